What follows belongs to an exercise in optimizing a design on an open flow for small area; a production flow would make more cautious choices.
In this exercise RTL edits were held to simulation tests only and were not proved equivalent to the original.
Order is by start time. A run may have started before the one above it ended, and the first run may already hold edits.
Some runs may be left out. An edit can pass the tests and still lose a function that they never use.
No activity file was given, so power comes from the tool's default toggle rates.

==> design/flow/design.v <==
module dxpc (
    input  wire        clk,
    input  wire        rst,           
    input  wire [15:0] t_byte,        
    input  wire        buf_we,
    input  wire [7:0]  buf_waddr,
    input  wire [7:0]  buf_wdata,
    input  wire        cmd_valid,
    output wire        cmd_ready,
    input  wire [3:0]  cmd_op,
    input  wire [7:0]  cmd_id,
    input  wire [7:0]  cmd_cmd,
    input  wire [7:0]  cmd_addr,
    input  wire [7:0]  cmd_count,
    input  wire [7:0]  cmd_width,
    input  wire [15:0] cmd_value,
    input  wire [7:0]  cmd_len,
    output wire        tx_valid,
    output wire [7:0]  tx_data,
    input  wire        tx_ready,
    input  wire        rx_valid,
    input  wire [7:0]  rx_data,
    output wire        rx_ready,
    output wire        res_valid,
    input  wire        res_ready,
    output wire [3:0]  res_status,
    output wire [2:0]  res_kind,
    output wire [3:0]  info_state,
    output wire [7:0]  info_byte,
    output wire [7:0]  info_expected,
    output wire [7:0]  info_received,
    output wire [7:0]  info_code,
    output wire [7:0]  info_count,
    output wire [7:0]  res_pid,
    output wire [7:0]  res_plen,
    output wire [7:0]  res_pcmd,
    output wire [7:0]  res_pn,
    output wire [15:0] res_v16,
    output wire [31:0] res_ts,
    input  wire [7:0]  rd_idx,
    output wire [7:0]  rd_data,
    output wire [15:0] rd_pos
);
    localparam [7:0] OP_PING        = 8'h01;
    localparam [7:0] OP_READ        = 8'h02;
    localparam [7:0] OP_WRITE       = 8'h03;
    localparam [7:0] OP_SYNC_WRITE  = 8'h83;
    localparam [7:0] OP_SYNC_READ   = 8'h84;
    localparam [7:0] ID_BROADCAST   = 8'hFE;
    localparam [7:0] ID_CONTROLLER  = 8'hFD;
    localparam [7:0] REG_TORQUE     = 8'h18;
    localparam [7:0] REG_GOAL       = 8'h1E;
    localparam [7:0] REG_PRESENT    = 8'h24;
    localparam [7:0] NO_ERROR       = 8'h00;
    localparam [8:0] MAX_PARAMS     = 9'd253;
    localparam       DEPTH          = 253;
    localparam [3:0] H_SEND = 4'h1, H_RECV = 4'h2, H_PING = 4'h3,
                     H_READ = 4'h4, H_WRITE = 4'h5, H_SWRITE = 4'h6,
                     H_SREAD = 4'h7, H_TON = 4'h8, H_TOFF = 4'h9,
                     H_SETPOS = 4'hA, H_READPOS = 4'hB, H_FLUSH = 4'hC;
    localparam [3:0] S_OK = 4'd0, S_TIMEOUT = 4'd1, S_FRAMING = 4'd2,
                     S_CHECKSUM = 4'd3, S_EMPTY = 4'd4, S_MALFLEN = 4'd5,
                     S_DEVICE = 4'd6, S_MALREQ = 4'd7, S_LENGTH = 4'd8,
                     S_ILLEGAL = 4'd9;
    localparam [2:0] K_NONE = 3'd0, K_PACKET = 3'd1, K_BYTE = 3'd2,
                     K_WORD = 3'd3, K_RAW = 3'd4, K_SYNC = 3'd5;
    localparam [3:0] PS_IDLE = 4'd0, PS_AH1 = 4'd1, PS_AH2 = 4'd2,
                     PS_RID = 4'd3, PS_RLEN = 4'd4, PS_RCMD = 4'd5,
                     PS_RPAR = 4'd6, PS_RCHK = 4'd7, PS_DONE = 4'd8,
                     PS_FAIL = 4'd9;
    localparam [2:0] PH_IDLE = 3'd0, PH_CHECK = 3'd1, PH_SCAN = 3'd2,
                     PH_TX = 3'd3, PH_RX = 3'd4, PH_INTERP = 3'd5,
                     PH_RESULT = 3'd6;
    reg [2:0]  phase;
    reg [3:0]  c_op;
    reg [7:0]  c_id, c_cmd, c_addr, c_count, c_width, c_len;
    reg [15:0] c_value;
    reg [7:0]  f_id, f_cmd;
    reg [1:0]  f_npre;            
    reg [7:0]  f_pre0, f_pre1, f_pre2;
    reg [7:0]  f_blen;            
    reg        f_resp;            
    reg [8:0]  tx_idx;            
    reg [7:0]  tx_sum;
    reg [7:0]  sc_k;              
    reg [15:0] sc_j;              
    reg        sc_bad;
    reg [3:0]  ps;
    reg [7:0]  p_id, p_len, p_cmd, p_chk, p_sum, p_n;
    reg [15:0] tmr;
    reg [3:0]  f_kind;
    reg [3:0]  fi_state;
    reg [7:0]  fi_byte, fi_expected, fi_received, fi_code, fi_count;
    reg [3:0]  r_status;
    reg [2:0]  r_kind;
    reg [3:0]  r_state;
    reg [7:0]  r_byte, r_expected, r_received, r_code, r_count;
    reg [7:0]  pbuf [0:DEPTH-1];
    wire [8:0] f_n   = {7'd0, f_npre} + {1'b0, f_blen};
    wire [7:0] f_len = f_n[7:0] + 8'd2;
    wire [8:0] tx_last = f_n + 9'd5;
    wire [8:0] par_i  = tx_idx - 9'd5;                  
    wire [8:0] body_i = par_i - {7'd0, f_npre};         
    wire [7:0] body_b = (body_i < DEPTH) ? pbuf[body_i[7:0]] : 8'h00;
    reg  [7:0] par_b;
    always @(*) begin
        if (par_i < {7'd0, f_npre}) begin
            case (par_i[1:0])
                2'd0:    par_b = f_pre0;
                2'd1:    par_b = f_pre1;
                default: par_b = f_pre2;
            endcase
        end else begin
            par_b = body_b;
        end
    end
    reg [7:0] tx_byte;
    always @(*) begin
        if (tx_idx == 9'd0 || tx_idx == 9'd1)
            tx_byte = 8'hFF;
        else if (tx_idx == 9'd2)
            tx_byte = f_id;
        else if (tx_idx == 9'd3)
            tx_byte = f_len;
        else if (tx_idx == 9'd4)
            tx_byte = f_cmd;
        else if (tx_idx == tx_last)
            tx_byte = 8'hFF - tx_sum;
        else
            tx_byte = par_b;
    end
    assign tx_valid = (phase == PH_TX) && (c_op != H_FLUSH) && (tx_idx <= tx_last);
    assign tx_data  = tx_byte;
    wire read_state = (ps >= PS_AH1) && (ps <= PS_RCHK);
    assign rx_ready = (phase == PH_RX) && read_state;
    wire pop        = rx_ready && rx_valid;
    wire timeout    = rx_ready && !rx_valid && (tmr + 16'd1 >= t_byte);
    wire [7:0] sc_b = (sc_j < DEPTH) ? pbuf[sc_j[7:0]] : 8'h00;
    wire [15:0] sw_group = {8'd0, c_width} + 16'd1;
    wire [15:0] sw_body  = c_len * sw_group;
    wire [15:0] sr_need  = c_len * c_width;
    assign cmd_ready = (phase == PH_IDLE);
    wire   accept    = cmd_valid && cmd_ready;
    wire   valid_tgt = (c_id != 8'hFF);
    task automatic finish_with;
        input [3:0] st;
        input [2:0] kd;
        begin
            r_status   <= st;
            r_kind     <= kd;
            r_state    <= 4'd0;
            r_byte     <= 8'd0;
            r_expected <= 8'd0;
            r_received <= 8'd0;
            r_code     <= 8'd0;
            r_count    <= 8'd0;
            phase      <= PH_RESULT;
            ps         <= PS_IDLE;
        end
    endtask
    always @(posedge clk) begin
        if (rst) begin
            phase      <= PH_IDLE;
            ps         <= PS_IDLE;
            c_op       <= 4'd0;
            c_id       <= 8'd0;
            c_cmd      <= 8'd0;
            c_addr     <= 8'd0;
            c_count    <= 8'd0;
            c_width    <= 8'd0;
            c_len      <= 8'd0;
            c_value    <= 16'd0;
            f_id       <= 8'd0;
            f_cmd      <= 8'd0;
            f_npre     <= 2'd0;
            f_pre0     <= 8'd0;
            f_pre1     <= 8'd0;
            f_pre2     <= 8'd0;
            f_blen     <= 8'd0;
            f_resp     <= 1'b0;
            tx_idx     <= 9'd0;
            tx_sum     <= 8'd0;
            sc_k       <= 8'd0;
            sc_j       <= 16'd0;
            sc_bad     <= 1'b0;
            p_id       <= 8'd0;
            p_len      <= 8'd0;
            p_cmd      <= 8'd0;
            p_chk      <= 8'd0;
            p_sum      <= 8'd0;
            p_n        <= 8'd0;
            tmr        <= 16'd0;
            f_kind     <= 4'd0;
            fi_state   <= 4'd0;
            fi_byte    <= 8'd0;
            fi_expected <= 8'd0;
            fi_received <= 8'd0;
            fi_code    <= 8'd0;
            fi_count   <= 8'd0;
            r_status   <= 4'd0;
            r_kind     <= 3'd0;
            r_state    <= 4'd0;
            r_byte     <= 8'd0;
            r_expected <= 8'd0;
            r_received <= 8'd0;
            r_code     <= 8'd0;
            r_count    <= 8'd0;
        end else begin
            case (phase)
            PH_IDLE: begin
                if (accept) begin
                    c_op    <= cmd_op;
                    c_id    <= cmd_id;
                    c_cmd   <= cmd_cmd;
                    c_addr  <= cmd_addr;
                    c_count <= cmd_count;
                    c_width <= cmd_width;
                    c_value <= cmd_value;
                    c_len   <= cmd_len;
                    sc_k    <= 8'd0;
                    sc_j    <= 16'd0;
                    sc_bad  <= 1'b0;
                    phase   <= PH_CHECK;
                end
            end
            PH_CHECK: begin
                tx_idx <= 9'd0;
                tx_sum <= 8'd0;
                f_npre <= 2'd0;
                f_blen <= 8'd0;
                f_pre0 <= 8'd0;
                f_pre1 <= 8'd0;
                f_pre2 <= 8'd0;
                f_resp <= 1'b0;
                f_id   <= c_id;
                f_cmd  <= c_cmd;
                case (c_op)
                H_SEND: begin
                    if (!valid_tgt) begin
                        finish_with(S_MALREQ, K_NONE); r_code <= 8'd1;
                    end else if ({1'b0, c_len} > MAX_PARAMS) begin
                        finish_with(S_MALREQ, K_NONE); r_code <= 8'd3;
                    end else begin
                        f_blen <= c_len;
                        phase  <= PH_TX;
                    end
                end
                H_RECV: begin
                    phase <= PH_RX;
                end
                H_PING, H_READ, H_READPOS: begin
                    if (!valid_tgt) begin
                        finish_with(S_MALREQ, K_NONE); r_code <= 8'd1;
                    end else if (c_id == ID_BROADCAST) begin
                        finish_with(S_MALREQ, K_NONE); r_code <= 8'd2;
                    end else begin
                        f_resp <= 1'b1;
                        phase  <= PH_TX;
                        if (c_op == H_PING) begin
                            f_cmd <= OP_PING;
                        end else if (c_op == H_READ) begin
                            f_cmd  <= OP_READ;
                            f_npre <= 2'd2;
                            f_pre0 <= c_addr;
                            f_pre1 <= c_count;
                        end else begin
                            f_cmd  <= OP_READ;
                            f_npre <= 2'd2;
                            f_pre0 <= REG_PRESENT;
                            f_pre1 <= 8'd2;
                        end
                    end
                end
                H_WRITE, H_TON, H_TOFF, H_SETPOS: begin
                    if (!valid_tgt) begin
                        finish_with(S_MALREQ, K_NONE); r_code <= 8'd1;
                    end else if (c_op == H_WRITE &&
                                 {1'b0, c_len} + 9'd1 > MAX_PARAMS) begin
                        finish_with(S_MALREQ, K_NONE); r_code <= 8'd3;
                    end else begin
                        f_cmd  <= OP_WRITE;
                        f_resp <= (c_id != ID_BROADCAST);
                        phase  <= PH_TX;
                        case (c_op)
                        H_WRITE: begin
                            f_npre <= 2'd1;
                            f_pre0 <= c_addr;
                            f_blen <= c_len;
                        end
                        H_TON: begin
                            f_npre <= 2'd2;
                            f_pre0 <= REG_TORQUE;
                            f_pre1 <= 8'd1;
                        end
                        H_TOFF: begin
                            f_npre <= 2'd2;
                            f_pre0 <= REG_TORQUE;
                            f_pre1 <= 8'd0;
                        end
                        default: begin
                            f_npre <= 2'd3;
                            f_pre0 <= REG_GOAL;
                            f_pre1 <= c_value[7:0];
                            f_pre2 <= c_value[15:8];
                        end
                        endcase
                    end
                end
                H_SWRITE, H_SREAD: begin
                    phase <= PH_SCAN;
                end
                H_FLUSH: begin
                    phase <= PH_TX;
                end
                default: begin
                    finish_with(S_ILLEGAL, K_NONE);
                    r_code <= {4'd0, c_op};
                end
                endcase
            end
            PH_SCAN: begin
                if (sc_k < c_len && sc_j < DEPTH) begin
                    if (sc_b > 8'd253)
                        sc_bad <= 1'b1;
                    sc_k <= sc_k + 8'd1;
                    if (c_op == H_SWRITE)
                        sc_j <= sc_j + sw_group;
                    else
                        sc_j <= sc_j + 16'd1;
                end else begin
                    if (sc_bad) begin
                        finish_with(S_MALREQ, K_NONE); r_code <= 8'd6;
                    end else if (c_op == H_SWRITE) begin
                        if (c_len != 8'd0 && c_width[0]) begin
                            finish_with(S_MALREQ, K_NONE); r_code <= 8'd4;
                        end else if (sw_body + 16'd2 > {7'd0, MAX_PARAMS}) begin
                            finish_with(S_MALREQ, K_NONE); r_code <= 8'd3;
                        end else begin
                            f_id   <= ID_BROADCAST;
                            f_cmd  <= OP_SYNC_WRITE;
                            f_npre <= 2'd2;
                            f_pre0 <= c_addr;
                            f_pre1 <= c_width;
                            f_blen <= sw_body[7:0];
                            f_resp <= 1'b0;
                            phase  <= PH_TX;
                        end
                    end else begin
                        if (c_width < 8'd2) begin
                            finish_with(S_MALREQ, K_NONE); r_code <= 8'd5;
                        end else if ({1'b0, c_len} > MAX_PARAMS) begin
                            finish_with(S_MALREQ, K_NONE); r_code <= 8'd3;
                        end else begin
                            f_id   <= ID_CONTROLLER;
                            f_cmd  <= OP_SYNC_READ;
                            f_npre <= 2'd0;
                            f_blen <= c_len;
                            f_resp <= 1'b1;
                            phase  <= PH_TX;
                        end
                    end
                end
            end
            PH_TX: begin
                if (c_op == H_FLUSH) begin
                    finish_with(S_OK, K_NONE);
                end else if (tx_valid) begin
                    if (tx_ready) begin
                        if (tx_idx >= 9'd2)
                            tx_sum <= tx_sum + tx_byte;
                        tx_idx <= tx_idx + 9'd1;
                    end
                end else begin
                    if (f_resp)
                        phase <= PH_RX;
                    else
                        finish_with(S_OK, K_NONE);
                end
            end
            PH_RX: begin
                if (ps == PS_IDLE) begin
                    ps          <= PS_AH1;
                    p_id        <= 8'd0;
                    p_len       <= 8'd0;
                    p_cmd       <= 8'd0;
                    p_chk       <= 8'd0;
                    p_sum       <= 8'd0;
                    p_n         <= 8'd0;
                    tmr         <= 16'd0;
                    f_kind      <= 4'd0;
                    fi_state    <= 4'd0;
                    fi_byte     <= 8'd0;
                    fi_expected <= 8'd0;
                    fi_received <= 8'd0;
                    fi_code     <= 8'd0;
                    fi_count    <= 8'd0;
                end else if (ps == PS_DONE || ps == PS_FAIL) begin
                    phase <= PH_INTERP;
                end else if (pop) begin
                    tmr <= 16'd0;
                    case (ps)
                    PS_AH1, PS_AH2: begin
                        if (rx_data == 8'hFF) begin
                            ps <= (ps == PS_AH1) ? PS_AH2 : PS_RID;
                        end else begin
                            ps       <= PS_FAIL;
                            f_kind   <= S_FRAMING;
                            fi_state <= ps;
                            fi_byte  <= rx_data;
                        end
                    end
                    PS_RID: begin
                        p_id  <= rx_data;
                        p_sum <= rx_data;
                        ps    <= PS_RLEN;
                    end
                    PS_RLEN: begin
                        p_len <= rx_data;
                        p_sum <= p_sum + rx_data;
                        if (rx_data < 8'd2) begin
                            ps      <= PS_FAIL;
                            f_kind  <= S_LENGTH;
                            fi_byte <= rx_data;
                        end else begin
                            ps <= PS_RCMD;
                        end
                    end
                    PS_RCMD: begin
                        p_cmd <= rx_data;
                        p_sum <= p_sum + rx_data;
                        ps    <= (p_len <= 8'd2) ? PS_RCHK : PS_RPAR;
                    end
                    PS_RPAR: begin
                        pbuf[p_n] <= rx_data;
                        p_n       <= p_n + 8'd1;
                        p_sum     <= p_sum + rx_data;
                        if (p_n + 8'd1 == p_len - 8'd2)
                            ps <= PS_RCHK;
                    end
                    default: begin  
                        p_chk <= rx_data;
                        if (p_sum + rx_data != 8'hFF) begin
                            ps          <= PS_FAIL;
                            f_kind      <= S_CHECKSUM;
                            fi_expected <= 8'hFF - p_sum;
                            fi_received <= rx_data;
                        end else begin
                            ps <= PS_DONE;
                        end
                    end
                    endcase
                end else if (timeout) begin
                    ps       <= PS_FAIL;
                    f_kind   <= S_TIMEOUT;
                    fi_state <= ps;
                end else if (read_state) begin
                    tmr <= tmr + 16'd1;
                end
            end
            PH_INTERP: begin
                if (ps == PS_FAIL) begin
                    r_status   <= f_kind;
                    r_kind     <= K_NONE;
                    r_state    <= fi_state;
                    r_byte     <= fi_byte;
                    r_expected <= fi_expected;
                    r_received <= fi_received;
                    r_code     <= fi_code;
                    r_count    <= fi_count;
                    phase      <= PH_RESULT;
                    ps         <= PS_IDLE;
                end else begin
                    case (c_op)
                    H_RECV: finish_with(S_OK, K_PACKET);
                    H_READ, H_READPOS: begin
                        if (p_n == 8'd0)      finish_with(S_EMPTY, K_NONE);
                        else if (p_n == 8'd1) finish_with(S_OK, K_BYTE);
                        else if (p_n == 8'd2) finish_with(S_OK, K_WORD);
                        else                  finish_with(S_OK, K_RAW);
                    end
                    H_SREAD: begin
                        if (p_cmd != NO_ERROR) begin
                            finish_with(S_DEVICE, K_NONE); r_code <= p_cmd;
                        end else if (p_n < 8'd4) begin
                            finish_with(S_MALFLEN, K_NONE); r_count <= p_n;
                        end else if ({8'd0, p_n - 8'd4} != sr_need) begin
                            finish_with(S_MALFLEN, K_NONE); r_count <= p_n;
                        end else begin
                            finish_with(S_OK, K_SYNC);
                        end
                    end
                    default: begin  
                        if (p_cmd == NO_ERROR) begin
                            finish_with(S_OK, K_NONE);
                        end else begin
                            finish_with(S_DEVICE, K_NONE); r_code <= p_cmd;
                        end
                    end
                    endcase
                end
            end
            PH_RESULT: begin
                if (res_ready)
                    phase <= PH_IDLE;
            end
            default: phase <= PH_IDLE;
            endcase
            if (phase == PH_IDLE && buf_we && buf_waddr < DEPTH)
                pbuf[buf_waddr] <= buf_wdata;
        end
    end
    assign res_valid     = (phase == PH_RESULT);
    assign res_status    = r_status;
    assign res_kind      = r_kind;
    assign info_state    = r_state;
    assign info_byte     = r_byte;
    assign info_expected = r_expected;
    assign info_received = r_received;
    assign info_code     = r_code;
    assign info_count    = r_count;
    assign res_pid       = p_id;
    assign res_plen      = p_len;
    assign res_pcmd      = p_cmd;
    assign res_pn        = p_n;
    assign res_v16       = (r_kind == K_BYTE) ? {8'h00, pbuf[0]} : {pbuf[1], pbuf[0]};
    assign res_ts        = {pbuf[3], pbuf[2], pbuf[1], pbuf[0]};
    assign rd_data       = (rd_idx < DEPTH) ? pbuf[rd_idx] : 8'h00;
    wire [15:0] pos_i    = 16'd4 + rd_idx * c_width;
    wire [7:0]  pos_lo   = (pos_i < DEPTH)         ? pbuf[pos_i[7:0]]         : 8'h00;
    wire [7:0]  pos_hi   = (pos_i + 16'd1 < DEPTH) ? pbuf[pos_i[7:0] + 8'd1]  : 8'h00;
    assign rd_pos        = {pos_hi, pos_lo};
endmodule
==> design/flow/run.sh <==
#!/bin/bash
# synth_recipe.tcl (not shown) runs the flow's synth.tcl, then flattens the netlist and writes it again
# the make line also repeats each setting of config.mk as NAME=value (left out here)
make -C /OpenROAD-flow-scripts/flow DESIGN_CONFIG=/design/flow/config.mk WORK_HOME=/design/flow/orfs CLKGATE_MAP_FILE= SYNTH_SCRIPT=/design/flow/synth_recipe.tcl finish
==> design/flow/config.mk <==
export PLATFORM = sky130hd
export DESIGN_NAME = dxpc
export DESIGN_NICKNAME = dxpc
export VERILOG_FILES = /design/flow/design.v
export SDC_FILE = /design/flow/constraint.sdc
export NUM_CORES = 4
export LEC_CHECK = 0
export CAP_MARGIN = 20
export CORE_MARGIN = 2
export CORE_UTILIZATION = 22
export PLACE_DENSITY = 0.35
export SLEW_MARGIN = 20
==> design/flow/constraint.sdc <==
create_clock -name core_clock -period 12.0 [get_ports {clk}]
set_input_delay 2.4000 -clock core_clock [delete_from_list [all_inputs] [get_ports {clk}]]
set_output_delay 2.4000 -clock core_clock [all_outputs]
set_load 0.01 [all_outputs]
==> results of run 1 <==
-- metal layers --
metal | GRT usage (%) | wire [µm]
met1 | 29.3 | 342000
met2 | 35.3 | 395000
met3 | 4.46 | 68000
met4 | 11.6 | 52300
met5 | 0.123 | 345
-- state kept, by name, summed over array words and instances, names as in the netlist, 9 cells and up, named ones only --
register,flops
pbuf,2048
c_value,16
sc_j,16
tmr,16
tx_idx,9
-- layout make-up --
class | count | area, µm²
flip-flops and latches | 2362 | 67800
diodes | 104 | 260
multi-input cells | 7897 | 89000
clock inverters | 181 | 1860
well taps | 9638 | 12100
fillers | 75100 | 542000
inverters | 217 | 825
repair buffers | 838 | 8310
clock buffers | 376 | 8090
-- Yosys cell counts (191+ instances only) --
master,n
sky130_fd_sc_hd__nand4_1,255
sky130_fd_sc_hd__o21ai_0,245
sky130_fd_sc_hd__mux4_2,2466
sky130_fd_sc_hd__edfxtp_1,2048
sky130_fd_sc_hd__nand2_1,1581
sky130_fd_sc_hd__nand3_1,412
sky130_fd_sc_hd__clkbuf_1,668
sky130_fd_sc_hd__a21oi_1,295
sky130_fd_sc_hd__buf_1,210
sky130_fd_sc_hd__dfxtp_1,314
sky130_fd_sc_hd__nor2_1,638
sky130_fd_sc_hd__inv_1,212
sky130_fd_sc_hd__ha_1,191
-- worst min-delay path by stage --
stage / to / depth (start not counted)
floorplan: c_cmd[0]$_SDFFE_PP0P_ / 2
global placement: c_value[9]$_SDFFE_PP0P_ / 2
detailed placement: r_received[2]$_SDFFE_PP0P_ / 1
CTS: f_pre0[0]$_SDFFE_PP0P_ / 2
global route: r_received[2]$_SDFFE_PP0P_ / 1
finish: c_value[9]$_SDFFE_PP0P_ / 2
-- per-stage QoR --
| stage | util (%) | worst slack, ps | cells |
|---|---|---|---|
| after floorplan | - | 974 | 11500 |
| after global placement | 24.4 | 362 | 20900 |
| after detailed placement | 24.4 | 560 | 21000 |
| after CTS | 25.7 | 120 | 21500 |
| after global routing | 25.8 | 16.4 | 21600 |
| final | 25.8 | 367 | 21600 |
-- kinds of logic (layout without fill, tap and decap cells) --
family	after synthesis	after routing	share of synthesized area, %
simple gates	3528	3528	10.0
mux	2619	2619	35.5
flops	2362	2362	42.1
compound gates	1289	1289	5.42
buf+inv	1255	1612	3.10
fa+ha+maj	310	310	2.97
xor+xnor	151	151	0.845
other cells	0	104	0
-- power breakdown --
| group | total, mW | switching (mW) | leakage, nW | internal, mW |
|---|---|---|---|---|
| sequential | 9.44 | 0.158 | 20.9 | 9.29 |
| clock | 9.57 | 4.16 | 4.84 | 5.41 |
| combinational | 15.1 | 10.1 | 33.4 | 4.93 |
-- tightest hold or removal path: cells and delay by family (launching register included) --
family	cells	cell delay (ps)
flip-flops	1	310
AO/OA/AOI/OAI	1	50
AND/OR/NAND/NOR	1	50
==> run summary, run 1 <==
- The number of failing setup endpoints in the final timing report is 0.
- Tracing the worst setup path back leads to its startpoint at tx_idx[0]$_SDFFE_PP0P_.
- The placement row count is 314.
- After synthesis, the netlist uses 99 different library cells.
- The hold slack is 461 ps.
- The placement-stage cell area is 178000 µm².
- Setup repair after global routing left no endpoint under its margin.
- The number of global-route vias before repair was 119000.
- The most common flop cell mapped by yosys is sky130_fd_sc_hd__edfxtp_1.
- Measured along the y axis, the die boundary spans 859 µm.
- Summed over all failing endpoints, the final setup total negative slack is 0 ps.
- The critical register-to-register path startpoint is tx_idx[0]$_SDFFE_PP0P_.
- The DRC marker count from the first detailed-route iteration is 16700.
- The total clock buffers created by CTS is 307.
- The worst setup path is of the register to output port kind.
- The synthesized netlist occupies a cell area of 161000 µm².
- The final cycle utilization of the critical path is 96.9%.
- Ranked by total cell area, the synthesized netlist is headed by sky130_fd_sc_hd__edfxtp_1 38%, sky130_fd_sc_hd__mux4_2 35%, sky130_fd_sc_hd__dfxtp_1 3.9%.
- The setup slack of the most critical reg-to-reg path is 2380 ps.
- The average via count per standard cell is 5.70.
- The count of final hold-check violations came to 0.
- Compared with the post-synthesis result, the final layout area differs by 17.0%.
- For this run, the number of Yosys warnings is 1.
- The final net count is 12100.
- The sum of buffers and inverters on the critical path is 9.
- The flow ran to the end and the layout has no timing, DRC or antenna violations.
- After detailed routing, the number of remaining DRC violations is 0.
- The length of the first detailed-routing pass in iterations is 8.
- The peak supply drop is 0.211 mV.
- Synthesis inferred 2362 register bits.
- The top cell family by delay on the critical path is buffers and inverters.
- The post-route cell area is 188000 µm².
- The startpoint identified for the worst hold timing path is c_value[9]$_SDFFE_PP0P_.
- In this run the number of H-tree levels came out at 5.
- In this run the worst setup path terminates at tx_data[3].
- The clock latency on the worst-skew pair is 1070 ps.
- Measured along the x axis, the die boundary spans 859 µm.
- The worst-margin pin slew is 1230 ps.
- The max-slew violation count is 0.
- A synthesized cell averages 14.0 µm².
- The number of sinks on the clock net is 2362.
- In this run the remaining antenna-violating nets after routing total 0.
- Post-CTS timing repair inserted 0 buffers for setup.
- For the final database, setup skew stands at 100 ps.
- Dividing the detail-routed wire length by the instance count gives 39.7 µm.
- The worst setup path is launched from a register.
- The global placer's final weighted congestion is 0.927.
- The residual overflow from global routing is 0.
- The half-perimeter wire length after placement is 602000 µm.
- The starting utilization of the core area is 22.0%.
- No sink is reached through more buffers than the 4 on the longest clock path.
- Of all nets on the critical path, the largest fanout is 17.
- The core region is 730000 µm².
- The initial antenna violation count came to 75.
- After detailed routing, the total wire length is 858000 µm.
- Leaving out fill and tap cells, the most frequent cell in the layout is sky130_fd_sc_hd__mux4_2.
- Walking the worst path, the cells encountered are inv_1 > ha_1 > clkinv_1 > fa_4 > buf_4 > buf_4 > mux4_2 > nand2_1 > and3_1 > a311oi_1 > buf_4 > a2111oi_1 > buf_4 > nor4_1 > nand2_1 > a21oi_1 > buf_4 > nor4_1 > o21ai_0 > buf_4 > clkdlybuf4s50_1.
- The cell area power density is 181 nW/µm².
- The number of I/O pins is 290.
- Entering global routing, the biggest net connects 147 pins.
- In the synthesized netlist the async set-or-reset flop fraction comes to 0%.
- The fraction of layout instances using a drive strength above 1 is 30.9%.
- The maximum operating frequency is 0.0860 GHz.
- STA puts the critical path data required time at 9600 ps.
- The count of flip-flops with a built-in enable after synthesis is 2048.
- After technology mapping, the gate count stands at 11500.
- The headroom to the max-slew limit is 17.8%.
- In this design, the stage delay of the slowest critical-path cell is 1540 ps.
- The combined global-route utilization of all metal layers is 22.4%.
- The library cell contributing the largest single delay on the critical path is sky130_fd_sc_hd__fa_4.
- The global-route wire length before repair is 1150000 µm.
- The number of nets in the synthesized netlist is 11900.
- The area enclosed by the die boundary is 738000 µm².
- The total number of cells along the worst setup path is 21.
- The post-route minimum period is 11630 ps.
- In this run the static leakage power is 59.1 nW.
- The largest total area in the synthesized netlist belongs to sky130_fd_sc_hd__edfxtp_1.
- The kind of capture point of the worst setup path is an output port.
- TritonCTS built the clock tree.
- The completed layout was analyzed and its total power is 34.1 mW.
- The reg-to-reg critical path endpoint is tx_sum[7]$_SDFFE_PP0P_.
- Leaving out fill and tap cells, the most frequent cells in the layout are 2466 x sky130_fd_sc_hd__mux4_2, 2048 x sky130_fd_sc_hd__edfxtp_1, 1567 x sky130_fd_sc_hd__nand2_1, 593 x sky130_fd_sc_hd__nor2_1, 447 x sky130_fd_sc_hd__buf_4.
- The top cell type by area accounts for 38.2% of the synthesized area.
- The count of cells along the worst register-to-register path is 28.
- The most numerous cell type found on the critical path is sky130_fd_sc_hd__buf_4.
- The count of vias placed by the detailed router is 123000.
- For the worst setup path, the data arrival time is 9230 ps.
- The number of hold buffers added after cts is 0.
- The number of port buffers is 289.
- The CTS root buffer is sky130_fd_sc_hd__clkbuf_16.
- After clock tree synthesis, the clock-pin slew on the worst setup and hold paths is 60 ps.
- Sequential cells were found to cover 42.1% of the synthesized design area.
- Max-cap violations in this run came to 0.
- Post-CTS repair changed the size of 0 cells.
- The classification of the worst-slack hold path is register to register.
==> inputs of run 2 (changes only) <==
==> design/flow/design.v (replaced) <==
module dxpc (
    input  wire        clk,
    input  wire        rst,           
    input  wire [15:0] t_byte,        
    input  wire        buf_we,
    input  wire [7:0]  buf_waddr,
    input  wire [7:0]  buf_wdata,
    input  wire        cmd_valid,
    output wire        cmd_ready,
    input  wire [3:0]  cmd_op,
    input  wire [7:0]  cmd_id,
    input  wire [7:0]  cmd_cmd,
    input  wire [7:0]  cmd_addr,
    input  wire [7:0]  cmd_count,
    input  wire [7:0]  cmd_width,
    input  wire [15:0] cmd_value,
    input  wire [7:0]  cmd_len,
    output wire        tx_valid,
    output wire [7:0]  tx_data,
    input  wire        tx_ready,
    input  wire        rx_valid,
    input  wire [7:0]  rx_data,
    output wire        rx_ready,
    output wire        res_valid,
    input  wire        res_ready,
    output wire [3:0]  res_status,
    output wire [2:0]  res_kind,
    output wire [3:0]  info_state,
    output wire [7:0]  info_byte,
    output wire [7:0]  info_expected,
    output wire [7:0]  info_received,
    output wire [7:0]  info_code,
    output wire [7:0]  info_count,
    output wire [7:0]  res_pid,
    output wire [7:0]  res_plen,
    output wire [7:0]  res_pcmd,
    output wire [7:0]  res_pn,
    output wire [15:0] res_v16,
    output wire [31:0] res_ts,
    input  wire [7:0]  rd_idx,
    output wire [7:0]  rd_data,
    output wire [15:0] rd_pos
);
    localparam [3:0] H_SEND = 4'h1, H_RECV = 4'h2, H_PING = 4'h3,
                     H_READ = 4'h4, H_WRITE = 4'h5, H_SWRITE = 4'h6,
                     H_SREAD = 4'h7, H_TON = 4'h8, H_TOFF = 4'h9,
                     H_SETPOS = 4'hA, H_READPOS = 4'hB, H_FLUSH = 4'hC;
    localparam [3:0] S_OK = 4'd0, S_TIMEOUT = 4'd1, S_FRAMING = 4'd2,
                     S_CHECKSUM = 4'd3, S_EMPTY = 4'd4, S_MALFLEN = 4'd5,
                     S_DEVICE = 4'd6, S_MALREQ = 4'd7, S_LENGTH = 4'd8,
                     S_ILLEGAL = 4'd9;
    localparam [2:0] PH_IDLE = 3'd0, PH_CHECK = 3'd1, PH_SCAN = 3'd2,
                     PH_TX = 3'd3, PH_RX = 3'd4, PH_INTERP = 3'd5,
                     PH_MUL = 3'd6, PH_RESULT = 3'd7;
    localparam [3:0] T_H1 = 4'd0, T_H2 = 4'd1, T_ID = 4'd2, T_LEN = 4'd3,
                     T_CMD = 4'd4, T_P0 = 4'd5, T_P1 = 4'd6, T_P2 = 4'd7,
                     T_BODY = 4'd8, T_CHK = 4'd9;
    localparam [3:0] PS_AH1 = 4'd1, PS_AH2 = 4'd2, PS_RID = 4'd3,
                     PS_RLEN = 4'd4, PS_RCMD = 4'd5, PS_RPAR = 4'd6,
                     PS_RCHK = 4'd7;
    reg [2:0]  phase;
    reg [3:0]  sub;           
    reg [3:0]  op;
    reg [7:0]  c_id;          
    reg [7:0]  c_x;           
    reg [7:0]  c_y;           
    reg [7:0]  c_z;           
    reg [8:0]  ax;            
    reg [15:0] cnt;           
    reg [7:0]  sum;           
    reg [7:0]  p_len;
    reg [3:0]  st;            
    wire o_send    = (op == H_SEND);
    wire o_recv    = (op == H_RECV);
    wire o_ping    = (op == H_PING);
    wire o_read    = (op == H_READ);
    wire o_write   = (op == H_WRITE);
    wire o_swrite  = (op == H_SWRITE);
    wire o_sread   = (op == H_SREAD);
    wire o_ton     = (op == H_TON);
    wire o_toff    = (op == H_TOFF);
    wire o_setpos  = (op == H_SETPOS);
    wire o_readpos = (op == H_READPOS);
    wire o_flush   = (op == H_FLUSH);
    wire o_rsvd    = (op == 4'h0) || (op >= 4'hD);
    wire id_ff = (c_id == 8'hFF);
    wire id_fe = (c_id == 8'hFE);
    wire [7:0] n = p_len - 8'd2;     
    reg [8*127-1:0] me;
    reg [8*126-1:0] mo;
    wire [7:0] w1 = c_y;
    wire [7:0] w2 = {c_y[6:0], 1'b0};
    wire [7:0] w3 = w1 + w2;
    function [7:0] pick;
        input [1:0] d;
        input [7:0] m1, m2, m3;
        begin
            case (d)
                2'd0:    pick = 8'd0;
                2'd1:    pick = m1;
                2'd2:    pick = m2;
                default: pick = m3;
            endcase
        end
    endfunction
    wire [7:0] pp0 = pick(rd_idx[1:0], w1, w2, w3);
    wire [5:0] pp1 = pick(rd_idx[3:2], w1, w2, w3);
    wire [3:0] pp2 = pick(rd_idx[5:4], w1, w2, w3);
    wire [1:0] pp3 = pick(rd_idx[7:6], w1, w2, w3);
    wire [7:0] pos_a = 8'd4 + pp0 + {pp1, 2'b00} + {pp2, 4'b0000} + {pp3, 6'b000000};
    reg  [7:0] a;
    always @(*) begin
        if (phase == PH_IDLE)
            a = buf_waddr;
        else if (phase == PH_RESULT)
            a = o_sread ? pos_a : rd_idx;
        else
            a = ax[7:0];
    end
    wire [6:0] x = a[7:1];
    wire       c = a[0];
    reg  [15:0] lo_o, lo_e;
    reg  [7:0]  hi_o, hi_e;
    wire        carry = c && (x[3:0] == 4'd15);
    integer i, j;
    always @(*) begin
        for (i = 0; i < 16; i = i + 1)
            lo_o[i] = (x[3:0] == i);
        for (i = 0; i < 8; i = i + 1)
            hi_o[i] = (x[6:4] == i);
        for (i = 0; i < 16; i = i + 1)
            lo_e[i] = c ? lo_o[(i + 15) % 16] : lo_o[i];
        hi_e[0] = !carry && hi_o[0];
        for (i = 1; i < 8; i = i + 1)
            hi_e[i] = carry ? hi_o[i - 1] : hi_o[i];
    end
    wire rx_ready_w = (phase == PH_RX);
    wire pop        = rx_ready_w && rx_valid;
    wire we = (phase == PH_IDLE) ? buf_we : (pop && sub == PS_RPAR);
    wire [7:0] wd = (phase == PH_IDLE) ? buf_wdata : rx_data;
    wire [7:0] hw_e = hi_e & {8{we && !c}};
    wire [7:0] hw_o = hi_o & {8{we && c}};
    reg [7:0] eo, oo, ge, go;
    always @(*) begin
        eo = 8'd0;
        oo = 8'd0;
        for (i = 0; i < 8; i = i + 1) begin
            ge = 8'd0;
            go = 8'd0;
            for (j = 0; j < 16; j = j + 1) begin
                if (16 * i + j < 127)
                    ge = ge | (me[8*(16*i+j) +: 8] & {8{lo_e[j]}});
                if (16 * i + j < 126)
                    go = go | (mo[8*(16*i+j) +: 8] & {8{lo_o[j]}});
            end
            eo = eo | (ge & {8{hi_e[i]}});
            oo = oo | (go & {8{hi_o[i]}});
        end
    end
    always @(posedge clk) begin
        for (i = 0; i < 127; i = i + 1)
            if (hw_e[i / 16] && lo_e[i % 16])
                me[8*i +: 8] <= wd;
        for (i = 0; i < 126; i = i + 1)
            if (hw_o[i / 16] && lo_o[i % 16])
                mo[8*i +: 8] <= wd;
    end
    wire [7:0] rbyte = a[0] ? oo : eo;
    wire       addw  = (phase == PH_MUL) || (phase == PH_SCAN && o_swrite);
    wire       cin   = (phase != PH_MUL);
    wire [8:0] ax_add = ax + {1'b0, addw ? c_y : 8'd0} + {8'd0, cin};
    wire       ax_end = (ax_add[7:0] == ((phase == PH_TX) ? c_z : n));
    wire [15:0] cnt_inc = cnt + 16'd1;
    wire       has_body = o_send || o_write || o_swrite || o_sread;
    wire [7:0] blen     = has_body ? c_z : 8'd0;
    wire [1:0] npre     = o_setpos ? 2'd3 :
                          (o_read || o_readpos || o_ton || o_toff || o_swrite) ? 2'd2 :
                          o_write ? 2'd1 : 2'd0;
    wire [7:0] f_len    = blen + {6'd0, npre} + 8'd2;
    wire       resp     = o_ping || o_read || o_readpos || o_sread ||
                          ((o_write || o_ton || o_toff || o_setpos) && !id_fe);
    wire [3:0] t_rest   = (blen != 8'd0) ? T_BODY : T_CHK;
    reg [7:0] tx_byte;
    always @(*) begin
        case (sub)
            T_ID:    tx_byte = o_swrite ? 8'hFE : o_sread ? 8'hFD : c_id;
            T_LEN:   tx_byte = f_len;
            T_CMD:   tx_byte = o_send ? c_x : o_ping ? 8'h01 :
                               (o_read || o_readpos) ? 8'h02 :
                               o_swrite ? 8'h83 : o_sread ? 8'h84 : 8'h03;
            T_P0:    tx_byte = o_readpos ? 8'h24 : (o_ton || o_toff) ? 8'h18 :
                               o_setpos ? 8'h1E : c_x;
            T_P1:    tx_byte = o_readpos ? 8'h02 : o_ton ? 8'h01 : o_toff ? 8'h00 : c_y;
            T_P2:    tx_byte = c_z;
            T_BODY:  tx_byte = rbyte;
            T_CHK:   tx_byte = ~sum;
            default: tx_byte = 8'hFF;
        endcase
    end
    assign tx_valid = (phase == PH_TX) && cnt[8];
    assign tx_data  = cnt[7:0];
    assign rx_ready = rx_ready_w;
    assign cmd_ready = (phase == PH_IDLE);
    assign res_valid = (phase == PH_RESULT);
    wire [7:0] sum_add = sum + ((phase == PH_TX) ? cnt[7:0] : rx_data);
    always @(posedge clk) begin
        if (rst) begin
            phase <= PH_IDLE;
        end else begin
            case (phase)
            PH_IDLE: begin
                if (cmd_valid) begin
                    op    <= cmd_op;
                    c_id  <= cmd_id;
                    c_x   <= (cmd_op == H_SEND) ? cmd_cmd : cmd_addr;
                    c_y   <= (cmd_op == H_READ) ? cmd_count :
                             (cmd_op == H_SETPOS) ? cmd_value[7:0] : cmd_width;
                    c_z   <= (cmd_op == H_SETPOS) ? cmd_value[15:8] : cmd_len;
                    phase <= PH_CHECK;
                end
            end
            PH_CHECK: begin
                sub <= T_H1;
                sum <= 8'd0;
                ax  <= 9'd0;
                cnt <= 16'd0;
                phase <= PH_TX;
                if (o_rsvd) begin
                    st <= S_ILLEGAL; c_id <= {4'd0, op}; phase <= PH_RESULT;
                end else if (o_flush) begin
                    st <= S_OK; phase <= PH_RESULT;
                end else if (o_recv) begin
                    sub <= PS_AH1; cnt <= 16'd1; phase <= PH_RX;
                end else if (o_swrite || o_sread) begin
                    phase <= PH_SCAN;
                end else if (id_ff) begin
                    st <= S_MALREQ; c_id <= 8'd1; phase <= PH_RESULT;
                end else if ((o_ping || o_read || o_readpos) && id_fe) begin
                    st <= S_MALREQ; c_id <= 8'd2; phase <= PH_RESULT;
                end else if ((o_send && c_z > 8'd253) || (o_write && c_z >= 8'd253)) begin
                    st <= S_MALREQ; c_id <= 8'd3; phase <= PH_RESULT;
                end
            end
            PH_SCAN: begin
                if (cnt[7:0] != c_z && ax < 9'd253) begin
                    if (rbyte > 8'd253) begin
                        st <= S_MALREQ; c_id <= 8'd6; phase <= PH_RESULT;
                    end
                    ax  <= ax_add;
                    cnt <= cnt_inc;
                end else begin
                    ax  <= 9'd0;
                    cnt <= 16'd0;
                    if (o_swrite) begin
                        c_z <= ax[7:0];
                        if (c_z != 8'd0 && c_y[0]) begin
                            st <= S_MALREQ; c_id <= 8'd4; phase <= PH_RESULT;
                        end else if (ax >= 9'd252) begin
                            st <= S_MALREQ; c_id <= 8'd3; phase <= PH_RESULT;
                        end else begin
                            phase <= PH_TX;
                        end
                    end else begin
                        if (c_y < 8'd2) begin
                            st <= S_MALREQ; c_id <= 8'd5; phase <= PH_RESULT;
                        end else if (c_z > 8'd253) begin
                            st <= S_MALREQ; c_id <= 8'd3; phase <= PH_RESULT;
                        end else begin
                            phase <= PH_TX;
                        end
                    end
                end
            end
            PH_TX: begin
                if (!cnt[8]) begin
                    cnt[7:0] <= tx_byte;
                    cnt[8]   <= 1'b1;
                end else if (tx_ready) begin
                    cnt[8] <= 1'b0;
                    sum <= sum_add;
                    case (sub)
                        T_H1:   begin sub <= T_H2; sum <= 8'd0; end
                        T_H2:   begin sub <= T_ID; sum <= 8'd0; end
                        T_ID:   sub <= T_LEN;
                        T_LEN:  sub <= T_CMD;
                        T_CMD:  sub <= (npre != 2'd0) ? T_P0 : t_rest;
                        T_P0:   sub <= (npre > 2'd1) ? T_P1 : t_rest;
                        T_P1:   sub <= (npre > 2'd2) ? T_P2 : t_rest;
                        T_P2:   sub <= t_rest;
                        T_BODY: begin
                            ax <= ax_add;
                            if (ax_end) sub <= T_CHK;
                        end
                        default: begin
                            ax <= 9'd0;
                            if (resp) begin
                                sub <= PS_AH1; cnt <= 16'd1; phase <= PH_RX;
                            end else begin
                                st <= S_OK; phase <= PH_RESULT;
                            end
                        end
                    endcase
                end
            end
            PH_RX: begin
                if (pop) begin
                    cnt <= 16'd1;
                    sum <= sum_add;
                    case (sub)
                        PS_AH1, PS_AH2: begin
                            if (rx_data == 8'hFF) begin
                                sub <= sub + 4'd1;
                            end else begin
                                st <= S_FRAMING; c_id <= rx_data; phase <= PH_RESULT;
                            end
                        end
                        PS_RID: begin
                            c_id <= rx_data;
                            sum  <= rx_data;
                            sub  <= PS_RLEN;
                        end
                        PS_RLEN: begin
                            p_len <= rx_data;
                            if (rx_data < 8'd2) begin
                                st <= S_LENGTH; c_id <= rx_data; phase <= PH_RESULT;
                            end else begin
                                sub <= PS_RCMD;
                            end
                        end
                        PS_RCMD: begin
                            c_x   <= rx_data;
                            sub   <= (p_len == 8'd2) ? PS_RCHK : PS_RPAR;
                        end
                        PS_RPAR: begin
                            ax <= ax_add;
                            if (ax_end) sub <= PS_RCHK;
                        end
                        default: begin  
                            sum <= sum;
                            if (sum_add != 8'hFF) begin
                                st <= S_CHECKSUM; c_id <= rx_data; phase <= PH_RESULT;
                            end else begin
                                phase <= PH_INTERP;
                            end
                        end
                    endcase
                end else if (cnt == t_byte) begin
                    st <= S_TIMEOUT; phase <= PH_RESULT;
                end else begin
                    cnt <= cnt_inc;
                end
            end
            PH_INTERP: begin
                phase <= PH_RESULT;
                ax    <= 9'd4;
                cnt   <= 16'd0;
                if (o_recv) begin
                    st <= S_OK;
                end else if (o_read || o_readpos) begin
                    st <= (n == 8'd0) ? S_EMPTY : S_OK;
                end else if (o_sread) begin
                    if (c_x != 8'd0) begin
                        st <= S_DEVICE;
                    end else if (n < 8'd4) begin
                        st <= S_MALFLEN;
                    end else begin
                        phase <= PH_MUL;
                    end
                end else begin
                    st <= (c_x == 8'd0) ? S_OK : S_DEVICE;
                end
            end
            PH_MUL: begin
                if (cnt[7:0] == c_z) begin
                    st <= (ax == {1'b0, n}) ? S_OK : S_MALFLEN;
                    phase <= PH_RESULT;
                end else if (ax[8]) begin
                    st <= S_MALFLEN;
                    phase <= PH_RESULT;
                end else begin
                    ax  <= ax_add;
                    cnt <= cnt_inc;
                end
            end
            default: begin  
                if (res_ready)
                    phase <= PH_IDLE;
            end
            endcase
        end
    end
    wire s_ok = (st == S_OK);
    wire rdkind = o_read || o_readpos;
    assign res_status    = st;
    assign res_kind      = !s_ok ? 3'd0 :
                           o_recv ? 3'd1 :
                           rdkind ? ((n == 8'd1) ? 3'd2 : (n == 8'd2) ? 3'd3 : 3'd4) :
                           o_sread ? 3'd5 : 3'd0;
    assign info_state    = (st == S_TIMEOUT || st == S_FRAMING) ? sub : 4'd0;
    assign info_byte     = (st == S_FRAMING || st == S_LENGTH) ? c_id : 8'd0;
    assign info_expected = (st == S_CHECKSUM) ? ~sum : 8'd0;
    assign info_received = (st == S_CHECKSUM) ? c_id : 8'd0;
    assign info_code     = (st == S_MALREQ || st == S_ILLEGAL) ? c_id :
                           (st == S_DEVICE) ? c_x : 8'd0;
    assign info_count    = (st == S_MALFLEN) ? n : 8'd0;
    assign res_pid       = c_id;
    assign res_plen      = p_len;
    assign res_pcmd      = c_x;
    assign res_pn        = n;
    assign res_v16       = {(n == 8'd1) ? 8'h00 : mo[7:0], me[7:0]};
    assign res_ts        = {mo[15:8], me[15:8], mo[7:0], me[7:0]};
    assign rd_data       = rbyte;
    assign rd_pos        = a[0] ? {eo, oo} : {oo, eo};
endmodule
==> design/flow/flow/run.sh (new file) <==
#!/bin/bash
# Own layout flow: the standard ORFS flow (standard.sh), with these changes:
#  - synthesis maps logic with the ABC script in flow/abc_area.script
#    (ABC_AREA=1 in config.mk selects it); registers are mapped by the
#    standard synthesis steps before ABC, so they are the standard ones;
#  - ports are buffered with sky130_fd_sc_hd__buf_1;
#  - a fanout limit (flow/pre_place.tcl) before global placement, so repair
#    splits the very wide buffer-write-data nets;
#  - CTS with larger sink clusters and without dummy loads.
# Each step's full output is in orfs/logs/; make's output in flow_run.log.
set -euo pipefail
cd "$(dirname "$0")/.."
WORK=$(pwd)
rm -rf "$WORK/scripts_mod"
cp -r "$FLOW_HOME/scripts" "$WORK/scripts_mod"
cp "$WORK/flow/abc_area.script" "$WORK/scripts_mod/abc_area.script"
export SCRIPTS_DIR="$WORK/scripts_mod"
export PRE_GLOBAL_PLACE_TCL="$WORK/flow/pre_place.tcl"
export PRE_RESIZE_TCL="$WORK/flow/pre_place.tcl"
export CTS_ARGS="-sink_clustering_enable -repair_clock_nets -dont_use_dummy_load -sink_clustering_size 20 -sink_clustering_max_diameter 80"
export BUFFER_PORTS_ARGS="-buffer_cell sky130_fd_sc_hd__buf_1"
bash standard.sh > "$WORK/flow_run.log" 2>&1
==> design/flow/flow/abc_area.script (new file) <==
strash
&get -n
&st
&b
&dch
&nf -a
&st
&b
&dch
&nf -a
&put
topo
==> design/flow/flow/pre_place.tcl (new file) <==
set_max_fanout 24 [current_design]
==> design/flow/standard.sh (new file) <==
#!/bin/bash
# synth_recipe.tcl (not shown) runs the flow's synth.tcl, then flattens the netlist and writes it again
# the make line also repeats each setting of config.mk as NAME=value (left out here)
make -C /OpenROAD-flow-scripts/flow DESIGN_CONFIG=/design/flow/config.mk WORK_HOME=/design/flow/orfs CLKGATE_MAP_FILE= SYNTH_SCRIPT=/design/flow/synth_recipe.tcl "${@:-finish}"
==> design/flow/config.mk (replaced) <==
export PLATFORM = sky130hd
export DESIGN_NAME = dxpc
export DESIGN_NICKNAME = dxpc
export VERILOG_FILES = /design/flow/design.v
export SDC_FILE = /design/flow/constraint.sdc
export NUM_CORES = 4
export LEC_CHECK = 0
export ABC_AREA = 1
export CAP_MARGIN = 20
export CORE_MARGIN = 2
export CORE_UTILIZATION = 55
export PLACE_DENSITY = 0.65
export SETUP_SLACK_MARGIN = 0.2
export SLEW_MARGIN = 20
removed: design/flow/run.sh
==> run summary, run 2 <==
- The number of distinct library cells after synthesis is 68 (was 99).
- The average via count per standard cell is 7.13 (was 5.70).
- The global-route wire length before repair is 383000 µm (was 1150000 µm).
- The critical register-to-register path startpoint was c_y[2]$_DFFE_PP_ (was tx_idx[0]$_SDFFE_PP0P_).
- The die outline width is 389 µm (was 859 µm).
- The sequential share of power came to 40.3% (was 27.7%).
- The pin count of the biggest net entering global routing is 25 (was 147).
- The global placer's final weighted congestion is 0.998 (was 0.927).
- The critical path start-end classification is primary input to output port (was register to output port).
- The largest registers in the layout are me x1016, mo x1008, cnt x16.
- The synthesized area per cell was 16.6 µm² (was 14.0 µm²).
- The reg-to-reg critical path endpoint is st[3]$_DFFE_PP_ (was tx_sum[7]$_SDFFE_PP0P_).
- The setup slack of the most critical reg-to-reg path was 2470 ps (was 2380 ps).
- The post-CTS clock slew at the launch and capture registers of the worst setup and hold paths is 80 ps (was 60 ps).
- The portion of the post-synthesis area used by sequential elements was 77.7% (was 42.1%).
- The area overhead of the layout relative to synthesis came to 11.2% (was 17.0%).
- The library cell contributing the largest single delay on the critical path is sky130_fd_sc_hd__nor4b_2 (was sky130_fd_sc_hd__fa_4).
- The post-synthesis instance area is 81600 µm² (was 161000 µm²).
- The power dissipated by switching net loads is 9.81 mW (was 14.5 mW).
- Leading post-synthesis cells by cell area: sky130_fd_sc_hd__edfxtp_1 78%, sky130_fd_sc_hd__a222oi_1 4.1%, sky130_fd_sc_hd__a22oi_1 3.2% (was sky130_fd_sc_hd__edfxtp_1 38%, sky130_fd_sc_hd__mux4_2 35%, sky130_fd_sc_hd__dfxtp_1 3.9%).
- The area enclosed by the die boundary is 152000 µm² (was 738000 µm²).
- Most used cells in the layout excluding fill and tap cells: 2109 x sky130_fd_sc_hd__edfxtp_1, 393 x sky130_fd_sc_hd__nor2_1, 363 x sky130_fd_sc_hd__nand2_1, 358 x sky130_fd_sc_hd__buf_4, 351 x sky130_fd_sc_hd__a22oi_1 (was 2466 x sky130_fd_sc_hd__mux4_2, 2048 x sky130_fd_sc_hd__edfxtp_1, 1567 x sky130_fd_sc_hd__nand2_1, 593 x sky130_fd_sc_hd__nor2_1, 447 x sky130_fd_sc_hd__buf_4).
- The post-route minimum period is 11520 ps (was 11630 ps).
- The most common flop cell mapped by yosys is sky130_fd_sc_hd__edfxtp_1 (unchanged).
- The arrival time of the worst setup path is 9120 ps (was 9230 ps).
- The total clock buffers created by CTS came to 119 (was 307).
- The most common library cell in the layout ignoring fill and taps is sky130_fd_sc_hd__edfxtp_1 (was sky130_fd_sc_hd__mux4_2).
- The kind of capture point of the worst setup path is an output port (unchanged).
- The part of the total power dissipated in the clock network is 16.7% (was 28.1%).
- The flip-flop and latch count after synthesis is 2112 (was 2362).
- The number of I/O pins is 290 (unchanged).
- The DRC marker count from the first detailed-route iteration is 9450 (was 16700).
- The total wire length after detailed routing is 274000 µm (was 858000 µm).
- The number of port buffers is 289 (unchanged).
- The peak supply drop is 0.241 mV (was 0.211 mV).
- The final cycle utilization of the critical path was 96.0% (was 96.9%).
- The reported leakage power came to 28.1 nW (was 59.1 nW).
- The core outline area was 147000 µm² (was 730000 µm²).
- Setup repair after global routing missed its margin: false (unchanged).
- The combined global-route utilization of all metal layers is 35.6% (was 22.4%).
- The number of failing setup endpoints in the final timing report is 0 (unchanged).
- The clock latency on the worst-skew pair came to 790 ps (was 1070 ps).
- The maximum clock path buffer count is 3 (was 4).
- The number of global-route vias before repair is 50300 (was 119000).
- The cell-internal power is 13.9 mW (was 19.6 mW).
- The number of H-tree levels was 3 (was 5).
- The wire length per cell is 36.2 µm (was 39.7 µm).
- The max-cap violation count is 0 (unchanged).
- Run status: complete, no violations (unchanged).
- The combinational share of power is 42.9% (was 44.2%).
- The vertical extent of the die came to 389 µm (was 859 µm).
- The number of sinks on the clock net is 2112 (was 2362).
- The initial antenna violation count is 6 (was 75).
- The residual overflow from global routing was 0 (unchanged).
- The setup clock skew after layout is 94.1 ps (was 100 ps).
- The terminating pin of the worst hold path is cnt[15]$_DFFE_PP_ (was c_value[9]$_SDFFE_PP0P_).
- The final sum of negative setup slack was 0 ps (unchanged).
- The sum of buffers and inverters on the critical path is 4 (was 9).
- The total nets after synthesis is 5102 (was 11900).
- The count of cells along the worst register-to-register path is 29 (was 28).
- The fraction of registers with async set or reset after synthesis is 0% (unchanged).
- The starting utilization of the core area is 55.3% (was 22.0%).
- The top-area cell type share of the netlist area is 77.6% (was 38.2%).
- The fraction of layout instances using a drive strength above 1 is 9.61% (was 30.9%).
- The source of the worst hold timing path is cnt[15]$_DFFE_PP_ (was c_value[9]$_SDFFE_PP0P_).
- The maximum operating frequency is 0.0868 GHz (was 0.0860 GHz).
- The number of cells produced by synthesis is 4924 (was 11500).
- The max-slew violation count is 0 (unchanged).
- The headroom to the max-slew limit is 18.2% (was 17.8%).
- The placement row count came to 141 (was 314).
- Ranking of synthesized cells by instance count: 2109 x sky130_fd_sc_hd__edfxtp_1, 419 x sky130_fd_sc_hd__nor2_1, 363 x sky130_fd_sc_hd__nand2_1, 351 x sky130_fd_sc_hd__a22oi_1, 337 x sky130_fd_sc_hd__a222oi_1 (was 2466 x sky130_fd_sc_hd__mux4_2, 2048 x sky130_fd_sc_hd__edfxtp_1, 1581 x sky130_fd_sc_hd__nand2_1, 668 x sky130_fd_sc_hd__clkbuf_1, 638 x sky130_fd_sc_hd__nor2_1).
- The number of hold buffers added after cts came to 0 (unchanged).
- The classification of the worst-slack hold path is register to register (unchanged).
- The count of vias placed by the detailed router came to 54000 (was 123000).
- The count of flip-flops with a built-in enable after synthesis came to 2109 (was 2048).
- The maximum net fanout on the critical path is 12 (was 17).
- CP Cell Sequence: buf_1 > nand2_1 > nor2_1 > nor3_1 > ha_1 > ha_1 > nor2_1 > o22ai_1 > nor2_1 > and3_1 > buf_4 > buf_4 > a222oi_1 > nand4b_1 > o21ai_0 > o211ai_1 > nor4b_2 > a41oi_1 > buf_4 (was inv_1 > ha_1 > clkinv_1 > fa_4 > buf_4 > buf_4 > mux4_2 > nand2_1 > and3_1 > a311oi_1 > buf_4 > a2111oi_1 > buf_4 > nor4_1 > nand2_1 > a21oi_1 > buf_4 > nor4_1 > o21ai_0 > buf_4 > clkdlybuf4s50_1).
- The delay of the slowest critical-path stage is 970 ps (was 1540 ps).
- The flip-flop count of the largest register after layout came to 1016 (was 2048).
- The data required time at the worst endpoint was 9600 ps (about the same).
- The Yosys warning count was 1 (unchanged).
- The critical path launch point type was a primary input (was register).
- The number of cells on the worst hold path was 2 (unchanged).
- The total power is 23.8 mW (was 34.1 mW).
- The largest area contributor in the synthesized netlist was sky130_fd_sc_hd__edfxtp_1 (unchanged).
- The register bank with the most flops is me (was pbuf).
- The length of the first detailed-routing pass in iterations was 10 (was 8).
- The worst-margin pin slew was 1220 ps (was 1230 ps).
- The count of final hold-check violations is 0 (unchanged).
- The proportion of total power due to net switching was 41.3% (was 42.4%).
- The cell area power density is 262 nW/µm² (was 181 nW/µm²).
- The half-perimeter wire length after placement is 183000 µm (was 602000 µm).
- The top cell family by delay on the critical path is simple AND/OR/NAND/NOR gates (was buffers and inverters).
- The remaining antenna violation count is 0 (unchanged).
- The most repeated cell in the gate-level netlist after synthesis was sky130_fd_sc_hd__edfxtp_1 (was sky130_fd_sc_hd__mux4_2).
- The CTS tree is built (unchanged).
- The final net count was 5819 (was 12100).
- The post-route DRC violation count is 0 (unchanged).
- The CTS root buffer is sky130_fd_sc_hd__clkbuf_16 (unchanged).
==> run 2: cell types whose count changed in the layout (fill, tap and decap cells not counted), sizes merged, moves of 284 or more <==
cell and change:
nand3 -284, nand2 -1218, a22oi +332, a222oi +336
dfxtp -311, mux4 -2468
==> run 2: what timing repair did <==
action,CTS,global route
gates resized for setup,0,1
endpoints found under the setup margin,0,2
setup buffers,0,0
==> run 2: final cells by class <==
cell class / instances / area [µm²]
Inverter: 58 / 218
Antenna cell: 4 / 10.0
Multi-Input combinational cell: 2697 / 17800
Fill cell: 10900 / 56700
Tap cell: 1930 / 2410
Clock buffer: 119 / 2980
Timing Repair Buffer: 653 / 3980
Sequential cell: 2112 / 63400
==> run 2: power by group through the flow <==
stage          registers [mW]  clock network (mW)  logic, mW
2_1_floorplan            10.0                   0       4.53
3_3_place_gp             9.74                   0       9.73
3_5_place_dp             9.74                   0       9.80
4_1_cts                  9.58                3.97       9.83
5_1_grt                  9.60                4.20       10.5
6_report                 9.58                3.97       10.2
==> run 2: per-stage QoR <==
step | hold slack [ps] | util (%) | instances | area (µm²) | setup WS (ps)
3_5_place_dp | 659 | 59.5 | 7448 | 87800 | 569
5_1_grt | 694 | 61.6 | 7570 | 90800 | 271
3_3_place_gp | 640 | 59.5 | 7446 | 87700 | 384
6_report | 689 | 61.6 | 7573 | 90800 | 478
4_1_cts | 679 | 61.5 | 7567 | 90700 | 533
2_1_floorplan | 601 | - | 4924 | 81600 | 249
==> run 2: tightest hold or removal path: stages, from the launching register on <==
cell and delay [ps]:
sky130_fd_sc_hd__edfxtp_1 400, sky130_fd_sc_hd__xor2_1 90, sky130_fd_sc_hd__nor2_1 90
==> run 2: worst max path at each step <==
stage                                start          to  depth (start not counted)
after floorplan                  rd_idx[0]   rd_pos[2]                         17
after global placement           rd_idx[0]  rd_pos[10]                         21
after detailed placement         rd_idx[0]   rd_pos[0]                         23
after CTS                        rd_idx[0]   rd_pos[0]                         23
after global routing      c_y[2]$_DFFE_PP_  rd_pos[10]                         25
final                            rd_idx[2]  rd_pos[10]                         19
==> run 2: routing by layer <==
layer / track usage, % / up-vias / wire length, µm
li1: - / 22100 / -
met1: 50.2 / 27000 / 101000
met2: 54.4 / 4254 / 124000
met3: 7.68 / 671 / 35700
met4: 14.8 / 10 / 13100
met5: 0 / - / 61
==> run 2: logic make-up after synthesis <==
group           synth area share [%]
buf+inv                        0.791
mux                            0.494
simple gates                    7.01
fa+ha+maj                      0.935
compound gates                  12.3
flops                           77.7
xor+xnor                       0.783
==> inputs of run 3 (changes only) <==
--- a/design/flow/flow/run.sh
+++ b/design/flow/flow/run.sh
@@ -17,6 +17,6 @@
 export SCRIPTS_DIR="$WORK/scripts_mod"
 export PRE_GLOBAL_PLACE_TCL="$WORK/flow/pre_place.tcl"
 export PRE_RESIZE_TCL="$WORK/flow/pre_place.tcl"
-export CTS_ARGS="-sink_clustering_enable -repair_clock_nets -dont_use_dummy_load -sink_clustering_size 20 -sink_clustering_max_diameter 80"
+export CTS_ARGS="-sink_clustering_enable -repair_clock_nets -dont_use_dummy_load -sink_clustering_size 16 -sink_clustering_max_diameter 70 -buf_list {sky130_fd_sc_hd__clkbuf_8}"
 export BUFFER_PORTS_ARGS="-buffer_cell sky130_fd_sc_hd__buf_1"
 bash standard.sh > "$WORK/flow_run.log" 2>&1
==> run summary, run 3 <==
- The delay of the slowest critical-path stage is 750 ps (was 970 ps).
- The DRC marker count from the first detailed-route iteration is 9566 (was 9450).
- The final sum of negative setup slack is 0 ps (unchanged).
- The max-cap violation count is 0 (unchanged).
- The wire length per cell was 36.0 µm (was 36.2 µm).
- The global-route wire length before repair was 382000 µm (was 383000 µm).
- The headroom to the max-slew limit is 16.0% (was 18.2%).
- The post-synthesis instance area came to 81600 µm² (unchanged).
- The placement row count is 141 (unchanged).
- The flip-flop count of the largest register after layout came to 1016 (unchanged).
- The remaining antenna violation count came to 0 (unchanged).
- The library cell contributing the largest single delay on the critical path is sky130_fd_sc_hd__edfxtp_1 (was sky130_fd_sc_hd__nor4b_2).
- The register bank with the most flops is me (unchanged).
- The beginning of the critical path is c_y[2]$_DFFE_PP_ (was rd_idx[2]).
- The layer with the highest usage after global routing is met2 (unchanged).
- Leading post-synthesis cells by cell area: sky130_fd_sc_hd__edfxtp_1 78%, sky130_fd_sc_hd__a222oi_1 4.1%, sky130_fd_sc_hd__a22oi_1 3.2% (unchanged).
- The cell area power density is 257 nW/µm² (was 262 nW/µm²).
- The met3 routing resource usage after global routing is 8.21% (was 7.68%).
- The final net count is 5854 (was 5819).
- The reported leakage power came to 27.7 nW (was 28.1 nW).
- The worst-margin pin slew is 1260 ps (was 1220 ps).
- The Yosys warning count came to 1 (unchanged).
- Ranking of synthesized cells by instance count: 2109 x sky130_fd_sc_hd__edfxtp_1, 419 x sky130_fd_sc_hd__nor2_1, 363 x sky130_fd_sc_hd__nand2_1, 351 x sky130_fd_sc_hd__a22oi_1, 337 x sky130_fd_sc_hd__a222oi_1 (unchanged).
- The core outline area was 147000 µm² (unchanged).
- The critical path launch point type is a register (was primary input).
- The post-CTS clock slew at the launch and capture registers of the worst setup and hold paths is 80 ps (about the same).
- The clock latency on the worst-skew pair is 950 ps (was 790 ps).
- The portion of the post-synthesis area used by sequential elements is 77.7% (unchanged).
- The CTS tree is built (unchanged).
- Most used cells in the layout excluding fill and tap cells: 2109 x sky130_fd_sc_hd__edfxtp_1, 392 x sky130_fd_sc_hd__nor2_1, 363 x sky130_fd_sc_hd__nand2_1, 359 x sky130_fd_sc_hd__buf_4, 351 x sky130_fd_sc_hd__a22oi_1 (was 2109 x sky130_fd_sc_hd__edfxtp_1, 393 x sky130_fd_sc_hd__nor2_1, 363 x sky130_fd_sc_hd__nand2_1, 358 x sky130_fd_sc_hd__buf_4, 351 x sky130_fd_sc_hd__a22oi_1).
- The total nets after synthesis was 5102 (unchanged).
- The number of I/O pins is 290 (unchanged).
- The global-route track usage on met1 is 50.2% (about the same).
- The post-route DRC violation count came to 0 (unchanged).
- Regs by FF count: me x1016, mo x1008, cnt x16 (unchanged).
- The number of distinct library cells after synthesis is 68 (unchanged).
- The count of vias placed by the detailed router was 54200 (was 54000).
- The fill cell total of the finished layout is 11000 (was 10900).
- The max-slew violation count is 0 (unchanged).
- The peak supply drop is 0.251 mV (was 0.241 mV).
- The setup clock skew after layout is 81.4 ps (was 94.1 ps).
- The synthesized area per cell is 16.6 µm² (unchanged).
- The met2 usage in global routing came to 54.4% (about the same).
- The arrival time of the worst setup path is 9070 ps (was 9120 ps).
- The length of the first detailed-routing pass in iterations is 9 (was 10).
- The area overhead of the layout relative to synthesis is 10.2% (was 11.2%).
- The data required time at the worst endpoint is 9600 ps (about the same).
- The global placer's final weighted congestion is 0.998 (unchanged).
- The average via count per standard cell came to 7.12 (was 7.13).
- The count of final hold-check violations came to 0 (unchanged).
- The area enclosed by the die boundary came to 152000 µm² (unchanged).
- The total wire length after detailed routing is 274000 µm (about the same).
- The half-perimeter wire length after placement is 183000 µm (unchanged).
- The number of global-route vias before repair was 50600 (was 50300).
- The vertical extent of the die is 389 µm (unchanged).
- The initial antenna violation count is 9 (was 6).
- The total clock buffers created by CTS is 154 (was 119).
- The total power is 23.1 mW (was 23.8 mW).
- The flip-flop and latch count after synthesis was 2112 (unchanged).
- The starting utilization of the core area is 55.3% (unchanged).
- Setup repair after global routing missed its margin: false (unchanged).
- The die outline width is 389 µm (unchanged).
- The source of the worst hold timing path is cnt[15]$_DFFE_PP_ (unchanged).
- The final cycle utilization of the critical path is 95.6% (was 96.0%).
- The post-route minimum period is 11470 ps (was 11520 ps).
- The combined global-route utilization of all metal layers came to 35.7% (was 35.6%).
- The count of flip-flops with a built-in enable after synthesis was 2109 (unchanged).
- The post-CTS setup buffer count is 0 (unchanged).
- The critical register-to-register path startpoint is c_y[2]$_DFFE_PP_ (unchanged).
- The maximum clock path buffer count was 3 (unchanged).
- The number of hold buffers added after cts is 0 (unchanged).
- The fraction of layout instances using a drive strength above 1 came to 10.2% (was 9.61%).
- The number of failing setup endpoints in the final timing report is 0 (unchanged).
- Run status: complete, no violations (unchanged).
- The critical path start-end classification was register to output port (was primary input to output port).
- The most common library cell in the layout ignoring fill and taps is sky130_fd_sc_hd__edfxtp_1 (unchanged).
- The kind of capture point of the worst setup path is an output port (unchanged).
- The largest area contributor in the synthesized netlist is sky130_fd_sc_hd__edfxtp_1 (unchanged).
- The utilization after layout was 61.0% (was 61.6%).
- The CTS root buffer is sky130_fd_sc_hd__clkbuf_8 (was sky130_fd_sc_hd__clkbuf_16).
- The number of port buffers is 289 (unchanged).
- The number of H-tree levels is 4 (was 3).
- The most repeated cell in the gate-level netlist after synthesis is sky130_fd_sc_hd__edfxtp_1 (unchanged).
- The number of cells produced by synthesis is 4924 (unchanged).
- The top-area cell type share of the netlist area is 77.6% (unchanged).
- The library cell appearing most often on the critical path is sky130_fd_sc_hd__a21oi_1.
- The maximum net fanout on the critical path is 11 (was 12).
- The most common flop cell mapped by yosys is sky130_fd_sc_hd__edfxtp_1 (unchanged).
- The pin count of the biggest net entering global routing is 25 (unchanged).
- The residual overflow from global routing came to 0 (unchanged).
- The number of sinks on the clock net is 2112 (unchanged).
- The fraction of registers with async set or reset after synthesis came to 0% (unchanged).
- The classification of the worst-slack hold path is register to register (unchanged).
- The maximum operating frequency was 0.0872 GHz (was 0.0868 GHz).
run 3: cell counts after synthesis:
Identical to the previous run, type by type.
run 3: power by group:
group	internal, mW	switching [mW]
Combinational	2.82	7.39
Sequential	9.38	0.200
Clock	1.15	2.16
Total	13.4	9.75
run 3: cell type report:
cell class | count | area (µm²) | share of cell area (%)
diodes | 4 | 10.0 | 0.0111
clock buffers | 154 | 2120 | 2.36
inverters | 58 | 218 | 0.242
multi-input cells | 2697 | 17800 | 19.8
flip-flops and latches | 2112 | 63400 | 70.5
well taps | 1930 | 2410 | 2.68
repair buffers | 653 | 3980 | 4.42
run 3: per-layer routing:
metal  vias to the layer above  share of wire (%)
met5                         -              0.020
met4                         8                4.9
met3                       652                 13
met2                      4297                 45
met1                     27100                 37
li1                      22100                  -
run 3: path summary, 6_finish.rpt:
| path | end | cells after the start | slack [ps] |
|---|---|---|---|
| worst max-delay path | rd_pos[15] | 27 | 530 |
| worst max register to register | st[1]$_DFFE_PP_ | 29 | 2530 |
| worst min register to register | cnt[15]$_DFFE_PP_ | 2 | 690 |
| worst min-delay path | cnt[15]$_DFFE_PP_ | 2 | 690 |
run 3: logic make-up after synthesis:
| kind of cell | Yosys count | synth area share (%) |
|---|---|---|
| and+or+nand+nor | 1245 | 7.01 |
| adders and majority gates | 55 | 0.935 |
| AOI/OAI and AO/OA | 1284 | 12.3 |
| DFF | 2112 | 77.7 |
| buffers and inverters | 115 | 0.791 |
| muxes | 40 | 0.494 |
| xor gates and xnor gates | 73 | 0.783 |
run 3: repair_timing:
item                                    in CTS  in global routing
endpoints found under the setup margin       0                  7
hold endpoints to repair                     0                  0
resized for setup                            0                  3
run 3: critical path, delay by kind of cell (launching register included):
family	cells	cell delay [ps]
xor+xnor	4	620
compound gates	9	2310
mux	1	580
buf+inv	5	1020
fa+ha+maj	4	1730
simple gates	4	1130
flops	1	750
run 3: per-stage QoR:
stage / setup WS, ps / hold slack, ps / instance area (µm²) / cells
floorplan: 249 / 601 / 81600 / 4924
detailed placement: 569 / 659 / 87800 / 7448
global placement: 384 / 640 / 87700 / 7446
CTS: 368 / 680 / 89900 / 7602
global route: 330 / 695 / 89900 / 7606
finish: 530 / 687 / 90000 / 7608
==> inputs of run 4 (changes only) <==
==> design/flow/flow/pre_place.tcl (replaced) <==
set_max_fanout 48 [current_design]
--- a/design/flow/config.mk
+++ b/design/flow/config.mk
@@ -10,5 +10,5 @@
 export CORE_MARGIN = 2
 export CORE_UTILIZATION = 55
 export PLACE_DENSITY = 0.65
-export SETUP_SLACK_MARGIN = 0.2
+export SETUP_SLACK_MARGIN = 0.1
 export SLEW_MARGIN = 20
==> run summary, run 4 <==
- The worst slack at placement is 632 ps (was 569 ps).
- The proportion of total power due to net switching came to 42.2% (about the same).
- The multiplexer share of the synthesized area is 0.494% (unchanged).
- The fill cell total of the finished layout is 11000 (about the same).
- The number of sinks on the clock net is 2112 (unchanged).
- The count of final hold-check violations was 0 (unchanged).
- The CTS tree is built (unchanged).
- The portion of the post-synthesis area used by sequential elements was 77.7% (unchanged).
- The clock latency on the worst-skew pair is 970 ps (was 950 ps).
- The worst-margin pin slew is 1210 ps (was 1260 ps).
- The most common flop cell mapped by yosys is sky130_fd_sc_hd__edfxtp_1 (unchanged).
- The number of cells on the worst hold path is 2 (unchanged).
- The kind of capture point of the worst setup path is an output port (unchanged).
- The area enclosed by the die boundary is 152000 µm² (unchanged).
- The top-area cell type share of the netlist area is 77.6% (unchanged).
- The total clock buffers created by CTS came to 155 (was 154).
- The adder and majority gate portion of the synthesized area is 0.935% (unchanged).
- The fraction of registers with async set or reset after synthesis is 0% (unchanged).
- The dominant combinational cell family by area after synthesis is compound AO/OA/AOI/OAI gates (unchanged).
- The post-route DRC violation count was 0 (unchanged).
- Setup repair after global routing missed its margin: false (unchanged).
- The maximum clock path buffer count came to 3 (unchanged).
- The global-route wire length before repair is 379000 µm (was 382000 µm).
- The post-route worst setup slack was 283 ps (was 530 ps).
- The sequential share of power is 41.6% (was 41.5%).
- The half-perimeter wire length after placement is 175000 µm (was 183000 µm).
- The area overhead of the layout relative to synthesis is 9.84% (was 10.2%).
- The cell area power density is 257 nW/µm² (about the same).
- The final sum of negative setup slack is 0 ps (unchanged).
- The length of the first detailed-routing pass in iterations came to 8 (was 9).
- The count of cells along the worst register-to-register path is 28 (was 29).
- The number of hold buffers added after cts was 0 (unchanged).
- The area taken by flip-flops and latches is 63400 µm² (unchanged).
- Most used cells in the layout excluding fill and tap cells: 2109 x sky130_fd_sc_hd__edfxtp_1, 414 x sky130_fd_sc_hd__nor2_1, 363 x sky130_fd_sc_hd__nand2_1, 351 x sky130_fd_sc_hd__a22oi_1, 337 x sky130_fd_sc_hd__a222oi_1 (was 2109 x sky130_fd_sc_hd__edfxtp_1, 392 x sky130_fd_sc_hd__nor2_1, 363 x sky130_fd_sc_hd__nand2_1, 359 x sky130_fd_sc_hd__buf_4, 351 x sky130_fd_sc_hd__a22oi_1).
- The critical path start-end classification is primary input to output port (was register to output port).
- The most common library cell in the layout ignoring fill and taps was sky130_fd_sc_hd__edfxtp_1 (unchanged).
- Regs by FF count: me x1016, mo x1008, cnt x16 (unchanged).
- The Yosys warning count is 1 (unchanged).
- The share of the synthesized area in compound gates (AO/OA/AOI/OAI) is 12.3% (unchanged).
- The global placer's final weighted congestion is 0.964 (was 0.998).
- The library cell appearing most often on the critical path is sky130_fd_sc_hd__buf_4 (was sky130_fd_sc_hd__a21oi_1).
- The number of cells produced by synthesis is 4924 (unchanged).
- The core outline area is 147000 µm² (unchanged).
- The CTS root buffer is sky130_fd_sc_hd__clkbuf_8 (unchanged).
- The count of flip-flops with a built-in enable after synthesis is 2109 (unchanged).
- The xor/xnor cell area share of the yosys netlist is 0.783% (unchanged).
- The pin count of the biggest net entering global routing is 49 (was 25).
- The arrival time of the worst setup path is 9320 ps (was 9070 ps).
- The vertical extent of the die is 389 µm (unchanged).
- The DRC marker count from the first detailed-route iteration is 9704 (was 9566).
- The post-CTS setup buffer count is 0 (unchanged).
- The cell-internal power is 13.3 mW (was 13.4 mW).
- The number of port buffers is 289 (unchanged).
- The count of vias placed by the detailed router is 53600 (was 54200).
- The starting utilization of the core area was 55.3% (unchanged).
- The die outline width is 389 µm (unchanged).
- The flip-flop and latch count after synthesis is 2112 (unchanged).
- The critical register-to-register path startpoint is c_y[2]$_DFFE_PP_ (unchanged).
- The peak supply drop came to 0.163 mV (was 0.251 mV).
- The largest area contributor in the synthesized netlist is sky130_fd_sc_hd__edfxtp_1 (unchanged).
- The source of the worst hold timing path is cnt[15]$_DFFE_PP_ (unchanged).
- The number of distinct library cells after synthesis is 68 (unchanged).
- The post-CTS clock slew at the launch and capture registers of the worst setup and hold paths is 70 ps (was 80 ps).
- The part of the total power dissipated in the clock network is 14.5% (was 14.3%).
- The number of failing setup endpoints in the final timing report is 0 (unchanged).
- The synthesized area per cell was 16.6 µm² (unchanged).
- The maximum operating frequency is 0.0853 GHz (was 0.0872 GHz).
- The number of I/O pins is 290 (unchanged).
- The basic-gate share of the synthesized area counting and, or, nand and nor cells is 7.01% (unchanged).
- The flip-flop count of the largest register after layout is 1016 (unchanged).
- Run status: complete, no violations (unchanged).
- The hold slack is 654 ps (was 687 ps).
- The most repeated cell in the gate-level netlist after synthesis is sky130_fd_sc_hd__edfxtp_1 (unchanged).
- The reported leakage power came to 27.3 nW (was 27.7 nW).
- The fraction of layout instances using a drive strength above 1 is 8.66% (was 10.2%).
- Ranking of synthesized cells by instance count: 2109 x sky130_fd_sc_hd__edfxtp_1, 419 x sky130_fd_sc_hd__nor2_1, 363 x sky130_fd_sc_hd__nand2_1, 351 x sky130_fd_sc_hd__a22oi_1, 337 x sky130_fd_sc_hd__a222oi_1 (unchanged).
- The total nets after synthesis is 5102 (unchanged).
- The residual overflow from global routing came to 0 (unchanged).
- The remaining antenna violation count is 0 (unchanged).
- The max-cap violation count is 0 (unchanged).
- The post-cts resize count is 0 (unchanged).
- The data required time at the worst endpoint is 9600 ps (about the same).
- The setup clock skew after layout is 132 ps (was 81.4 ps).
- The combinational share of power was 43.9% (was 44.2%).
- The post-route minimum period is 11720 ps (was 11470 ps).
- The power dissipated by switching net loads was 9.74 mW (was 9.75 mW).
- The critical path launch point type was a primary input (was register).
- The final cycle utilization of the critical path came to 97.6% (was 95.6%).
- The beginning of the critical path was rd_idx[0] (was c_y[2]$_DFFE_PP_).
- The combined global-route utilization of all metal layers is 35.2% (was 35.7%).
- The total wire length after detailed routing came to 271000 µm (was 274000 µm).
- The wire length per cell was 36.0 µm (about the same).
- The delay of the slowest critical-path stage came to 790 ps (was 750 ps).
- The final net count was 5756 (was 5854).
- The number of H-tree levels came to 4 (unchanged).
- The register bank with the most flops is me (unchanged).
- The initial antenna violation count is 6 (was 9).
- Leading post-synthesis cells by cell area: sky130_fd_sc_hd__edfxtp_1 78%, sky130_fd_sc_hd__a222oi_1 4.1%, sky130_fd_sc_hd__a22oi_1 3.2% (unchanged).
- The number of global-route vias before repair is 50700 (was 50600).
- The area of combinational cells with multiple inputs is 17900 µm² (was 17800 µm²).
- The library cell contributing the largest single delay on the critical path is sky130_fd_sc_hd__nor4_1 (was sky130_fd_sc_hd__edfxtp_1).
- The headroom to the max-slew limit was 19.3% (was 16.0%).
- The post-synthesis instance area is 81600 µm² (unchanged).
- The placement row count is 141 (unchanged).
- The maximum net fanout on the critical path is 10 (was 11).
- The classification of the worst-slack hold path is register to register (unchanged).
- The average via count per standard cell is 7.14 (was 7.12).
- The max-slew violation count came to 0 (unchanged).
[run 4: cell counts after synthesis]
Identical to the previous run, type by type.
[run 4: per-layer routing]
| layer | wire [µm] | up-vias | track usage [%] |
|---|---|---|---|
| li1 | - | 21900 | - |
| met1 | 100000 | 26700 | 49.7 |
| met2 | 120000 | 4404 | 53.0 |
| met3 | 38000 | 654 | 9.18 |
| met4 | 12000 | 6 | 13.6 |
| met5 | 34 | - | 0 |
[run 4: power by group through the flow]
| stage | Sequential [mW] | Combinational, mW | Clock, mW |
|---|---|---|---|
| floorplan | 10.0 | 4.53 | 0 |
| global placement | 9.76 | 9.67 | 0 |
| detailed placement | 9.76 | 9.76 | 0 |
| CTS | 9.59 | 9.78 | 3.34 |
| global route | 9.61 | 10.4 | 3.57 |
| finish | 9.60 | 10.1 | 3.34 |
[run 4: logic make-up (layout without fill, tap and decap cells)]
group | count (synthesis) | after routing
XOR/XNOR | 73 | 73
AND/OR/NAND/NOR | 1245 | 1245
multiplexers | 40 | 40
flip-flops | 2112 | 2112
AO/OA/AOI/OAI | 1284 | 1284
adder cells (fa/ha/maj) | 55 | 55
other | 0 | 6
buffers and inverters | 115 | 767
[run 4: final timing paths]
check	end	slack, ps
worst min register to register	cnt[15]$_DFFE_PP_	650
worst min-delay path	cnt[15]$_DFFE_PP_	650
worst max-delay path	rd_data[0]	280
worst max register to register	st[3]$_DFFE_PP_	2580
[run 4: per-stage QoR]
step / power (mW) / utilization [%] / cells / cell area, µm²
5_1_grt: 23.6 / 60.8 / 7509 / 89700
4_1_cts: 22.7 / 60.7 / 7505 / 89600
6_report: 23.1 / 60.8 / 7512 / 89700
3_5_place_dp: 19.5 / 59.3 / 7350 / 87500
3_3_place_gp: 19.4 / 59.3 / 7350 / 87400
2_1_floorplan: 14.6 / - / 4924 / 81600
[run 4: cell type report]
cell class / count / share of cell area (%)
Sequential cell: 2112 / 70.7
Multi-Input combinational cell: 2697 / 20.0
Timing Repair Buffer: 554 / 3.97
Tap cell: 1930 / 2.69
Clock buffer: 155 / 2.38
Inverter: 58 / 0.243
Antenna cell: 6 / 0.0167
[run 4: worst max-delay path, delay by kind of cell]
family	cells	cell delay, ps
and+or+nand+nor	6	1550
AOI/OAI and AO/OA	7	2170
adders and majority gates	3	1020
buffers and inverters	7	1820
muxes	2	330
==> inputs of run 5 (changes only) <==
--- a/design/flow/config.mk
+++ b/design/flow/config.mk
@@ -8,7 +8,7 @@
 export ABC_AREA = 1
 export CAP_MARGIN = 20
 export CORE_MARGIN = 2
-export CORE_UTILIZATION = 55
-export PLACE_DENSITY = 0.65
+export CORE_UTILIZATION = 62
+export PLACE_DENSITY = 0.72
 export SETUP_SLACK_MARGIN = 0.1
 export SLEW_MARGIN = 20
==> run summary, run 5 <==
- The portion of the post-synthesis area used by sequential elements is 77.7% (unchanged).
- The largest area contributor in the synthesized netlist is sky130_fd_sc_hd__edfxtp_1 (unchanged).
- The top-area cell type share of the netlist area is 77.6% (unchanged).
- The number of I/O pins is 290 (unchanged).
- The number of distinct library cells after synthesis came to 68 (unchanged).
- The maximum operating frequency is 0.0862 GHz (was 0.0853 GHz).
- The flip-flop count of the largest register after layout is 1016 (unchanged).
- Regs by FF count: me x1016, mo x1008, cnt x16 (unchanged).
- The maximum clock path buffer count is 3 (unchanged).
- The half-perimeter wire length after placement is 170000 µm (was 175000 µm).
- The peak supply drop is 0.185 mV (was 0.163 mV).
- The final net count was 5748 (was 5756).
- The global-route wire length before repair was 375000 µm (was 379000 µm).
- The number of failing setup endpoints in the final timing report is 0 (unchanged).
- The total wire length after detailed routing came to 266000 µm (was 271000 µm).
- The initial antenna violation count is 5 (was 6).
- The combined global-route utilization of all metal layers was 39.1% (was 35.2%).
- The final cycle utilization of the critical path came to 96.7% (was 97.6%).
- The global placer's final weighted congestion is 0.990 (was 0.964).
- The setup clock skew after layout was 90.8 ps (was 132 ps).
- The number of sinks on the clock net is 2112 (unchanged).
- The most repeated cell in the gate-level netlist after synthesis is sky130_fd_sc_hd__edfxtp_1 (unchanged).
- The clock latency on the worst-skew pair is 960 ps (was 970 ps).
- The average via count per standard cell came to 7.41 (was 7.14).
- Run status: complete, no violations (unchanged).
- The count of flip-flops with a built-in enable after synthesis is 2109 (unchanged).
- The post-route DRC violation count is 0 (unchanged).
- The length of the first detailed-routing pass in iterations is 10 (was 8).
- The most common flop cell mapped by yosys is sky130_fd_sc_hd__edfxtp_1 (unchanged).
- The pin count of the biggest net entering global routing came to 49 (unchanged).
- The most common library cell in the layout ignoring fill and taps is sky130_fd_sc_hd__edfxtp_1 (unchanged).
- The placement row count was 133 (was 141).
- The CTS tree is built (unchanged).
- The vertical extent of the die was 367 µm (was 389 µm).
- The fraction of layout instances using a drive strength above 1 is 8.41% (was 8.66%).
- Leading post-synthesis cells by cell area: sky130_fd_sc_hd__edfxtp_1 78%, sky130_fd_sc_hd__a222oi_1 4.1%, sky130_fd_sc_hd__a22oi_1 3.2% (unchanged).
- The synthesized area per cell was 16.6 µm² (unchanged).
- The headroom to the max-slew limit came to 20.0% (was 19.3%).
- The final sum of negative setup slack was 0 ps (unchanged).
- The post-CTS clock slew at the launch and capture registers of the worst setup and hold paths is 100 ps (was 70 ps).
- The number of placed instances with taps included is 7168 (was 7350).
- The filler-free cell count of the finished design is 7328 (was 7512).
- The die outline width is 367 µm (was 389 µm).
- Most used cells in the layout excluding fill and tap cells: 2109 x sky130_fd_sc_hd__edfxtp_1, 412 x sky130_fd_sc_hd__nor2_1, 361 x sky130_fd_sc_hd__nand2_1, 351 x sky130_fd_sc_hd__a22oi_1, 337 x sky130_fd_sc_hd__a222oi_1 (was 2109 x sky130_fd_sc_hd__edfxtp_1, 414 x sky130_fd_sc_hd__nor2_1, 363 x sky130_fd_sc_hd__nand2_1, 351 x sky130_fd_sc_hd__a22oi_1, 337 x sky130_fd_sc_hd__a222oi_1).
- The DRC marker count from the first detailed-route iteration is 11700 (was 9704).
- The flip-flop and latch count after synthesis is 2112 (unchanged).
- The number of port buffers was 289 (unchanged).
- The wire length per cell is 36.3 µm (was 36.0 µm).
- The kind of capture point of the worst setup path is an output port (unchanged).
- The count of vias placed by the detailed router came to 54300 (was 53600).
- The cell area power density is 257 nW/µm² (about the same).
- The classification of the worst-slack hold path is register to register (unchanged).
- The total nets after synthesis is 5102 (unchanged).
- The max-slew violation count is 0 (unchanged).
- The data required time at the worst endpoint is 9600 ps (about the same).
- The worst-margin pin slew came to 1200 ps (was 1210 ps).
- The number of cells produced by synthesis is 4924 (unchanged).
- The area enclosed by the die boundary is 135000 µm² (was 152000 µm²).
- The total clock buffers created by CTS is 154 (was 155).
- The remaining antenna violation count is 0 (unchanged).
- The critical path launch point type is a register (was primary input).
- The area overhead of the layout relative to synthesis came to 9.37% (was 9.84%).
- Ranking of synthesized cells by instance count: 2109 x sky130_fd_sc_hd__edfxtp_1, 419 x sky130_fd_sc_hd__nor2_1, 363 x sky130_fd_sc_hd__nand2_1, 351 x sky130_fd_sc_hd__a22oi_1, 337 x sky130_fd_sc_hd__a222oi_1 (unchanged).
- The starting utilization of the core area is 62.2% (was 55.3%).
- The maximum net fanout on the critical path is 19 (was 10).
- The residual overflow from global routing is 0 (unchanged).
- The number of H-tree levels is 4 (unchanged).
- The core outline area is 131000 µm² (was 147000 µm²).
- Setup repair after global routing missed its margin: false (unchanged).
- The number of global-route vias before repair was 51300 (was 50700).
- The fraction of registers with async set or reset after synthesis came to 0% (unchanged).
- The CTS root buffer is sky130_fd_sc_hd__clkbuf_8 (unchanged).
- The fill cell total of the finished layout is 8753 (was 11000).
- The arrival time of the worst setup path was 9200 ps (was 9320 ps).
- The reported leakage power is 27.2 nW (was 27.3 nW).
- The register bank with the most flops is me (unchanged).
- The max-cap violation count was 0 (unchanged).
- The post-synthesis instance area is 81600 µm² (unchanged).
- The Yosys warning count is 1 (unchanged).
- The count of final hold-check violations is 0 (unchanged).
- The critical path start-end classification is register to output port (was primary input to output port).
- The post-route minimum period came to 11600 ps (was 11720 ps).
run 5: cell counts after synthesis:
Identical to the previous run, type by type.
run 5: report_power, final:
| group | internal [mW] | total [mW] | switching (mW) |
|---|---|---|---|
| sequential | 9.40 | 9.60 | 0.199 |
| combinational | 2.77 | 10.1 | 7.31 |
| clock | 1.15 | 3.30 | 2.15 |
| total | 13.3 | 23.0 | 9.66 |
run 5: final timing paths:
kind	startpoint	to	slack [ps]	depth (start not counted)
max	c_y[2]$_DFFE_PP_	rd_pos[10]	400	26
max reg2reg	c_y[2]$_DFFE_PP_	st[0]$_DFFE_PP_	2150	30
min reg2reg	cnt[15]$_DFFE_PP_	cnt[15]$_DFFE_PP_	690	2
min	cnt[15]$_DFFE_PP_	cnt[15]$_DFFE_PP_	690	2
run 5: layer usage:
| layer | global-route usage [%] | vias up | part of all wire [%] |
|---|---|---|---|
| met4 | 18.1 | 4 | 5.4 |
| met3 | 10.9 | 794 | 16 |
| met2 | 58.0 | 5094 | 44 |
| li1 | - | 21900 | - |
| met1 | 54.6 | 26500 | 35 |
| met5 | 0 | - | 0.012 |
run 5: logic make-up after synthesis:
group | Yosys count | share of synthesized area, %
AOI/OAI and AO/OA | 1284 | 12.3
xor gates and xnor gates | 73 | 0.783
adders and majority gates | 55 | 0.935
buffers and inverters | 115 | 0.791
DFF | 2112 | 77.7
muxes | 40 | 0.494
and+or+nand+nor | 1245 | 7.01
run 5: timing repair:
action                                  4_1_cts  5_1_grt
hold buffers                                  0        0
setup buffers                                 0        0
resized for setup                             0        1
endpoints found under the setup margin        0        1
run 5: critical path: stages, from the launching register on:
cell	delay, ps
sky130_fd_sc_hd__edfxtp_1	770
sky130_fd_sc_hd__clkinv_1	280
sky130_fd_sc_hd__ha_1	410
sky130_fd_sc_hd__a21oi_1	220
sky130_fd_sc_hd__o21bai_1	90
sky130_fd_sc_hd__a21oi_1	180
sky130_fd_sc_hd__xor2_1	210
sky130_fd_sc_hd__nor2_1	60
sky130_fd_sc_hd__a221oi_1	290
sky130_fd_sc_hd__fa_1	490
sky130_fd_sc_hd__fa_1	500
sky130_fd_sc_hd__clkinv_1	60
sky130_fd_sc_hd__ha_1	300
sky130_fd_sc_hd__a21oi_1	160
sky130_fd_sc_hd__xor2_1	200
sky130_fd_sc_hd__xnor2_1	160
sky130_fd_sc_hd__xnor2_1	110
sky130_fd_sc_hd__a31o_1	230
sky130_fd_sc_hd__o21ai_0	350
sky130_fd_sc_hd__buf_4	270
sky130_fd_sc_hd__a21o_1	130
sky130_fd_sc_hd__buf_4	280
sky130_fd_sc_hd__a21oi_1	300
sky130_fd_sc_hd__nor2_1	660
sky130_fd_sc_hd__a22oi_1	480
sky130_fd_sc_hd__a41oi_1	780
sky130_fd_sc_hd__buf_4	250
run 5: per-stage QoR:
stage               total power, mW  cell area [µm²]  util [%]  hold slack [ps]  setup WS (ps)
floorplan                      14.6            81600         -              601            160
global placement               19.3            87100      66.4              631            386
global route                   23.4            89300      68.1              743            111
detailed placement             19.3            87100      66.4              651            485
CTS                            22.5            89200      68.0              672            327
finish                         23.0            89300      68.1              693            397
run 5: layout make-up:
type	count	area [µm²]	area share (%)
inverters	58	218	0.244
flip-flops and latches	2112	63400	71.0
multi-input cells	2697	17900	20.0
repair buffers	547	3470	3.89
well taps	1755	2200	2.46
clock buffers	154	2120	2.37
diodes	5	12.5	0.0140
==> inputs of run 6 (changes only) <==
--- a/design/flow/config.mk
+++ b/design/flow/config.mk
@@ -8,7 +8,7 @@
 export ABC_AREA = 1
 export CAP_MARGIN = 20
 export CORE_MARGIN = 2
-export CORE_UTILIZATION = 62
-export PLACE_DENSITY = 0.72
+export CORE_UTILIZATION = 68
+export PLACE_DENSITY = 0.78
 export SETUP_SLACK_MARGIN = 0.1
 export SLEW_MARGIN = 20
==> run summary, run 6 <==
- Run status: complete, no violations (unchanged).
- The max-cap violation count is 0 (unchanged).
- The setup slack of the most critical reg-to-reg path came to 2300 ps (was 2150 ps).
- The post-route DRC violation count is 0 (unchanged).
- The critical path start-end classification is register to output port (unchanged).
- Most used cells in the layout excluding fill and tap cells: 2109 x sky130_fd_sc_hd__edfxtp_1, 399 x sky130_fd_sc_hd__nor2_1, 363 x sky130_fd_sc_hd__nand2_1, 351 x sky130_fd_sc_hd__a22oi_1, 337 x sky130_fd_sc_hd__a222oi_1 (was 2109 x sky130_fd_sc_hd__edfxtp_1, 412 x sky130_fd_sc_hd__nor2_1, 361 x sky130_fd_sc_hd__nand2_1, 351 x sky130_fd_sc_hd__a22oi_1, 337 x sky130_fd_sc_hd__a222oi_1).
- The sequential share of power is 42.3% (was 41.8%).
- The post-CTS setup buffer count was 0 (unchanged).
- The fraction of registers with async set or reset after synthesis is 0% (unchanged).
- The portion of the post-synthesis area used by sequential elements was 77.7% (unchanged).
- The cell-internal power is 13.2 mW (was 13.3 mW).
- The critical register-to-register path startpoint is c_y[2]$_DFFE_PP_ (unchanged).
- The fraction of layout instances using a drive strength above 1 is 8.12% (was 8.41%).
- The met3 routing resource usage after global routing came to 13.6% (was 10.9%).
- The number of distinct library cells after synthesis is 68 (unchanged).
- The starting utilization of the core area is 68.3% (was 62.2%).
- The CTS tree is built (unchanged).
- The final sum of negative setup slack is 0 ps (unchanged).
- The average via count per standard cell is 7.64 (was 7.41).
- The Yosys warning count is 1 (unchanged).
- The post-CTS clock slew at the launch and capture registers of the worst setup and hold paths is 100 ps (about the same).
- The wire length per cell is 36.5 µm (was 36.3 µm).
- The critical path endpoint is rd_pos[13] (was rd_pos[10]).
- The count of cells along the worst register-to-register path is 31 (was 30).
- The final cycle utilization of the critical path came to 96.9% (was 96.7%).
- Leading post-synthesis cells by cell area: sky130_fd_sc_hd__edfxtp_1 78%, sky130_fd_sc_hd__a222oi_1 4.1%, sky130_fd_sc_hd__a22oi_1 3.2% (unchanged).
- The post-synthesis instance area is 81600 µm² (unchanged).
- The flip-flop and latch count after synthesis came to 2112 (unchanged).
- The count of flip-flops with a built-in enable after synthesis came to 2109 (unchanged).
- The residual overflow from global routing is 0 (unchanged).
- The reg-to-reg critical path endpoint was st[2]$_DFFE_PP_ (was st[0]$_DFFE_PP_).
- The total nets after synthesis came to 5102 (unchanged).
- The combined global-route utilization of all metal layers is 42.5% (was 39.1%).
- The arrival time of the worst setup path is 9230 ps (was 9200 ps).
- The most common flop cell mapped by yosys is sky130_fd_sc_hd__edfxtp_1 (unchanged).
- The placement row count is 127 (was 133).
- The flip-flop count of the largest register after layout is 1016 (unchanged).
- The maximum operating frequency came to 0.0860 GHz (was 0.0862 GHz).
- The hold slack is 668 ps (was 693 ps).
- The most common library cell in the layout ignoring fill and taps is sky130_fd_sc_hd__edfxtp_1 (unchanged).
- The power dissipated by switching net loads is 9.51 mW (was 9.66 mW).
- The classification of the worst-slack hold path is register to register (unchanged).
- The headroom to the max-slew limit came to 19.4% (was 20.0%).
- The part of the total power dissipated in the clock network came to 14.5% (was 14.4%).
- The global placer's final weighted congestion was 0.988 (was 0.990).
- The total wire length after detailed routing was 262000 µm (was 266000 µm).
- The global-route track usage on met1 is 58.2% (was 54.6%).
- The met2 usage in global routing is 62.7% (was 58.0%).
- The reported leakage power came to 27.0 nW (was 27.2 nW).
- The clock latency on the worst-skew pair is 960 ps (about the same).
- The layer with the highest usage after global routing was met2 (unchanged).
- The pin count of the biggest net entering global routing came to 49 (unchanged).
- Setup repair after global routing missed its margin: false (unchanged).
- The core outline area came to 119000 µm² (was 131000 µm²).
- The half-perimeter wire length after placement came to 167000 µm (was 170000 µm).
- The number of I/O pins is 290 (unchanged).
- The number of cells produced by synthesis is 4924 (unchanged).
- The length of the first detailed-routing pass in iterations is 14 (was 10).
- The top-area cell type share of the netlist area is 77.6% (unchanged).
- The area enclosed by the die boundary is 123000 µm² (was 135000 µm²).
- The cell area power density was 255 nW/µm² (was 257 nW/µm²).
- The post-route minimum period was 11630 ps (was 11600 ps).
- The initial antenna violation count is 11 (was 5).
- The DRC marker count from the first detailed-route iteration came to 12900 (was 11700).
- The maximum net fanout on the critical path is 11 (was 19).
- The remaining antenna violation count is 0 (unchanged).
- The count of vias placed by the detailed router came to 54800 (was 54300).
- The number of failing setup endpoints in the final timing report is 0 (unchanged).
- Regs by FF count: me x1016, mo x1008, cnt x16 (unchanged).
- The total clock buffers created by CTS came to 154 (unchanged).
- The count of final hold-check violations was 0 (unchanged).
- The peak supply drop was 0.227 mV (was 0.185 mV).
- The kind of capture point of the worst setup path is an output port (unchanged).
- The register bank with the most flops is me (unchanged).
- The worst-margin pin slew is 1210 ps (was 1200 ps).
- The area overhead of the layout relative to synthesis is 8.89% (was 9.37%).
- The global-route wire length before repair is 367000 µm (was 375000 µm).
- The vertical extent of the die is 350 µm (was 367 µm).
- The die outline width is 350 µm (was 367 µm).
- The most repeated cell in the gate-level netlist after synthesis is sky130_fd_sc_hd__edfxtp_1 (unchanged).
- The number of hold buffers added after cts came to 0 (unchanged).
- Ranking of synthesized cells by instance count: 2109 x sky130_fd_sc_hd__edfxtp_1, 419 x sky130_fd_sc_hd__nor2_1, 363 x sky130_fd_sc_hd__nand2_1, 351 x sky130_fd_sc_hd__a22oi_1, 337 x sky130_fd_sc_hd__a222oi_1 (unchanged).
- The data required time at the worst endpoint is 9600 ps (about the same).
- The number of port buffers is 289 (unchanged).
- The combinational share of power is 43.2% (was 43.9%).
- The number of H-tree levels is 4 (unchanged).
- The critical path launch point type is a register (unchanged).
- The setup clock skew after layout is 108 ps (was 90.8 ps).
- The number of global-route vias before repair came to 51400 (was 51300).
- The maximum clock path buffer count was 3 (unchanged).
- The number of sinks on the clock net was 2112 (unchanged).
- The proportion of total power due to net switching is 41.9% (was 42.0%).
- The CTS root buffer is sky130_fd_sc_hd__clkbuf_8 (unchanged).
- The beginning of the critical path was c_y[2]$_DFFE_PP_ (unchanged).
- The final net count was 5724 (was 5748).
- The synthesized area per cell was 16.6 µm² (unchanged).
- The largest area contributor in the synthesized netlist is sky130_fd_sc_hd__edfxtp_1 (unchanged).
- The max-slew violation count came to 0 (unchanged).
[run 6: cell counts after synthesis]
Identical to the previous run, type by type.
[run 6: cells by family after synthesis]
logic type               Yosys count  share of synthesized area, %
flip-flops                      2112                          77.7
AO/OA/AOI/OAI                   1284                          12.3
AND/OR/NAND/NOR                 1245                          7.01
buffers and inverters            115                         0.791
XOR/XNOR                          73                         0.783
adder cells (fa/ha/maj)           55                         0.935
multiplexers                      40                         0.494
[run 6: metrics by stage]
stage	util (%)	instance area, µm²	worst slack, ps	cells	total power, mW
after floorplan	-	81600	160	4924	14.6
after global placement	72.5	86600	577	6998	18.8
after detailed placement	72.5	86700	432	6999	19.0
after CTS	74.3	88800	380	7153	22.1
after global routing	74.4	88900	269	7159	23.1
final	74.4	88900	374	7164	22.7
[run 6: area by class of cell]
class                   count  area (µm²)
diodes                      8        20.0
clock buffers             154        2120
fillers                  7123       30600
inverters                  58         218
multi-input cells        2697       17900
flip-flops and latches   2112       63400
well taps                1612        2020
repair buffers            523        3260
[run 6: metal layers]
layer	wire (µm)	part of all wire [%]	up-vias
met1	86500	33	26400
met2	116000	44	5610
li1	-	-	21800
met4	14900	5.7	12
met5	111	0.042	-
met3	44400	17	938
[run 6: worst min-delay path by stage]
stage	endpoint	start	cells after the start	slack, ps
floorplan	cnt[15]$_DFFE_PP_	cnt[15]$_DFFE_PP_	2	600
global placement	cnt[15]$_DFFE_PP_	cnt[15]$_DFFE_PP_	2	630
detailed placement	cnt[15]$_DFFE_PP_	cnt[15]$_DFFE_PP_	2	640
CTS	cnt[15]$_DFFE_PP_	cnt[15]$_DFFE_PP_	2	660
global route	cnt[15]$_DFFE_PP_	cnt[15]$_DFFE_PP_	2	680
finish	cnt[15]$_DFFE_PP_	cnt[15]$_DFFE_PP_	2	670
[run 6: timing repair]
item | CTS | global route
setup endpoints to repair | 0 | 3
resized for setup | 0 | 2
hold endpoints to repair | 0 | 0
[run 6: worst max-delay path, stage by stage, from the launching register on]
cell                       delay (ps)
sky130_fd_sc_hd__edfxtp_1         760
sky130_fd_sc_hd__clkinv_1         280
sky130_fd_sc_hd__ha_1             410
sky130_fd_sc_hd__a21oi_1          230
sky130_fd_sc_hd__o21bai_1          90
sky130_fd_sc_hd__a21oi_1          180
sky130_fd_sc_hd__xor2_1           180
sky130_fd_sc_hd__nor2_1            50
sky130_fd_sc_hd__a221oi_1         300
sky130_fd_sc_hd__fa_1             490
sky130_fd_sc_hd__fa_1             530
sky130_fd_sc_hd__clkinv_1          70
sky130_fd_sc_hd__ha_1             300
sky130_fd_sc_hd__a21oi_1          170
sky130_fd_sc_hd__xor2_1           190
sky130_fd_sc_hd__xnor2_1          150
sky130_fd_sc_hd__xnor2_1          170
sky130_fd_sc_hd__a31o_1           170
sky130_fd_sc_hd__o21ai_0          100
sky130_fd_sc_hd__buf_4            210
sky130_fd_sc_hd__a211oi_1         940
sky130_fd_sc_hd__mux2i_1          310
sky130_fd_sc_hd__buf_4            280
sky130_fd_sc_hd__a31oi_1          480
sky130_fd_sc_hd__nor4_1           240
sky130_fd_sc_hd__buf_4            200
sky130_fd_sc_hd__a31oi_2          610
sky130_fd_sc_hd__buf_1            210
[run 6: power groups by stage]
stage	clock network [mW]	registers, mW	logic, mW
2_1_floorplan	0	10.0	4.53
3_3_place_gp	0	9.75	9.08
3_5_place_dp	0	9.75	9.22
4_1_cts	3.26	9.59	9.25
5_1_grt	3.49	9.61	9.96
6_report	3.29	9.60	9.79
==> inputs of run 7 (changes only) <==
--- a/design/flow/config.mk
+++ b/design/flow/config.mk
@@ -8,7 +8,7 @@
 export ABC_AREA = 1
 export CAP_MARGIN = 20
 export CORE_MARGIN = 2
-export CORE_UTILIZATION = 68
-export PLACE_DENSITY = 0.78
+export CORE_UTILIZATION = 75
+export PLACE_DENSITY = 0.85
 export SETUP_SLACK_MARGIN = 0.1
 export SLEW_MARGIN = 20
==> run summary, run 7 <==
- Run status: complete, no violations (unchanged).
- The max-cap violation count is 0 (unchanged).
- The count of flip-flops with a built-in enable after synthesis is 2109 (unchanged).
- The area enclosed by the die boundary is 111000 µm² (was 123000 µm²).
- The flip-flop count of the largest register after layout is 1016 (unchanged).
- The count of cells along the worst register-to-register path is 29 (was 31).
- The total power was 22.8 mW (was 22.7 mW).
- The hold slack is 656 ps (was 668 ps).
- The setup slack of the most critical reg-to-reg path is 2440 ps (was 2300 ps).
- The total wire length after detailed routing came to 265000 µm (was 262000 µm).
- The residual overflow from global routing is 0 (unchanged).
- The top-area cell type share of the netlist area came to 77.6% (unchanged).
- The flip-flop and latch count after synthesis is 2112 (unchanged).
- Regs by FF count: me x1016, mo x1008, cnt x16 (unchanged).
- The number of sinks on the clock net is 2112 (unchanged).
- The count of vias placed by the detailed router is 56200 (was 54800).
- The register bank with the most flops is me (unchanged).
- The global-route wire length before repair is 374000 µm (was 367000 µm).
- The number of distinct library cells after synthesis is 68 (unchanged).
- The number of cells on the worst hold path is 2 (unchanged).
- The post-cts resize count is 0 (unchanged).
- The classification of the worst-slack hold path is register to register (unchanged).
- The critical path start-end classification was primary input to output port (was register to output port).
- The most common flop cell mapped by yosys is sky130_fd_sc_hd__edfxtp_1 (unchanged).
- The cell area power density is 258 nW/µm² (was 255 nW/µm²).
- Most used cells in the layout excluding fill and tap cells: 2109 x sky130_fd_sc_hd__edfxtp_1, 406 x sky130_fd_sc_hd__nor2_1, 362 x sky130_fd_sc_hd__nand2_1, 351 x sky130_fd_sc_hd__a22oi_1, 337 x sky130_fd_sc_hd__a222oi_1 (was 2109 x sky130_fd_sc_hd__edfxtp_1, 399 x sky130_fd_sc_hd__nor2_1, 363 x sky130_fd_sc_hd__nand2_1, 351 x sky130_fd_sc_hd__a22oi_1, 337 x sky130_fd_sc_hd__a222oi_1).
- The count of final hold-check violations is 0 (unchanged).
- The combined global-route utilization of all metal layers came to 47.5% (was 42.5%).
- The initial antenna violation count is 10 (was 11).
- The arrival time of the worst setup path came to 9110 ps (was 9230 ps).
- The number of failing setup endpoints in the final timing report is 0 (unchanged).
- The fraction of registers with async set or reset after synthesis is 0% (unchanged).
- The final net count came to 5724 (unchanged).
- The post-CTS clock slew at the launch and capture registers of the worst setup and hold paths is 100 ps (about the same).
- The post-route cell area is 88500 µm² (was 88900 µm²).
- The CTS tree is built (unchanged).
- The number of H-tree levels was 4 (unchanged).
- The wire length per cell is 38.1 µm (was 36.5 µm).
- The reported leakage power came to 27.0 nW (about the same).
- The core outline area is 108000 µm² (was 119000 µm²).
- The data required time at the worst endpoint was 9600 ps (about the same).
- The maximum operating frequency is 0.0869 GHz (was 0.0860 GHz).
- The global placer's final weighted congestion is 1.02 (was 0.988).
- The starting utilization of the core area is 75.3% (was 68.3%).
- The post-synthesis instance area came to 81600 µm² (unchanged).
- The max-slew violation count was 0 (unchanged).
- The placement-stage cell area is 86300 µm² (was 86700 µm²).
- The number of cells produced by synthesis is 4924 (unchanged).
- The total clock buffers created by CTS is 152 (was 154).
- The Yosys warning count is 1 (unchanged).
- The DRC marker count from the first detailed-route iteration is 13400 (was 12900).
- The average via count per standard cell is 8.06 (was 7.64).
- The final cycle utilization of the critical path is 95.9% (was 96.9%).
- The most common library cell in the layout ignoring fill and taps is sky130_fd_sc_hd__edfxtp_1 (unchanged).
- The post-route DRC violation count is 0 (unchanged).
- The critical path launch point type is a primary input (was register).
- The total nets after synthesis is 5102 (unchanged).
- The headroom to the max-slew limit was 12.0% (was 19.4%).
- The fraction of layout instances using a drive strength above 1 came to 7.99% (was 8.12%).
- The reg-to-reg critical path endpoint is st[2]$_DFFE_PP_ (unchanged).
- The portion of the post-synthesis area used by sequential elements was 77.7% (unchanged).
- Setup repair after global routing missed its margin: false (unchanged).
- The setup clock skew after layout is 71.5 ps (was 108 ps).
- The largest area contributor in the synthesized netlist is sky130_fd_sc_hd__edfxtp_1 (unchanged).
- The met3 routing resource usage after global routing is 17.4% (was 13.6%).
- The length of the first detailed-routing pass in iterations came to 10 (was 14).
- The half-perimeter wire length after placement is 170000 µm (was 167000 µm).
- The layer with the highest usage after global routing is met2 (unchanged).
- The post-route worst setup slack was 494 ps (was 374 ps).
- The die outline width is 334 µm (was 350 µm).
- The remaining antenna violation count was 0 (unchanged).
- The post-route minimum period is 11510 ps (was 11630 ps).
- The peak supply drop was 0.243 mV (was 0.227 mV).
- Ranking of synthesized cells by instance count: 2109 x sky130_fd_sc_hd__edfxtp_1, 419 x sky130_fd_sc_hd__nor2_1, 363 x sky130_fd_sc_hd__nand2_1, 351 x sky130_fd_sc_hd__a22oi_1, 337 x sky130_fd_sc_hd__a222oi_1 (unchanged).
- The vertical extent of the die is 334 µm (was 350 µm).
- The CTS root buffer is sky130_fd_sc_hd__clkbuf_8 (unchanged).
- The synthesized area per cell is 16.6 µm² (unchanged).
- The maximum net fanout on the critical path is 10 (was 11).
- The clock latency on the worst-skew pair is 920 ps (was 960 ps).
- The maximum clock path buffer count is 3 (unchanged).
- The most repeated cell in the gate-level netlist after synthesis is sky130_fd_sc_hd__edfxtp_1 (unchanged).
- The number of I/O pins is 290 (unchanged).
- The kind of capture point of the worst setup path is an output port (unchanged).
- The post-CTS setup buffer count came to 0 (unchanged).
- The pin count of the biggest net entering global routing is 49 (unchanged).
- The number of hold buffers added after cts is 0 (unchanged).
- The area overhead of the layout relative to synthesis is 8.42% (was 8.89%).
- The number of port buffers is 289 (unchanged).
- The met2 usage in global routing is 69.1% (was 62.7%).
- Leading post-synthesis cells by cell area: sky130_fd_sc_hd__edfxtp_1 78%, sky130_fd_sc_hd__a222oi_1 4.1%, sky130_fd_sc_hd__a22oi_1 3.2% (unchanged).
- The worst slack at placement was 711 ps (was 432 ps).
- The global-route track usage on met1 came to 63.8% (was 58.2%).
- The number of global-route vias before repair was 53200 (was 51400).
- The critical register-to-register path startpoint is c_y[3]$_DFFE_PP_ (was c_y[2]$_DFFE_PP_).
- The placement row count is 121 (was 127).
- The source of the worst hold timing path is cnt[15]$_DFFE_PP_ (unchanged).
- The worst-margin pin slew is 1320 ps (was 1210 ps).
- The terminating pin of the worst hold path is cnt[15]$_DFFE_PP_ (unchanged).
- The final sum of negative setup slack is 0 ps (unchanged).
## run 7: cell counts after synthesis
Identical to the previous run, type by type.
## run 7: layout make-up
class | count | area (µm²)
sequential | 2112 | 63400
timing repair buffer | 525 | 3180
inverter | 58 | 218
fill | 5257 | 19900
tap | 1414 | 1770
multi-input combinational | 2697 | 17800
antenna | 10 | 25.0
clock buffer | 152 | 2090
## run 7: cell families (layout without fill, tap and decap cells)
group	after synthesis	in the layout	share of synthesized area (%)
flip-flops	2112	2112	77.7
AO/OA/AOI/OAI	1284	1284	12.3
AND/OR/NAND/NOR	1245	1245	7.01
buffers and inverters	115	735	0.791
XOR/XNOR	73	73	0.783
adder cells (fa/ha/maj)	55	55	0.935
multiplexers	40	40	0.494
other	0	10	0
## run 7: worst max-delay path by stage
stage                      from          to  slack (ps)
2_1_floorplan         rd_idx[0]   rd_pos[6]         160
3_3_place_gp          rd_idx[1]  rd_data[0]         940
3_5_place_dp          rd_idx[0]  rd_pos[12]         710
4_1_cts               rd_idx[0]  rd_pos[12]         710
5_1_grt        c_y[2]$_DFFE_PP_  rd_data[0]         290
6_report              rd_idx[0]  rd_pos[12]         490
## run 7: worst max-delay path: stages
cell	delay, ps
sky130_fd_sc_hd__buf_1	340
sky130_fd_sc_hd__nand2_1	270
sky130_fd_sc_hd__nor2_1	150
sky130_fd_sc_hd__a21oi_1	70
sky130_fd_sc_hd__fa_1	450
sky130_fd_sc_hd__ha_1	290
sky130_fd_sc_hd__ha_1	280
sky130_fd_sc_hd__nor2_1	40
sky130_fd_sc_hd__o22ai_1	360
sky130_fd_sc_hd__buf_4	250
sky130_fd_sc_hd__and2_0	280
sky130_fd_sc_hd__nand3_1	340
sky130_fd_sc_hd__nor2_1	740
sky130_fd_sc_hd__mux2i_2	850
sky130_fd_sc_hd__a31oi_1	140
sky130_fd_sc_hd__a2111oi_1	1030
sky130_fd_sc_hd__a31oi_1	540
sky130_fd_sc_hd__buf_1	250
## run 7: where the power goes
group	total [mW]	internal (mW)	leakage, nW	switching, mW
combinational	9.93	2.58	6.86	7.35
sequential	9.60	9.40	19.1	0.207
clock	3.26	1.14	1.09	2.13
## run 7: layer usage
metal	part of all wire, %	routed length, µm
met3	19	50900
met5	0.016	43
met4	6.8	18000
met1	30	80900
met2	44	115000
## run 7: metrics by stage
step / cells / util (%)
2_1_floorplan: 4924 / -
3_3_place_gp: 6799 / 79.6
3_5_place_dp: 6800 / 79.6
4_1_cts: 6952 / 81.6
5_1_grt: 6962 / 81.6
6_report: 6968 / 81.6

## separate check: timing with driven ports
The results above use ideal ports. As a check the final layouts listed here were re-extracted and re-timed, cells and wires unchanged.
Step 1: set_driving_cell puts a clkbuf_16 on clk and a buf_2 on each other input, an assumption about the parent block.
Step 2 moves the port delays by t, midway between the first and last clock arrival at a register: inputs arrive t later, outputs are due t later. That takes back most of the time a late clock gives input paths.
Three values: ideal ports, drivers, drivers and shift; two values: the first two.
| run | t (ns) | setup slack, ns | worst slew at a driven data input, ns |
|---|---|---|---|
| run 1 | 1.150 | 0.367 / 0.235 / 0.453 | 0.12 |
| run 2 | 0.827 | 0.478 / 0.450 / 0.450 | 0.10 |
| run 3 | 0.988 | 0.530 / 0.453 / 0.532 | 0.10 |
| run 4 | 0.982 | 0.283 / 0.250 / 0.250 | 0.12 |
| run 5 | 0.984 | 0.397 / 0.325 / 0.399 | 0.11 |
| run 6 | 0.981 | 0.374 / 0.296 / 0.454 | 0.11 |
| run 7 | 0.957 | 0.494 / 0.424 / 0.424 | 0.10 |
After both steps every run listed still meets setup and hold. The setup slack of run 7, which loses most, moves by -0.070 ns with the drivers and by -0.070 ns with both steps.
